From an optimization exercise on the open Yosys and OpenROAD flow, aimed at small area; shortcuts taken in it are not production practice. The RTL was checked by simulation tests, not by an equivalence proof against the original design. Runs are listed by start time; runs that overlapped did not see each other's results, and the first one shown may already differ from the original design. Some runs may be left out. An edit can pass the tests and still lose a function that they never use. The clock port is modelled as an ideal driver; clocking choices that lean on that would not hold on a real chip.

`design/flow/design.v`:
```
module vwradio_cmd (
    input  wire       clk,
    input  wire       rst,
    input  wire       rx_valid,
    input  wire [7:0] rx_data,
    output wire       rx_ready,
    input  wire       tick,
    output wire       tx_valid,
    output wire [7:0] tx_data,
    output wire       tx_last,
    input  wire       tx_ready,
    output reg  [1:0] led,
    output reg        co_valid,
    output reg  [1:0] co_kind,
    output reg  [7:0] co_data
);
    localparam [10:0] T_IDLE = 11'd2000;
    localparam [7:0] ACK_BYTE = 8'h06;
    localparam [7:0] NAK_BYTE = 8'h15;
    localparam [7:0] CODE_SET_LED   = 8'h01;
    localparam [7:0] CODE_ECHO      = 8'h02;
    localparam [7:0] CODE_RS_DUMP   = 8'h11;
    localparam [7:0] CODE_RS_RESET  = 8'h12;
    localparam [7:0] CODE_UPD_DUMP  = 8'h20;
    localparam [7:0] CODE_UPD_SEND  = 8'h21;
    localparam [7:0] CODE_UPD_RESET = 8'h22;
    localparam [7:0] CODE_FP_SEND   = 8'h31;
    localparam [7:0] CODE_FP_CLEAR  = 8'h32;
    localparam [1:0] AREA_DISPLAY = 2'd0;
    localparam [1:0] AREA_PICTO   = 2'd1;
    localparam [1:0] AREA_CHARGEN = 2'd2;
    localparam [1:0] AREA_NONE    = 2'd3;
    localparam [1:0] CO_RS_RESET = 2'd0;
    localparam [1:0] CO_FP_CLEAR = 2'd1;
    localparam [1:0] CO_FP_BYTE  = 2'd2;
    localparam [1:0] CO_FP_END   = 2'd3;
    localparam [2:0] S_IDLE    = 3'd0;
    localparam [2:0] S_COLLECT = 3'd1;
    localparam [2:0] S_EXEC    = 3'd2;
    localparam [2:0] S_UNIT    = 3'd3;
    localparam [2:0] S_FP      = 3'd4;
    localparam [2:0] S_RESP    = 3'd5;
    localparam [1:0] P_NONE = 2'd0;
    localparam [1:0] P_ECHO = 2'd1;
    localparam [1:0] P_DUMP = 2'd2;
    reg [2:0]  state;
    reg [7:0]  rx_expected;    
    reg [7:0]  rx_count;       
    reg [10:0] rx_age;         
    reg [7:0]  frame [0:254];  
    reg [7:0]  idx;            
    reg        resp_ack;       
    reg [1:0]  resp_kind;      
    reg [7:0]  resp_len;       
    reg [1:0]  ram_area;
    reg [6:0]  address;
    reg        increment;
    reg [2:0]  dirty;
    reg [7:0]  display_ram  [0:24];
    reg [7:0]  picto_ram    [0:7];
    reg [7:0]  chargen_ram  [0:111];
    integer i;
    wire [7:0] code  = frame[0];
    wire [7:0] nargs = rx_expected - 8'd1;
    reg        cmd_known;
    reg        cmd_ok;
    always @(*) begin
        cmd_known = 1'b1;
        cmd_ok    = 1'b0;
        case (code)
            CODE_ECHO:      cmd_ok = 1'b1;
            CODE_SET_LED:   cmd_ok = (nargs == 8'd2) &&
                                     (frame[1] == 8'h00 || frame[1] == 8'h01);
            CODE_RS_RESET:  cmd_ok = (nargs == 8'd0);
            CODE_RS_DUMP:   cmd_ok = (nargs == 8'd0);
            CODE_UPD_RESET: cmd_ok = (nargs == 8'd0);
            CODE_UPD_DUMP:  cmd_ok = (nargs == 8'd0);
            CODE_UPD_SEND:  cmd_ok = (nargs <= 8'd32);
            CODE_FP_CLEAR:  cmd_ok = (nargs == 8'd0);
            CODE_FP_SEND:   cmd_ok = (nargs <= 8'd32);
            default:        cmd_known = 1'b0;
        endcase
    end
    reg [6:0] capacity;
    always @(*) begin
        case (ram_area)
            AREA_DISPLAY: capacity = 7'd25;
            AREA_PICTO:   capacity = 7'd8;
            AREA_CHARGEN: capacity = 7'd112;
            default:      capacity = 7'd0;
        endcase
    end
    reg [7:0] cur_byte;
    always @(*) begin
        case (ram_area)
            AREA_DISPLAY: cur_byte = display_ram[address];
            AREA_PICTO:   cur_byte = picto_ram[address];
            AREA_CHARGEN: cur_byte = chargen_ram[address];
            default:      cur_byte = 8'h00;
        endcase
    end
    wire [4:0] raw = frame[idx][4:0];
    reg  [6:0] translated;
    always @(*) begin
        case (ram_area)
            AREA_DISPLAY: translated = (raw < 5'd25) ? {2'b00, raw} : 7'd0;
            AREA_PICTO:   translated = (raw < 5'd8)  ? {2'b00, raw} : 7'd0;
            AREA_CHARGEN: translated = (raw < 5'd16) ? raw * 7'd7   : 7'd0;
            default:      translated = 7'd0;
        endcase
    end
    reg [7:0] dump_byte;
    always @(*) begin
        if (idx == 8'd1)
            dump_byte = (ram_area == AREA_NONE) ? 8'hFF : {6'd0, ram_area};
        else if (idx == 8'd2)
            dump_byte = {1'b0, capacity};
        else if (idx == 8'd3)
            dump_byte = {1'b0, address};
        else if (idx == 8'd4)
            dump_byte = {7'd0, increment};
        else if (idx == 8'd5)
            dump_byte = {5'd0, dirty};
        else if (idx < 8'd31)
            dump_byte = display_ram[idx - 8'd6];
        else if (idx < 8'd39)
            dump_byte = picto_ram[idx - 8'd31];
        else
            dump_byte = chargen_ram[idx - 8'd39];
    end
    assign rx_ready = (state == S_IDLE) || (state == S_COLLECT);
    assign tx_valid = (state == S_RESP);
    assign tx_last  = (state == S_RESP) && (idx == resp_len - 8'd1);
    assign tx_data  = (idx == 8'd0)        ? (resp_ack ? ACK_BYTE : NAK_BYTE) :
                      (resp_kind == P_ECHO) ? frame[idx] :
                                              dump_byte;
    wire rx_fire = rx_valid && rx_ready;
    always @(posedge clk) begin
        co_valid <= 1'b0;
        if (rst) begin
            state       <= S_IDLE;
            rx_expected <= 8'd0;
            rx_count    <= 8'd0;
            rx_age      <= 11'd0;
            idx         <= 8'd0;
            resp_ack    <= 1'b0;
            resp_kind   <= P_NONE;
            resp_len    <= 8'd1;
            led         <= 2'b00;
            co_kind     <= 2'd0;
            co_data     <= 8'd0;
        end else begin
            case (state)
                S_IDLE: begin
                    if (rx_fire) begin
                        if (rx_data == 8'd0) begin
                            resp_ack  <= 1'b0;
                            resp_kind <= P_NONE;
                            resp_len  <= 8'd1;
                            idx       <= 8'd0;
                            state     <= S_RESP;
                        end else begin
                            rx_expected <= rx_data;
                            rx_count    <= 8'd0;
                            rx_age      <= 11'd0;
                            state       <= S_COLLECT;
                        end
                    end
                end
                S_COLLECT: begin
                    if (rx_fire) begin
                        frame[rx_count] <= rx_data;
                        rx_count        <= rx_count + 8'd1;
                        rx_age          <= 11'd0;
                        if (rx_count + 8'd1 == rx_expected)
                            state <= S_EXEC;
                    end else if (tick) begin
                        if (rx_age == T_IDLE)
                            state <= S_IDLE;           
                        else
                            rx_age <= rx_age + 11'd1;
                    end
                end
                S_EXEC: begin
                    idx       <= 8'd0;
                    resp_kind <= P_NONE;
                    resp_len  <= 8'd1;
                    resp_ack  <= cmd_known && cmd_ok;
                    state     <= S_RESP;
                    if (cmd_known && cmd_ok) begin
                        case (code)
                            CODE_ECHO: begin
                                resp_kind <= P_ECHO;
                                resp_len  <= rx_expected;
                            end
                            CODE_SET_LED: begin
                                led[frame[1][0]] <= (frame[2] != 8'h00);
                            end
                            CODE_RS_RESET: begin
                                co_valid <= 1'b1;
                                co_kind  <= CO_RS_RESET;
                                co_data  <= 8'd0;
                            end
                            CODE_FP_CLEAR: begin
                                co_valid <= 1'b1;
                                co_kind  <= CO_FP_CLEAR;
                                co_data  <= 8'd0;
                            end
                            CODE_UPD_DUMP: begin
                                resp_kind <= P_DUMP;
                                resp_len  <= 8'd151;
                            end
                            CODE_UPD_SEND: begin
                                if (nargs != 8'd0) begin
                                    idx   <= 8'd1;
                                    state <= S_UNIT;
                                end
                            end
                            CODE_FP_SEND: begin
                                idx   <= 8'd1;
                                state <= S_FP;
                            end
                            default: ;
                        endcase
                    end
                end
                S_UNIT: begin
                    if (idx == rx_expected - 8'd1) begin
                        idx   <= 8'd0;
                        state <= S_RESP;
                    end else begin
                        idx <= idx + 8'd1;
                    end
                end
                S_FP: begin
                    co_valid <= 1'b1;
                    if (idx == rx_expected) begin
                        co_kind <= CO_FP_END;
                        co_data <= 8'd0;
                        idx     <= 8'd0;
                        state   <= S_RESP;
                    end else begin
                        co_kind <= CO_FP_BYTE;
                        co_data <= frame[idx];
                        idx     <= idx + 8'd1;
                    end
                end
                S_RESP: begin
                    if (tx_ready) begin
                        if (idx == resp_len - 8'd1) begin
                            idx   <= 8'd0;
                            state <= S_IDLE;
                        end else begin
                            idx <= idx + 8'd1;
                        end
                    end
                end
                default: state <= S_IDLE;
            endcase
        end
    end
    wire upd_reset = rst || (state == S_EXEC && cmd_known && cmd_ok &&
                             code == CODE_UPD_RESET);
    wire unit_byte = (state == S_UNIT);
    wire is_ctrl   = unit_byte && (idx == 8'd1);
    wire [7:0] ub  = frame[idx];
    always @(posedge clk) begin
        if (upd_reset) begin
            ram_area  <= AREA_NONE;
            address   <= 7'd0;
            increment <= 1'b0;
            dirty     <= 3'b000;
            for (i = 0; i < 25; i = i + 1)  display_ram[i] <= 8'h00;
            for (i = 0; i < 8; i = i + 1)   picto_ram[i]   <= 8'h00;
            for (i = 0; i < 112; i = i + 1) chargen_ram[i] <= 8'h00;
        end else if (is_ctrl) begin
            case (ub[7:6])
                2'b01: begin  
                    ram_area  <= ub[1:0];
                    address   <= 7'd0;
                    increment <= (ub[1:0] == AREA_DISPLAY || ub[1:0] == AREA_PICTO) ?
                                 ~ub[3] : 1'b1;
                end
                2'b10: begin  
                    address <= translated;
                end
                default: ;  
            endcase
        end else if (unit_byte && ram_area != AREA_NONE) begin
            if (cur_byte != ub) begin
                dirty[ram_area] <= 1'b1;
                case (ram_area)
                    AREA_DISPLAY: display_ram[address] <= ub;
                    AREA_PICTO:   picto_ram[address]   <= ub;
                    default:      chargen_ram[address] <= ub;
                endcase
            end
            if (increment)
                address <= (address + 7'd1 == capacity) ? 7'd0 : address + 7'd1;
        end
    end
endmodule
```
`design/flow/run.sh`:
```
#!/bin/bash
# synth_recipe.tcl (not shown) runs the flow's synth.tcl, then flattens the netlist and writes it again
# the make line also repeats each setting of config.mk as NAME=value (left out here)
make -C /OpenROAD-flow-scripts/flow DESIGN_CONFIG=/design/flow/config.mk WORK_HOME=/design/flow/orfs CLKGATE_MAP_FILE= SYNTH_SCRIPT=/design/flow/synth_recipe.tcl finish
```
`design/flow/config.mk`:
```
export PLATFORM = sky130hd
export DESIGN_NAME = vwradio_cmd
export DESIGN_NICKNAME = vwradio_cmd
export VERILOG_FILES = /design/flow/design.v
export SDC_FILE = /design/flow/constraint.sdc
export NUM_CORES = 4
export LEC_CHECK = 0
export CAP_MARGIN = 20
export CORE_MARGIN = 2
export CORE_UTILIZATION = 40
export PLACE_DENSITY = 0.6
export SLEW_MARGIN = 20
```
`design/flow/constraint.sdc`:
```
create_clock -name core_clock -period 10.0 [get_ports {clk}]
set_input_delay 2.0000 -clock core_clock [delete_from_list [all_inputs] [get_ports {clk}]]
set_output_delay 2.0000 -clock core_clock [all_outputs]
set_load 0.01 [all_outputs]
```
==> flow_summary_export.csv, run 1 <==
group,metric,value,unit
drt,route.detailed.vias_per_inst,6.39,
synth,synth_fp_nets,9261,
die,die-area,400000,sq um
synth,synth.yosys.warnings,1,
synth,synth_area,158000,sq um
timing,setup_tns,0,ns
worst_setup_path,reg2reg_depth,13,
clocking,ctsHtreeMaxLevel,5,
clocking,cts-buffers-inserted,360,
timing,fin_skew,0.111,ns
timing,fmax,0.114,GHz
worst_setup_path,critical_path.max_fanout,35,
hold_path,hold_path.class,"register to register",
flow_run,cap_viol_max_count,0,
drt,drc,0,
layout,area.growth.synth_to_final,11.4,%
layout,nNetsFinal,9204,
worst_setup_path,critPathRequiredTime,8.00,ns
global_route,grt_antenna_before_repair,15,
placed_design,placement.io_buffers,36,
synth,postSynth.asyncResetShare,0,%
timing,final_min_period_over_clock_period,88.1,%
clocking,insertion_delay,0.96,ns
placed_design,detailedPlacementHpwl,323000,um
die,start_util,40.2,%
run_status,run_status,"finished clean",
drt,route.detailed.wl_per_inst,34.4,um
hold_path,whs_endpoint,"co_kind[0]",
clocking,cts_setup_buffers,0,
global_route,via_count_of_the_first_global_routing_pass,92464,
drt,vias_after_detailed_routing,93864,
die,core_region_area,393000,sq um
worst_setup_path,setup.worst_path.end_class,"output pin",
die,die_width,632,um
clocking,cts.repair.resized,0,
drt,ant_nets,0,
synth,postSynthAreaPerCell,17.1,sq um
synth,netlist-cell-type-count,91,
synth,synth_area_leaders,"edfxtp_1 (65%), mux4_2 (18%), nor2_1 (2.8%)",
timing,timing.final.crit_period,8.81,ns
global_route,grt_first_pass_wirelength,710000,um
global_route,globalRoute.totalOverflow,0,
worst_setup_path,kind_of_start_point_of_the_critical_path,"register",
synth,ys_seq_elements,3482,
drt,first_iter_violations,13345,
synth,yosysTopAreaCellShare,64.5,%
synth,netlist_top_cells_count,"edfxtp_1 (3392), mux4_2 (1246), nor2_1 (1198)",
drt,drt_pass_1_iters,7,
timing,final_hold_viol_count,0,
placed_design,area_post_placement,164000,sq um
timing,timing.final.setup_violations,0,
layout,postLayoutCellArea,176000,sq um
layout,share_of_layout_cells_above_drive_strength_1,25.6,%
timing,slew_headroom,15.1,%
die,io-pin-count,37,
clocking,cts_hold_buffers,0,
global_route,total_routing_resource_utilization_after_global_routing,24.8,%
layout,final_cells,14678,
drt,wirelength,504000,um
hold_path,holdPathStages,2,
placed_design,placedCellCount,14012,
synth,synthMostInstantiatedCell,"edfxtp_1",
synth,netlist.top_cell.by_area,"edfxtp_1",
clocking,tritoncts_clock_tree,"built",
hold_path,worst_hold_startpoint,"co_kind[0]",
worst_setup_path,timing.reg2reg.setup_slack,2.20,ns
synth,synth-edff-count,3392,
placed_design,place_congestion,0.978,
synth,synth_top_flop_cell,"edfxtp_1",
synth,netlist_instances,9215,
clocking,cts_buffer_depth,4,
clocking,numClockSinks,3482,
worst_setup_path,arrival,6.81,ns
global_route,maximum_number_of_pins_on_one_net_before_global_route_repair,222,
clocking,clk_transition_reported_paths,0.07,ns
die,fp-row-count,230,
timing,grt_setup_unrepaired,"no",
worst_setup_path,crit_reg_reg_endpoint,"picto_ram[4][0]",
timing,tightest_slew,1.27,ns
layout,layout.core_utilization,44.8,%
worst_setup_path,setup.worst_path.class,"register to output pin",
synth,synth.yosys.seq_area_share,65.7,%
clocking,cts-root-buf,"clkbuf_16",
timing,final_max_slew_viols,0,
die,dieHeight,632,um
worst max-delay path by stage:
stage                     startpoint    endpoint  slack [ns]  cells past startpoint
after detailed placement      idx[0]  tx_data[5]        2.29                     12
final                       register  tx_data[6]        1.19                     11
after global placement      register    register        1.68                     21
after global routing        register  tx_data[6]        1.03                     11
after CTS                   register  tx_data[6]        1.30                     11
after floorplan               idx[0]  tx_data[1]        2.37                     20
flip-flops by register name (all words and copies together), names as in the netlist, 3 cells and up, named ones only:
register     count
display_ram    256
frame         2048
co_data          8
rx_expected      8
dirty            3
rx_age          11
idx              8
address          7
resp_len         8
rx_count         8
chargen_ram   1024
picto_ram       64
state            3
through the flow:
| step | hold slack [ns] | setup slack (ns) |
|---|---|---|
| after floorplan | 0.426 | 2.37 |
| after detailed placement | 0.445 | 2.29 |
| after global routing | 0.489 | 1.03 |
| after CTS | 0.457 | 1.30 |
| final | 0.458 | 1.19 |
| after global placement | 0.437 | 1.68 |
cell families after synthesis:
family	share of synthesized area (%)
XOR/XNOR	0.366
buffers and inverters	2.84
multiplexers	19.4
adder cells (fa/ha/maj)	0.285
flip-flops	65.7
AND/OR/NAND/NOR	7.78
AO/OA/AOI/OAI	3.67
metal layers:
layer  vias up  track usage [%]  routed length [um]
met5         -                0                  69
met4         6             12.9               30100
met3      1186             5.54               51200
met2      5888             39.5              238000
met1     49356             31.9              185000
li1      37428                -                   -
worst max-delay path, cell delays in order, from the launching register on:
cell and delay (ns):
dfxtp_4 0.96, buf_12 0.37, buf_4 0.38, mux4_2 0.29, o22ai_1 0.07, a211oi_1 0.67, a21oi_1 0.37, a22o_1 0.33
nor3_2 0.65, o221ai_1 0.47, a21oi_1 0.55, clkdlybuf4s50_1 0.64
cells in the final DEF (no fill, tap or decap), drive strengths merged, types with 141 or more instances in the layout:
master     n
edfxtp  3392
mux4    1246
nor2    1201
clkbuf   437
nor4     400
nand2    354
buf      334
a22oi    222
mux2i    217
o21ai    217
clkinv   153
a21oi    151
nand3    141
layout make-up:
class                   count  area [sq um]
diodes                     15          37.5
clock buffers             427          9460
clock inverters           220          2380
fillers                 33630        217000
inverters                  42           158
multi-input cells        4901         50200
flip-flops and latches   3482        104000
well taps                5220          6530
repair buffers            371          3400
Power of run 1 is not shown: the default activity estimate is doubtful for this run.
==> inputs of run 2 (changes only) <==
==> design/flow/design.v (replaced) <==
module vwradio_cmd (
    input  wire       clk,
    input  wire       rst,
    input  wire       rx_valid,
    input  wire [7:0] rx_data,
    output wire       rx_ready,
    input  wire       tick,
    output wire       tx_valid,
    output wire [7:0] tx_data,
    output wire       tx_last,
    input  wire       tx_ready,
    output reg  [1:0] led,
    output reg        co_valid,
    output reg  [1:0] co_kind,
    output reg  [7:0] co_data
);
    localparam [10:0] T_IDLE = 11'd2000;
    localparam [7:0] ACK_BYTE = 8'h06;
    localparam [7:0] NAK_BYTE = 8'h15;
    localparam [1:0] AREA_DISPLAY = 2'd0;
    localparam [1:0] AREA_PICTO   = 2'd1;
    localparam [1:0] AREA_CHARGEN = 2'd2;
    localparam [1:0] AREA_NONE    = 2'd3;
    localparam [3:0] C_NAK  = 4'd0;
    localparam [3:0] C_ECHO = 4'd1;
    localparam [3:0] C_LED  = 4'd2;
    localparam [3:0] C_RSR  = 4'd3;    
    localparam [3:0] C_ACK  = 4'd4;    
    localparam [3:0] C_UR   = 4'd5;    
    localparam [3:0] C_UD   = 4'd6;    
    localparam [3:0] C_US   = 4'd7;    
    localparam [3:0] C_FC   = 4'd8;    
    localparam [3:0] C_FS   = 4'd9;    
    localparam [3:0] C_RST  = 4'd10;   
    localparam [3:0] S_IDLE  = 4'd0;
    localparam [3:0] S_CODE  = 4'd1;
    localparam [3:0] S_ARGS  = 4'd2;
    localparam [3:0] S_EXEC  = 4'd3;
    localparam [3:0] S_PROC1 = 4'd4;
    localparam [3:0] S_PROCN = 4'd5;
    localparam [3:0] S_FPEND = 4'd6;
    localparam [3:0] S_CLR1  = 4'd7;
    localparam [3:0] S_CLR2  = 4'd8;
    localparam [3:0] S_ACK   = 4'd9;
    localparam [3:0] S_ECHO  = 4'd10;
    localparam [3:0] S_DH    = 4'd11;
    localparam [3:0] S_DD    = 4'd12;
    localparam [3:0] S_DP    = 4'd13;
    localparam [3:0] S_DC    = 4'd14;
    localparam [1:0] M254 = 2'd0;
    localparam [1:0] M50  = 2'd1;
    localparam [1:0] M112 = 2'd2;
    reg       rx_rdy;
    reg       tx_v;
    reg [7:0] tx_d;
    reg       tx_l;
    assign rx_ready = rx_rdy;
    assign tx_valid = tx_v;
    assign tx_data  = tx_d;
    assign tx_last  = tx_l;
    reg [254*8-1:0] fr;     
    reg [25*8-1:0]  dr;     
    reg [8*8-1:0]   pr;     
    reg [112*8-1:0] cr;     
    reg [3:0]  st;
    reg [3:0]  cls;
    reg [1:0]  fmode;      
    reg [7:0]  fp;         
    reg [7:0]  na;         
    reg [7:0]  rem;        
    reg [10:0] age;        
    reg [4:0]  ph_d;       
    reg [2:0]  ph_p;
    reg [6:0]  ph_c;
    reg        owm;        
    reg        nd;         
    reg [3:0]  lag;        
    reg        lv;         
    reg [1:0]  ram_area;
    reg [6:0]  address;
    reg        increment;
    reg [2:0]  dirty;
    reg [7:0] r;           
    reg [7:0] lm1;         
    always @(*) begin
        case (fmode)
            M50:     begin r = fr[49*8 +: 8];  lm1 = 8'd49;  end
            M112:    begin r = fr[111*8 +: 8]; lm1 = 8'd111; end
            default: begin r = fr[253*8 +: 8]; lm1 = 8'd253; end
        endcase
    end
    wire [7:0] f0   = fr[7:0];
    wire [7:0] d_o  = dr[24*8 +: 8];
    wire [7:0] p_o  = pr[7*8 +: 8];
    wire [7:0] c_o  = cr[111*8 +: 8];
    wire [4:0] ph_d_n = (ph_d == 5'd24) ? 5'd0 : ph_d + 5'd1;
    wire [2:0] ph_p_n = ph_p + 3'd1;
    wire [6:0] ph_c_n = (ph_c == 7'd111) ? 7'd0 : ph_c + 7'd1;
    wire       fp_at_tap = (fp == lm1);
    wire [7:0] fp_p1     = fp + 8'd1;
    wire [7:0] fp_n      = fp_at_tap ? 8'd0 : fp_p1;
    wire [7:0] cb = (st == S_ARGS) ? rx_data : r;
    wire       ds = (cb[7:6] == 2'b01);
    wire       as = (cb[7:6] == 2'b10);
    wire [4:0] raw = cb[4:0];
    reg  [6:0] translated;
    always @(*) begin
        case (ram_area)
            AREA_DISPLAY: translated = (raw < 5'd25) ? {2'b00, raw} : 7'd0;
            AREA_PICTO:   translated = (raw < 5'd8)  ? {2'b00, raw} : 7'd0;
            AREA_CHARGEN: translated = (raw < 5'd16) ? {raw[3:0], 3'b000} - {3'b000, raw[3:0]} : 7'd0;
            default:      translated = 7'd0;
        endcase
    end
    wire [1:0] n_area = ds ? cb[1:0] : ram_area;
    wire       n_inc  = ds ? (cb[1] | ~cb[3]) : increment;
    wire [6:0] n_addr = ds ? 7'd0 : as ? translated : address;
    reg [6:0] n_ph;        
    always @(*) begin
        case (n_area)
            AREA_DISPLAY: n_ph = {2'b00, ph_d_n};
            AREA_PICTO:   n_ph = {4'b0000, ph_p_n};
            default:      n_ph = ph_c_n;
        endcase
    end
    reg [7:0] a_o;
    reg [6:0] a_ph_n;
    always @(*) begin
        case (ram_area)
            AREA_DISPLAY: begin a_o = d_o; a_ph_n = {2'b00, ph_d_n};   end
            AREA_PICTO:   begin a_o = p_o; a_ph_n = {4'b0000, ph_p_n}; end
            default:      begin a_o = c_o; a_ph_n = ph_c_n;            end
        endcase
    end
    wire stores = (cls == C_ECHO) || (cls == C_LED) || (cls == C_US) || (cls == C_FS);
    wire ctrl_align = (cls == C_US) && (rem >= 8'd2) && (n_area != AREA_NONE);
    wire slot_ok = (na == 8'd0) ? (!ctrl_align || (n_ph == n_addr))
                                : (fp_p1 == (owm ? 8'd1 : na));
    always @(*) begin
        case (st)
            S_IDLE, S_CODE: rx_rdy = 1'b1;
            S_ARGS:         rx_rdy = !stores || slot_ok;
            default:        rx_rdy = 1'b0;
        endcase
    end
    wire rx_fire = rx_valid && rx_rdy;
    wire fr_wr   = (st == S_ARGS) && rx_fire && stores;
    reg [3:0] code_cls;
    always @(*) begin
        case (rx_data)
            8'h02:   code_cls = C_ECHO;
            8'h01:   code_cls = (rem == 8'd3)  ? C_LED : C_NAK;
            8'h12:   code_cls = (rem == 8'd1)  ? C_RSR : C_NAK;
            8'h11:   code_cls = (rem == 8'd1)  ? C_ACK : C_NAK;
            8'h22:   code_cls = (rem == 8'd1)  ? C_UR  : C_NAK;
            8'h20:   code_cls = (rem == 8'd1)  ? C_UD  : C_NAK;
            8'h21:   code_cls = (rem <= 8'd33) ? C_US  : C_NAK;
            8'h32:   code_cls = (rem == 8'd1)  ? C_FC  : C_NAK;
            8'h31:   code_cls = (rem <= 8'd33) ? C_FS  : C_NAK;
            default: code_cls = C_NAK;
        endcase
    end
    wire proc    = (st == S_PROC1) || (st == S_PROCN);
    wire cons    = proc && fp_at_tap;
    wire upd_dat = (st == S_PROCN) && cons && (cls == C_US) && (ram_area != AREA_NONE);
    wire differs = (r != a_o);
    wire ram_wr  = upd_dat && differs;
    wire clr     = (st == S_CLR1) || (st == S_CLR2);
    reg [7:0] hdr;
    always @(*) begin
        case (na[2:0])
            3'd0:    hdr = (ram_area == AREA_NONE) ? 8'hFF : {6'd0, ram_area};
            3'd1:    hdr = (ram_area == AREA_DISPLAY) ? 8'd25 :
                           (ram_area == AREA_PICTO)   ? 8'd8  :
                           (ram_area == AREA_CHARGEN) ? 8'd112 : 8'd0;
            3'd2:    hdr = {1'b0, address};
            3'd3:    hdr = {7'd0, increment};
            default: hdr = {5'd0, dirty};
        endcase
    end
    reg [7:0] f_w, c_w;
    always @(*) begin
        case (lag)
            4'd0:    f_w = r;
            4'd1:    f_w = fr[7:0];
            4'd2:    f_w = fr[15:8];
            4'd3:    f_w = fr[23:16];
            4'd4:    f_w = fr[31:24];
            4'd5:    f_w = fr[39:32];
            4'd6:    f_w = fr[47:40];
            4'd7:    f_w = fr[55:48];
            4'd8:    f_w = fr[63:56];
            4'd9:    f_w = fr[71:64];
            4'd10:   f_w = fr[79:72];
            default: f_w = fr[87:80];
        endcase
        case (lag[1:0])
            2'd0:    c_w = c_o;
            2'd1:    c_w = cr[7:0];
            2'd2:    c_w = cr[15:8];
            default: c_w = cr[23:16];
        endcase
    end
    wire lag_end = (st == S_ECHO) ? (lag == 4'd11) : (lag[1:0] == 2'd3);
    always @(*) begin
        tx_v = 1'b0;
        tx_d  = r;
        tx_l  = 1'b0;
        case (st)
            S_ACK: begin
                tx_v = 1'b1;
                tx_d  = (cls == C_NAK) ? NAK_BYTE : ACK_BYTE;
                tx_l  = !((cls == C_ECHO && na != 8'd0) || cls == C_UD);
            end
            S_ECHO: begin
                tx_v = lv || fp_at_tap;
                tx_d  = f_w;
                tx_l  = (na == 8'd1);
            end
            S_DH: begin
                tx_v = 1'b1;
                tx_d  = hdr;
            end
            S_DD: begin
                tx_v = (ph_d == na[4:0]);
                tx_d  = d_o;
            end
            S_DP: begin
                tx_v = (ph_p == na[2:0]);
                tx_d  = p_o;
            end
            S_DC: begin
                tx_v = lv || (ph_c == na[6:0]);
                tx_d  = c_w;
                tx_l  = (na[6:0] == 7'd111);
            end
            default: ;
        endcase
    end
    wire tx_fire = tx_v && tx_ready;
    always @(*) begin
        co_valid = 1'b0;
        co_kind  = 2'd0;
        co_data  = 8'd0;
        case (st)
            S_EXEC: begin
                co_valid = (cls == C_RSR) || (cls == C_FC);
                co_kind  = (cls == C_FC) ? 2'd1 : 2'd0;
            end
            S_PROC1, S_PROCN: begin
                co_valid = cons && (cls == C_FS);
                co_kind  = 2'd2;
                co_data  = r;
            end
            S_FPEND: begin
                co_valid = 1'b1;
                co_kind  = 2'd3;
            end
            default: ;
        endcase
    end
    always @(posedge clk) begin
        fr <= {fr[253*8-1:0], fr_wr ? rx_data : r};
        dr <= {dr[24*8-1:0], clr ? 8'd0 : (ram_wr && ram_area == AREA_DISPLAY) ? r : d_o};
        pr <= {pr[7*8-1:0],  clr ? 8'd0 : (ram_wr && ram_area == AREA_PICTO)   ? r : p_o};
        cr <= {cr[111*8-1:0], clr ? 8'd0 : (ram_wr && ram_area == AREA_CHARGEN) ? r : c_o};
    end
    wire hold_fp = cons || (st == S_ECHO && tx_fire);
    always @(posedge clk) begin
        if (rst) begin
            st        <= S_CLR2;
            cls       <= C_RST;
            fmode     <= M254;
            fp        <= 8'd0;
            na        <= 8'd0;
            rem       <= 8'd0;
            age       <= 11'd0;
            ph_d      <= 5'd0;
            ph_p      <= 3'd0;
            ph_c      <= 7'd0;
            owm       <= 1'b0;
            nd        <= 1'b0;
            lag       <= 4'd0;
            lv        <= 1'b0;
            led       <= 2'b00;
            ram_area  <= AREA_NONE;
            address   <= 7'd0;
            increment <= 1'b0;
            dirty     <= 3'b000;
        end else begin
            ph_d <= ph_d_n;
            ph_p <= ph_p_n;
            ph_c <= ph_c_n;
            if ((st == S_ECHO || st == S_DC) && tx_v) begin
                if (tx_ready) begin
                    lv <= (lag != 4'd0);
                end else if (lag_end) begin
                    lv  <= 1'b0;
                    lag <= 4'd0;
                end else begin
                    lv  <= 1'b1;
                    lag <= lag + 4'd1;
                end
            end else if (st != S_ECHO && st != S_DC) begin
                lv  <= 1'b0;
                lag <= 4'd0;
            end
            if (fr_wr && na == 8'd0)
                fp <= 8'd0;
            else if (!hold_fp)
                fp <= fp_n;
            case (st)
                S_IDLE: begin
                    if (rx_fire) begin
                        rem <= rx_data;
                        na  <= 8'd0;
                        nd  <= 1'b0;
                        age <= 11'd0;
                        if (rx_data == 8'd0) begin
                            cls <= C_NAK;      
                            st  <= S_ACK;
                        end else begin
                            st  <= S_CODE;
                        end
                    end
                end
                S_CODE, S_ARGS: begin
                    if (rx_fire) begin
                        rem <= rem - 8'd1;
                        age <= 11'd0;
                        if (st == S_CODE)
                            cls <= code_cls;
                        if (fr_wr) begin
                            if (na == 8'd0) begin
                                na    <= 8'd1;
                                fmode <= (cls != C_US) ? M254 :
                                         (n_area == AREA_DISPLAY) ? M50 : M112;
                                owm   <= (cls == C_US) && !n_inc;
                            end else if (owm && na == 8'd2) begin
                                nd <= nd | (rx_data != r);
                            end else begin
                                na <= na + 8'd1;
                            end
                        end
                        st <= (rem == 8'd1) ? S_EXEC : S_ARGS;
                    end else if (tick) begin
                        if (age == T_IDLE)
                            st <= S_IDLE;      
                        else
                            age <= age + 11'd1;
                    end
                end
                S_EXEC: begin
                    case (cls)
                        C_UR: begin
                            ram_area  <= AREA_NONE;
                            address   <= 7'd0;
                            increment <= 1'b0;
                            dirty     <= 3'b000;
                            st        <= S_CLR1;
                        end
                        C_LED:   st <= S_PROC1;
                        C_US:    st <= (na == 8'd0) ? S_ACK : S_PROC1;
                        C_FS:    st <= (na == 8'd0) ? S_FPEND : S_PROC1;
                        default: st <= S_ACK;
                    endcase
                end
                S_PROC1, S_PROCN: begin
                    if (cons) begin
                        na <= na - 8'd1;
                        st <= (na != 8'd1) ? S_PROCN : (cls == C_FS) ? S_FPEND : S_ACK;
                        if (cls == C_US && st == S_PROC1) begin
                            ram_area  <= n_area;
                            increment <= n_inc;
                            address   <= n_addr;
                        end
                        if (upd_dat) begin
                            if (differs || nd)
                                dirty[ram_area] <= 1'b1;
                            if (increment)
                                address <= a_ph_n;
                        end
                        if (cls == C_LED && st == S_PROCN) begin
                            if (f0[7:1] == 7'd0)
                                led[f0[0]] <= (r != 8'd0);
                            else
                                cls <= C_NAK;
                        end
                    end
                end
                S_FPEND: st <= S_ACK;
                S_CLR1: if (ph_c == 7'd111) st <= S_CLR2;
                S_CLR2: if (ph_c == 7'd111) st <= (cls == C_RST) ? S_IDLE : S_ACK;
                S_ACK: begin
                    if (tx_ready) begin
                        na <= 8'd0;
                        if (cls == C_ECHO && na != 8'd0) begin
                            na <= na;
                            st <= S_ECHO;
                        end else if (cls == C_UD)
                            st <= S_DH;
                        else
                            st <= S_IDLE;
                    end
                end
                S_ECHO: begin
                    if (tx_fire) begin
                        na <= na - 8'd1;
                        if (na == 8'd1) st <= S_IDLE;
                    end
                end
                S_DH: begin
                    if (tx_ready) begin
                        if (na == 8'd4) begin
                            na <= 8'd0;
                            st <= S_DD;
                        end else
                            na <= na + 8'd1;
                    end
                end
                S_DD: begin
                    if (tx_fire) begin
                        if (na == 8'd24) begin
                            na <= 8'd0;
                            st <= S_DP;
                        end else
                            na <= na + 8'd1;
                    end
                end
                S_DP: begin
                    if (tx_fire) begin
                        if (na == 8'd7) begin
                            na <= 8'd0;
                            st <= S_DC;
                        end else
                            na <= na + 8'd1;
                    end
                end
                S_DC: begin
                    if (tx_fire) begin
                        if (na == 8'd111)
                            st <= S_IDLE;
                        else
                            na <= na + 8'd1;
                    end
                end
                default: st <= S_IDLE;
            endcase
        end
    end
endmodule
==> run 2 against run 1 <==
- critical path type is now input port to output pin
- global-route usage fell by 12 points
- sequential share of layout area grew 17 points
- design area decreased by 51%
- still clean
- highest routed layer is now met4
- largest cell class unchanged
- maximum frequency is 4.8% higher
- critical endpoint is now rx_ready
==> flow_summary_export.csv, run 2 <==
group,metric,value,unit
synth,netlist_instances,4550,
run_status,run_status,"finished clean",
die,fp-row-count,157,
die,dieHeight,432,um
die,core_region_area,183000,sq um
timing,fmax,0.119,GHz
layout,multi_input_gate_area_in_the_final_layout,7250,sq um
die,io-pin-count,37,
clocking,insertion_delay,0.89,ns
clocking,clk_transition_reported_paths,0.06,ns
synth,postSynth.asyncResetShare,0,%
timing,tightest_slew,1.11,ns
clocking,numClockSinks,3274,
worst_setup_path,cpPeakStageDelay,0.59,ns
clocking,cts-buffers-inserted,305,
drt,route.detailed.vias_per_inst,4.27,
die,start_util,40.2,%
timing,setup_tns,0,ns
timing,fin_skew,0.0472,ns
drt,wirelength,119000,um
hold_path,holdPathStages,0,
synth,netlist.top_cell.by_area,"dfxtp_1",
synth,netlist_top_cells_count,"dfxtp_1 (3274), nor2_1 (145), nand2_1 (132)",
layout,largest_register_ff_count,2032,
worst_setup_path,critical_path.max_fanout,11,
synth,synth-edff-count,0,
layout,nNetsFinal,4862,
worst_setup_path,worst_path_buf_inv,4,
worst_setup_path,arrival,6.41,ns
drt,route.detailed.wl_per_inst,16.0,um
global_route,globalRoute.totalOverflow,0,
synth,yosysTopAreaCellShare,89.3,%
synth,synthMostInstantiatedCell,"dfxtp_1",
timing,timing.final.setup_violations,0,
synth,ys_seq_elements,3274,
worst_setup_path,kind_of_start_point_of_the_critical_path,"input port",
timing,final_min_period_over_clock_period,84.1,%
layout,final.fill_count,15429,
global_route,grt_first_pass_wirelength,183000,um
global_route,grt_antenna_before_repair,11,
synth,synth_top_flop_cell,"dfxtp_1",
drt,first_iter_violations,2230,
timing,slew_headroom,25.9,%
global_route,maximum_number_of_pins_on_one_net_before_global_route_repair,54,
global_route,via_count_of_the_first_global_routing_pass,31418,
worst_setup_path,timing.critical_path.cells,"clkdlybuf4s50_1 > buf_4 > or3_1 > a41oi_1 > a21boi_0 > nor3_1 > o211ai_1 > o211ai_1 > a211oi_4 > a41oi_1 > buf_4 > nor3_1 > clkdlybuf4s50_1",
clocking,cts.repair.resized,0,
layout,layout_common_cells,"dfxtp_1 (3274), clkbuf_16 (310), nor2_1 (145)",
timing,grt_setup_unrepaired,"no",
layout,register_area,65500,sq um
clocking,cts-root-buf,"clkbuf_16",
drt,drt_pass_1_iters,6,
layout,final_common_cell,"dfxtp_1",
layout,share_of_layout_cells_above_drive_strength_1,10.5,%
clocking,ctsHtreeMaxLevel,5,
timing,final_hold_viol_count,0,
global_route,total_routing_resource_utilization_after_global_routing,12.7,%
synth,synth.yosys.seq_area_share,89.3,%
hold_path,hold_path.class,"register to register",
synth,synth_fp_nets,4589,
synth,synth.yosys.warnings,1,
layout,area.growth.synth_to_final,18.1,%
synth,netlist-cell-type-count,93,
worst_setup_path,reg2reg_depth,12,
worst_setup_path,setup.worst_path.end_class,"output pin",
clocking,cts_hold_buffers,0,
timing,timing.final.crit_period,8.41,ns
worst_setup_path,setup.worst_path.class,"input port to output pin",
synth,synth_area,73400,sq um
clocking,cts_buffer_depth,4,
drt,drc,0,
worst_setup_path,critPathRequiredTime,8.00,ns
layout,layout_top_registers,"fr (2032), cr (896), dr (200)",
drt,ant_nets,0,
die,die_width,432,um
placed_design,place_congestion,0.894,
clocking,tritoncts_clock_tree,"built",
synth,synth_area_leaders,"dfxtp_1 (89%), mux2i_1 (0.76%), nor2_1 (0.74%)",
placed_design,detailedPlacementHpwl,70800,um
flow_run,cap_viol_max_count,0,
synth,postSynthAreaPerCell,16.1,sq um
placed_design,placement.io_buffers,36,
worst_setup_path,path_delay_family,"compound AO/OA/AOI/OAI gates",
layout,largest_register,"fr",
drt,vias_after_detailed_routing,31699,
worst_setup_path,timing.critical_path.depth,13,
worst_setup_path,slowest_cell_on_the_critical_path,"clkdlybuf4s50_1",
die,die-area,187000,sq um
clocking,cts_setup_buffers,0,
timing,final_max_slew_viols,0,
## run 2: cell types whose count changed in the layout (fill, tap and decap cells not counted), moves of 187 or more
cell      change
edfxtp_1   -3392
nor4_1      -193
buf_4       -259
a22oi_1     -187
mux4_2     -1246
nand2_1     -214
nor2_1     -1044
dfxtp_1    +3197
## run 2: metal layers
layer	up-vias	global-route usage [%]	share of wire, %
met4	0	6.01	3.8
met5	-	0	0
li1	15534	-	-
met3	315	3.08	5.7
met2	770	17.4	40
met1	15080	18.6	51
## run 2: worst reg2reg max path, delay by kind of cell, from the launching register on
family | cells | cell delay, ns
AO/OA/AOI/OAI | 7 | 2.72
buffers and inverters | 1 | 0.07
AND/OR/NAND/NOR | 3 | 1.25
flip-flops | 1 | 0.39
adder cells (fa/ha/maj) | 1 | 0.58
## run 2: layout make-up
type / instances / area share (%)
Sequential cell: 3274 / 75.6
Clock buffer: 424 / 10.1
Multi-Input combinational cell: 1121 / 8.36
Tap cell: 2385 / 3.44
Clock inverter: 97 / 1.52
Timing Repair Buffer: 68 / 0.687
Inverter: 53 / 0.229
Antenna cell: 7 / 0.0202
## run 2: kinds of logic (layout without fill, tap and decap cells)
group | after synthesis | in the layout | share of synthesized area [%]
xor+xnor | 60 | 60 | 0.716
mux | 59 | 59 | 0.825
compound gates | 434 | 434 | 4.23
flops | 3274 | 3274 | 89.3
fa+ha+maj | 28 | 28 | 0.471
other cells | 0 | 7 | 0
simple gates | 540 | 540 | 3.62
buf+inv | 155 | 642 | 0.834
## run 2: worst paths after layout
kind / start / endpoint / slack, ns
setup / recovery: rx_data[1] / rx_ready / 1.59
hold / removal: cr[586] / cr[594] / 0.28
setup reg to reg: fmode[0] / age[1] / 4.82
hold reg to reg: cr[586] / cr[594] / 0.28
## run 2: stage by stage
| step | instances | utilization, % | area (sq um) | hold slack, ns | setup WS [ns] |
|---|---|---|---|---|---|
| floorplan | 4550 | - | 73400 | 0.310 | 3.27 |
| global placement | 6900 | 41.9 | 76600 | 0.310 | 1.57 |
| detailed placement | 6900 | 41.9 | 76600 | 0.312 | 1.57 |
| CTS | 7421 | 47.4 | 86700 | 0.284 | 1.57 |
| global route | 7425 | 47.4 | 86700 | 0.287 | 1.29 |
| finish | 7429 | 47.5 | 86700 | 0.281 | 1.59 |
Power of run 2 is not shown: the default activity estimate is doubtful for this run.
==> inputs of run 3 (changes only) <==
--- a/design/flow/design.v
+++ b/design/flow/design.v
@@ -15,5 +15,6 @@
     output reg  [7:0] co_data
 );
-    localparam [10:0] T_IDLE = 11'd2000;
+    localparam [10:0] AGE_0      = 11'd1;
+    localparam [10:0] AGE_T_IDLE = 11'd1257;
     localparam [7:0] ACK_BYTE = 8'h06;
     localparam [7:0] NAK_BYTE = 8'h15;
@@ -71,9 +72,8 @@
     reg [10:0] age;        
     reg [4:0]  ph_d;       
-    reg [2:0]  ph_p;
-    reg [6:0]  ph_c;
+    reg [6:0]  ph_c;       
     reg        owm;        
     reg        nd;         
-    reg [3:0]  lag;        
+    reg [2:0]  lag;        
     reg        lv;         
     reg [1:0]  ram_area;
@@ -95,6 +95,7 @@
     wire [7:0] c_o  = cr[111*8 +: 8];
     wire [4:0] ph_d_n = (ph_d == 5'd24) ? 5'd0 : ph_d + 5'd1;
-    wire [2:0] ph_p_n = ph_p + 3'd1;
     wire [6:0] ph_c_n = (ph_c == 7'd111) ? 7'd0 : ph_c + 7'd1;
+    wire [2:0] ph_p   = ph_c[2:0];
+    wire [2:0] ph_p_n = ph_c_n[2:0];
     wire       fp_at_tap = (fp == lm1);
     wire [7:0] fp_p1     = fp + 8'd1;
@@ -164,7 +165,8 @@
     wire cons    = proc && fp_at_tap;
     wire upd_dat = (st == S_PROCN) && cons && (cls == C_US) && (ram_area != AREA_NONE);
-    wire differs = (r != a_o);
+    wire differs = (r != ((st == S_ARGS) ? rx_data : a_o));
     wire ram_wr  = upd_dat && differs;
     wire clr     = (st == S_CLR1) || (st == S_CLR2);
+    wire [7:0] wd = clr ? 8'd0 : r;    
     reg [7:0] hdr;
     always @(*) begin
@@ -182,16 +184,12 @@
     always @(*) begin
         case (lag)
-            4'd0:    f_w = r;
-            4'd1:    f_w = fr[7:0];
-            4'd2:    f_w = fr[15:8];
-            4'd3:    f_w = fr[23:16];
-            4'd4:    f_w = fr[31:24];
-            4'd5:    f_w = fr[39:32];
-            4'd6:    f_w = fr[47:40];
-            4'd7:    f_w = fr[55:48];
-            4'd8:    f_w = fr[63:56];
-            4'd9:    f_w = fr[71:64];
-            4'd10:   f_w = fr[79:72];
-            default: f_w = fr[87:80];
+            3'd0:    f_w = r;
+            3'd1:    f_w = fr[7:0];
+            3'd2:    f_w = fr[15:8];
+            3'd3:    f_w = fr[23:16];
+            3'd4:    f_w = fr[31:24];
+            3'd5:    f_w = fr[39:32];
+            3'd6:    f_w = fr[47:40];
+            default: f_w = fr[55:48];
         endcase
         case (lag[1:0])
@@ -202,5 +200,5 @@
         endcase
     end
-    wire lag_end = (st == S_ECHO) ? (lag == 4'd11) : (lag[1:0] == 2'd3);
+    wire lag_end = (st == S_ECHO) ? (lag == 3'd7) : (lag[1:0] == 2'd3);
     always @(*) begin
         tx_v = 1'b0;
@@ -262,7 +260,7 @@
     always @(posedge clk) begin
         fr <= {fr[253*8-1:0], fr_wr ? rx_data : r};
-        dr <= {dr[24*8-1:0], clr ? 8'd0 : (ram_wr && ram_area == AREA_DISPLAY) ? r : d_o};
-        pr <= {pr[7*8-1:0],  clr ? 8'd0 : (ram_wr && ram_area == AREA_PICTO)   ? r : p_o};
-        cr <= {cr[111*8-1:0], clr ? 8'd0 : (ram_wr && ram_area == AREA_CHARGEN) ? r : c_o};
+        dr <= {dr[24*8-1:0], (clr || (ram_wr && ram_area == AREA_DISPLAY)) ? wd : d_o};
+        pr <= {pr[7*8-1:0],  (clr || (ram_wr && ram_area == AREA_PICTO))   ? wd : p_o};
+        cr <= {cr[111*8-1:0], (clr || (ram_wr && ram_area == AREA_CHARGEN)) ? wd : c_o};
     end
     wire hold_fp = cons || (st == S_ECHO && tx_fire);
@@ -275,11 +273,10 @@
             na        <= 8'd0;
             rem       <= 8'd0;
-            age       <= 11'd0;
+            age       <= AGE_0;
             ph_d      <= 5'd0;
-            ph_p      <= 3'd0;
             ph_c      <= 7'd0;
             owm       <= 1'b0;
             nd        <= 1'b0;
-            lag       <= 4'd0;
+            lag       <= 3'd0;
             lv        <= 1'b0;
             led       <= 2'b00;
@@ -290,19 +287,18 @@
         end else begin
             ph_d <= ph_d_n;
-            ph_p <= ph_p_n;
             ph_c <= ph_c_n;
             if ((st == S_ECHO || st == S_DC) && tx_v) begin
                 if (tx_ready) begin
-                    lv <= (lag != 4'd0);
+                    lv <= (lag != 3'd0);
                 end else if (lag_end) begin
                     lv  <= 1'b0;
-                    lag <= 4'd0;
+                    lag <= 3'd0;
                 end else begin
                     lv  <= 1'b1;
-                    lag <= lag + 4'd1;
+                    lag <= lag + 3'd1;
                 end
             end else if (st != S_ECHO && st != S_DC) begin
                 lv  <= 1'b0;
-                lag <= 4'd0;
+                lag <= 3'd0;
             end
             if (fr_wr && na == 8'd0)
@@ -316,5 +312,5 @@
                         na  <= 8'd0;
                         nd  <= 1'b0;
-                        age <= 11'd0;
+                        age <= AGE_0;
                         if (rx_data == 8'd0) begin
                             cls <= C_NAK;      
@@ -328,5 +324,5 @@
                     if (rx_fire) begin
                         rem <= rem - 8'd1;
-                        age <= 11'd0;
+                        age <= AGE_0;
                         if (st == S_CODE)
                             cls <= code_cls;
@@ -338,5 +334,5 @@
                                 owm   <= (cls == C_US) && !n_inc;
                             end else if (owm && na == 8'd2) begin
-                                nd <= nd | (rx_data != r);
+                                nd <= nd | differs;
                             end else begin
                                 na <= na + 8'd1;
@@ -345,8 +341,8 @@
                         st <= (rem == 8'd1) ? S_EXEC : S_ARGS;
                     end else if (tick) begin
-                        if (age == T_IDLE)
+                        if (age == AGE_T_IDLE)
                             st <= S_IDLE;      
                         else
-                            age <= age + 11'd1;
+                            age <= {age[9:0], age[10] ^ age[8]};
                     end
                 end
==> design/flow/flow/run.sh (new file) <==
#!/bin/bash
# Layout flow: the standard layout (standard.sh, with its unchanged synthesis), except
#  - the port buffers are the smallest buffer cell.
# Each tool's output goes to a log of its own in this folder (ORFS steps also log under orfs/logs/).
set -euo pipefail
here=$(pwd)
export BUFFER_PORTS_ARGS="-buffer_cell sky130_fd_sc_hd__buf_1"
bash standard.sh place > flow_place.log 2>&1

base="-sink_clustering_enable -repair_clock_nets -dont_use_dummy_load -buf_list sky130_fd_sc_hd__clkbuf_16"
export TRY_DIR=$here/orfs/results/sky130hd/vwradio_cmd/base
export MIN_ROUTING_LAYER=met1 MAX_ROUTING_LAYER=met5 MIN_CLK_ROUTING_LAYER=met3
chosen=""
best=""
n=0
for cfg in "36 150" "32 120" "30 100" "28 100" "28 80" "26 100" "26 80" "24 100" "24 80" "22 80" "20 100"; do
  set -- $cfg
  n=$((n + 1))
  args="$base -sink_clustering_size $1 -sink_clustering_max_diameter $2"
  TRY_CTS_ARGS="$args" openroad -no_init -threads ${NUM_CORES:-4} -exit flow/cts_try.tcl > cts_try_$n.log 2>&1 || true
  res=$(grep TRY_RESULT cts_try_$n.log | tail -1 || true)
  echo "size $1 diameter $2: $res" >> cts_try_summary.log
  slew=$(echo "$res" | awk '{print $2}')
  area=$(echo "$res" | awk '{print $3}')
  if [[ -n "$slew" ]] && awk -v s="$slew" 'BEGIN{exit !(s < 0.115)}'; then
    if [[ -z "$best" ]] || awk -v a="$area" -v b="$best" 'BEGIN{exit !(a < b)}'; then
      best="$area"
      chosen="$args"
    fi
  fi
done
if [[ -z "$chosen" ]]; then
  chosen="$base -sink_clustering_size 12 -sink_clustering_max_diameter 50"
fi
echo "chosen: $chosen" >> cts_try_summary.log
export CTS_ARGS="$chosen"
bash standard.sh finish > flow_finish.log 2>&1
==> design/flow/flow/cts_try.tcl (new file) <==
# Trial clock tree on the placed design, in memory only (nothing is written):
# runs CTS with $::env(TRY_CTS_ARGS), legalizes, global-routes, and prints the
# largest flip-flop clock-pin slew and the clock buffer area.
set pf $::env(FLOW_HOME)/platforms/sky130hd
read_liberty $pf/lib/sky130_fd_sc_hd__tt_025C_1v80.lib
read_lef $pf/lef/sky130_fd_sc_hd.tlef
read_lef $pf/lef/sky130_fd_sc_hd_merged.lef
read_db $::env(TRY_DIR)/3_place.odb
read_sdc $::env(TRY_DIR)/3_place.sdc
source $pf/setRC.tcl
eval clock_tree_synthesis $::env(TRY_CTS_ARGS)
set_propagated_clock [all_clocks]
detailed_placement
source $pf/fastroute.tcl
global_route -congestion_iterations 30
estimate_parasitics -global_routing
set mx 0
foreach pin [all_registers -clock_pins -edge_triggered] {
  foreach e {rise fall} { foreach a {min max} {
    set s [get_property $pin slew_${a}_$e]
    if {$s > $mx} {set mx $s}
  }}
}
set ar 0
foreach inst [[ord::get_db_block] getInsts] {
  set m [$inst getMaster]
  if {[string match *clkbuf* [$m getName]]} { set ar [expr {$ar + [$m getWidth]*[$m getHeight]/1e6}] }
}
puts "TRY_RESULT $mx $ar"
==> design/flow/standard.sh (new file) <==
#!/bin/bash
# synth_recipe.tcl (not shown) runs the flow's synth.tcl, then flattens the netlist and writes it again
# the make line also repeats each setting of config.mk as NAME=value (left out here)
make -C /OpenROAD-flow-scripts/flow DESIGN_CONFIG=/design/flow/config.mk WORK_HOME=/design/flow/orfs CLKGATE_MAP_FILE= SYNTH_SCRIPT=/design/flow/synth_recipe.tcl "${@:-finish}"
--- a/design/flow/config.mk
+++ b/design/flow/config.mk
@@ -6,7 +6,8 @@
 export NUM_CORES = 4
 export LEC_CHECK = 0
+export ABC_AREA = 1
 export CAP_MARGIN = 20
 export CORE_MARGIN = 2
-export CORE_UTILIZATION = 40
-export PLACE_DENSITY = 0.6
+export CORE_UTILIZATION = 70
+export PLACE_DENSITY = 0.8
 export SLEW_MARGIN = 20
removed: design/flow/run.sh
==> run 3 against run 2 <==
- highest routed layer is now met5
- clock skew increased by 0.021 ns
- register-to-register slack better by 0.05 ns
- largest cell class unchanged
- critical endpoint unchanged
- critical path depth is 10 higher
==> flow_summary_export.csv, run 3 <==
group,metric,value,unit
run_status,run_status,"finished clean",
layout,largest_register_ff_count,2032,
hold_path,whs_endpoint,"dr[25]",
clocking,numClockSinks,3270,
worst_setup_path,timing.reg2reg.setup_slack,4.87,ns
worst_setup_path,arrival,4.92,ns
synth,synth_top_flop_cell,"dfxtp_1",
clocking,clk_transition_reported_paths,0.09,ns
layout,layout_top_registers,"fr (2032), cr (896), dr (200)",
worst_setup_path,setup.worst_path.end_class,"output pin",
hold_path,hold_path.class,"register to register",
global_route,maximum_number_of_pins_on_one_net_before_global_route_repair,36,
placed_design,place_congestion,0.962,
placed_design,placement.io_buffers,36,
timing,fmax,0.145,GHz
synth,yosysTopAreaCellShare,90.7,%
synth,netlist_instances,4622,
worst_setup_path,critPathRequiredTime,8.00,ns
placed_design,detailedPlacementHpwl,82700,um
timing,timing.final.setup_violations,0,
synth,synth.yosys.warnings,1,
drt,route.detailed.vias_per_inst,5.19,
global_route,via_count_of_the_first_global_routing_pass,33929,
synth,netlist_top_cells_count,"dfxtp_1 (3270), nand2_1 (349), nor2_1 (185)",
synth,postSynth.asyncResetShare,0,%
global_route,total_routing_resource_utilization_after_global_routing,28.8,%
drt,first_iter_violations,3272,
die,core_region_area,102000,sq um
synth,netlist.top_cell.by_area,"dfxtp_1",
timing,grt_setup_unrepaired,"no",
drt,route.detailed.wl_per_inst,24.4,um
clocking,cts-buffers-inserted,154,
layout,final_common_cell,"dfxtp_1",
layout,layout_common_cells,"dfxtp_1 (3270), nand2_1 (349), nor2_1 (185)",
drt,drc,0,
synth,synth_fp_nets,4660,
synth,synth-simple-area-share,4.43,%
timing,final_max_slew_viols,0,
die,dieHeight,325,um
synth,synth.yosys.seq_area_share,90.7,%
clocking,insertion_delay,0.79,ns
clocking,cts_hold_buffers,0,
global_route,grt_antenna_before_repair,16,
hold_path,holdPathStages,0,
worst_setup_path,reg2reg_depth,13,
synth,synth_compound_area_share,2.70,%
worst_setup_path,kind_of_start_point_of_the_critical_path,"input port",
drt,drt_pass_1_iters,10,
layout,area.growth.synth_to_final,7.76,%
layout,nNetsFinal,4819,
layout,largest_register,"fr",
global_route,globalRoute.totalOverflow,0,
layout,share_of_layout_cells_above_drive_strength_1,4.67,%
die,fp-row-count,117,
worst_setup_path,rr_startpoint,"st[2]",
timing,setup_tns,0,ns
die,io-pin-count,37,
timing,fin_skew,0.0687,ns
synth,dominant_combinational_cell_family_by_area_after_synthesis,"simple AND/OR/NAND/NOR gates",
synth,synth-adder-area-share,0.433,%
synth,postSynthAreaPerCell,15.6,sq um
synth,synth_area_leaders,"dfxtp_1 (91%), nand2_1 (1.8%), nor2_1 (0.96%)",
synth,post_synth_mux_area_share,0,%
timing,timing.final.crit_period,6.92,ns
hold_path,worst_hold_startpoint,"dr[17]",
synth,netlist-cell-type-count,55,
die,die_width,325,um
drt,vias_after_detailed_routing,31933,
worst_setup_path,setup.worst_path.class,"input port to output pin",
drt,wirelength,150000,um
timing,final_hold_viol_count,0,
die,start_util,70.7,%
worst_setup_path,crit_reg_reg_endpoint,"address[0]",
synth,synthMostInstantiatedCell,"dfxtp_1",
synth,synth-edff-count,0,
worst_setup_path,critical_path.max_fanout,6,
clocking,cts_setup_buffers,0,
die,die-area,106000,sq um
flow_run,cap_viol_max_count,0,
timing,tightest_slew,1.10,ns
synth,ys_seq_elements,3270,
clocking,cts.repair.resized,0,
global_route,grt_first_pass_wirelength,223000,um
synth,yosys.area_share.xor_xnor,0.413,%
synth,synth_area,72200,sq um
timing,final_min_period_over_clock_period,69.2,%
timing,slew_headroom,26.6,%
clocking,tritoncts_clock_tree,"built",
drt,ant_nets,0,
## run 3: kinds of logic (layout without fill, tap and decap cells)
kind of cell | after synthesis | count (layout)
buffers and inverters | 241 | 398
AND/OR/NAND/NOR | 732 | 732
adder cells (fa/ha/maj) | 25 | 25
AO/OA/AOI/OAI | 320 | 320
flip-flops | 3270 | 3270
XOR/XNOR | 34 | 34
other | 0 | 7
## run 3: critical path: stages
cell	delay, ns
buf_1	0.14
inv_1	0.17
nand2_1	0.08
nand2_2	0.19
inv_1	0.11
ha_1	0.37
nand4_1	0.19
nand2_1	0.10
nand2_1	0.05
nand3_1	0.06
nand2_1	0.05
nand2_1	0.10
nand2_1	0.09
nand2_1	0.08
nand2_1	0.06
nor2_1	0.11
nand3_1	0.11
nand2_1	0.08
nand2_1	0.05
nand2_1	0.07
nand2_2	0.07
nand2_4	0.12
buf_1	0.44
## run 3: area by class of cell
cell class	instances	area (sq um)
repair buffers	47	218
diodes	7	17.5
clock buffers	154	3850
multi-input cells	1111	5760
fillers	5386	24300
inverters	197	739
flip-flops and latches	3270	65500
well taps	1368	1710
## run 3: worst max path at each step
stage / slack, ns / start / to / cells after the start
after floorplan: 4.29 / rx_data[0] / rx_ready / 21
after global placement: 3.09 / rx_data[0] / rx_ready / 23
after detailed placement: 3.17 / rx_data[0] / rx_ready / 23
after CTS: 3.11 / rx_data[0] / rx_ready / 23
after global routing: 2.83 / rx_data[0] / rx_ready / 21
final: 3.08 / rx_data[0] / rx_ready / 23
## run 3: through the flow
step / cell area [sq um] / utilization (%) / setup slack, ns / hold WS [ns] / cells
2_1_floorplan: 72200 / - / 4.29 / 0.310 / 4622
3_3_place_gp: 73900 / 72.4 / 3.09 / 0.310 / 5993
3_5_place_dp: 73900 / 72.4 / 3.17 / 0.312 / 5993
4_1_cts: 77700 / 76.2 / 3.11 / 0.273 / 6147
5_1_grt: 77700 / 76.2 / 2.83 / 0.279 / 6147
6_report: 77800 / 76.2 / 3.08 / 0.280 / 6154
## run 3: layer usage
metal	up-vias	global-route usage, %	wire, um
met5	-	0	78
met3	511	6.68	10100
li1	14739	-	-
met4	12	13.0	7660
met1	15344	35.0	57400
met2	1327	49.1	74800
Power of run 3 is not shown: the default activity estimate is doubtful for this run.
==> inputs of run 4 (changes only) <==
==> design/flow/flow/run.sh (replaced) <==
#!/bin/bash
# Layout flow: the standard layout (standard.sh, with its unchanged synthesis), except
#  - the port buffers are the smallest buffer cell.
# Each tool's output goes to a log of its own in this folder (ORFS steps also log under orfs/logs/).
set -euo pipefail
here=$(pwd)
export BUFFER_PORTS_ARGS="-buffer_cell sky130_fd_sc_hd__buf_1"
bash standard.sh place > flow_place.log 2>&1

base="-sink_clustering_enable -repair_clock_nets -dont_use_dummy_load"
export TRY_DIR=$here/orfs/results/sky130hd/vwradio_cmd/base
export MIN_ROUTING_LAYER=met1 MAX_ROUTING_LAYER=met5 MIN_CLK_ROUTING_LAYER=met3
cfgs=("16 36 150" "16 32 120" "16 32 100" "16 30 100" "16 30 80" "16 28 100" "16 28 80" "16 26 100"
      "16 26 80" "16 24 100" "16 24 80" "16 22 80" "16 22 100" "16 20 100" "16 20 80" "16 18 80")
par=${NUM_CORES:-4}
i=0
for cfg in "${cfgs[@]}"; do
  set -- $cfg
  i=$((i + 1))
  TRY_CTS_ARGS="$base -buf_list sky130_fd_sc_hd__clkbuf_$1 -sink_clustering_size $2 -sink_clustering_max_diameter $3" \
    openroad -no_init -threads 1 -exit flow/cts_try.tcl > cts_try_$i.log 2>&1 &
  if (( i % par == 0 )); then wait; fi
done
wait
chosen=""
best=""
i=0
for cfg in "${cfgs[@]}"; do
  set -- $cfg
  i=$((i + 1))
  args="$base -buf_list sky130_fd_sc_hd__clkbuf_$1 -sink_clustering_size $2 -sink_clustering_max_diameter $3"
  res=$(grep TRY_RESULT cts_try_$i.log | tail -1 || true)
  echo "clkbuf_$1 size $2 diameter $3: $res" >> cts_try_summary.log
  slew=$(echo "$res" | awk '{print $2}')
  area=$(echo "$res" | awk '{print $3}')
  tree=$(echo "$res" | awk '{print $4}')
  if [[ -n "$slew" && -n "$tree" ]] && awk -v s="$slew" -v t="$tree" 'BEGIN{exit !(s < 0.116 && t < 0.35)}'; then
    if [[ -z "$best" ]] || awk -v a="$area" -v b="$best" 'BEGIN{exit !(a < b)}'; then
      best="$area"
      chosen="$args"
    fi
  fi
done
if [[ -z "$chosen" ]]; then
  chosen="$base -buf_list sky130_fd_sc_hd__clkbuf_16 -sink_clustering_size 12 -sink_clustering_max_diameter 50"
fi
echo "chosen: $chosen" >> cts_try_summary.log
export CTS_ARGS="$chosen"
bash standard.sh finish > flow_finish.log 2>&1
--- a/design/flow/flow/cts_try.tcl
+++ b/design/flow/flow/cts_try.tcl
@@ -27,3 +27,5 @@
   if {[string match *clkbuf* [$m getName]]} { set ar [expr {$ar + [$m getWidth]*[$m getHeight]/1e6}] }
 }
-puts "TRY_RESULT $mx $ar"
+set mall 0
+foreach net [get_nets -hierarchical *clk*] { foreach pin [get_pins -of_objects $net -filter "direction == input"] { set s [get_property $pin slew_max_rise]; if {$s > $mall} {set mall $s} } }
+puts "TRY_RESULT $mx $ar $mall"
--- a/design/flow/config.mk
+++ b/design/flow/config.mk
@@ -9,5 +9,5 @@
 export CAP_MARGIN = 20
 export CORE_MARGIN = 2
-export CORE_UTILIZATION = 70
-export PLACE_DENSITY = 0.8
+export CORE_UTILIZATION = 65
+export PLACE_DENSITY = 0.75
 export SLEW_MARGIN = 20
==> run 4 against run 3 <==
- still clean on timing, DRC and antenna
- design area about the same
- first-iteration DRC count down 42%
- register-to-register slack better by 0.34 ns
- critical path type unchanged
==> flow_summary_export.csv, run 4 <==
group,metric,value,unit
run_status,run_status,"finished clean",
worst_setup_path,critical_path.max_fanout,6,
layout,share_of_layout_cells_above_drive_strength_1,4.53,%
synth,netlist_top_cells_count,"dfxtp_1 (3270), nand2_1 (349), nor2_1 (185)",
drt,route.detailed.vias_per_inst,4.72,
synth,synth_compound_area_share,2.70,%
synth,ys_seq_elements,3270,
clocking,tritoncts_clock_tree,"built",
synth,synth-edff-count,0,
timing,grt_setup_unrepaired,"no",
global_route,maximum_number_of_pins_on_one_net_before_global_route_repair,36,
die,die-area,114000,sq um
layout,largest_register,"fr",
synth,synth.yosys.seq_area_share,90.7,%
timing,slew_headroom,30.3,%
synth,dominant_combinational_cell_family_by_area_after_synthesis,"simple AND/OR/NAND/NOR gates",
timing,final_hold_viol_count,0,
layout,area.growth.synth_to_final,7.69,%
timing,tightest_slew,1.04,ns
timing,timing.final.crit_period,6.75,ns
global_route,grt_first_pass_wirelength,185000,um
worst_setup_path,setup.worst_path.end_class,"output pin",
timing,setup_tns,0,ns
synth,synth_area_leaders,"dfxtp_1 (91%), nand2_1 (1.8%), nor2_1 (0.96%)",
clocking,numClockSinks,3270,
global_route,total_routing_resource_utilization_after_global_routing,21.8,%
synth,post_synth_mux_area_share,0,%
global_route,grt.met2_usage,36.3,%
worst_setup_path,kind_of_start_point_of_the_critical_path,"input port",
flow_run,cap_viol_max_count,0,
clocking,clk_transition_reported_paths,0.10,ns
timing,final_min_period_over_clock_period,67.5,%
die,die_width,337,um
die,dieHeight,337,um
worst_setup_path,arrival,4.75,ns
layout,layout_common_cells,"dfxtp_1 (3270), nand2_1 (349), nor2_1 (185)",
global_route,grt_antenna_before_repair,5,
clocking,cts_setup_buffers,0,
worst_setup_path,timing.reg2reg.setup_slack,5.21,ns
synth,postSynthAreaPerCell,15.6,sq um
synth,netlist_instances,4622,
synth,synth_top_flop_cell,"dfxtp_1",
layout,nNetsFinal,4813,
placed_design,place_congestion,0.943,
timing,fin_skew,0.0722,ns
clocking,cts.repair.resized,0,
worst_setup_path,critPathRequiredTime,8.00,ns
drt,wirelength,121000,um
drt,drt_pass_1_iters,5,
drt,drc,0,
placed_design,area_post_placement,74100,sq um
synth,synth-simple-area-share,4.43,%
synth,synthMostInstantiatedCell,"dfxtp_1",
drt,first_iter_violations,1904,
drt,ant_nets,0,
global_route,globalRoute.busiestLayer,"met2",
placed_design,placement.io_buffers,36,
placed_design,detailedPlacementHpwl,69100,um
synth,yosysTopAreaCellShare,90.7,%
synth,yosys.area_share.xor_xnor,0.413,%
global_route,via_count_of_the_first_global_routing_pass,30534,
layout,layout_top_registers,"fr (2032), cr (896), dr (200)",
layout,multi_input_gate_area_in_the_final_layout,5760,sq um
layout,layout.core_utilization,70.4,%
die,io-pin-count,37,
drt,route.detailed.wl_per_inst,19.3,um
die,fp-row-count,122,
synth,synth-adder-area-share,0.433,%
timing,final_max_slew_viols,0,
hold_path,hold_path.class,"register to register",
worst_setup_path,setup.worst_path.class,"input port to output pin",
synth,netlist.top_cell.by_area,"dfxtp_1",
drt,vias_after_detailed_routing,29579,
clocking,insertion_delay,0.78,ns
synth,synth_fp_nets,4660,
timing,timing.final.setup_violations,0,
layout,register_area,65500,sq um
die,core_region_area,110000,sq um
global_route,grt_use_met1,29.7,%
clocking,cts-buffers-inserted,146,
layout,final_cells,6264,
global_route,globalRoute.totalOverflow,0,
synth,postSynth.asyncResetShare,0,%
layout,largest_register_ff_count,2032,
layout,postLayoutCellArea,77700,sq um
synth,netlist-cell-type-count,55,
global_route,grt.met3_usage,3.06,%
placed_design,placedCellCount,6115,
die,start_util,65.4,%
synth,synth_area,72200,sq um
layout,final.fill_count,6778,
clocking,cts_hold_buffers,0,
layout,final_common_cell,"dfxtp_1",
timing,fmax,0.148,GHz
synth,synth.yosys.warnings,1,
-- run 4: worst max-delay path, stage by stage --
cell and delay [ns]:
buf_1 0.13, inv_1 0.17, nand2_1 0.09, nand2_2 0.20, inv_1 0.12, ha_1 0.35, nand4_1 0.18, nand2_1 0.11
nand2_1 0.05, nand3_1 0.06, nand2_1 0.06, nand2_1 0.10, nand2_1 0.08, nand2_1 0.06, nand2_1 0.04, nor2_1 0.09
nand3_1 0.10, nand2_1 0.07, nand2_1 0.05, nand2_1 0.08, nand2_2 0.06, nand2_4 0.13, buf_1 0.37
-- run 4: cell type report --
cell class / instances / share of cell area, %
diodes: 3 / 0.00966
clock buffers: 146 / 4.70
inverters: 197 / 0.951
multi-input cells: 1111 / 7.41
flip-flops and latches: 3270 / 84.2
well taps: 1488 / 2.40
repair buffers: 49 / 0.299
-- run 4: layer usage --
metal  wire length [um]  vias to the layer above  share of wire [%]
li1                   -                    14748                  -
met1              55000                    14080                 46
met2              57900                      535                 48
met3               4600                      214                3.8
met4               3360                        2                2.8
met5                  9                        -             0.0074
-- run 4: kinds of logic (layout without fill, tap and decap cells) --
group	count (synthesis)	count (layout)
AOI/OAI and AO/OA	320	320
xor gates and xnor gates	34	34
adders and majority gates	25	25
buffers and inverters	241	392
DFF	3270	3270
other	0	3
and+or+nand+nor	732	732
-- run 4: through the flow --
stage | setup slack [ns] | hold WS [ns]
after CTS | 3.22 | 0.283
after detailed placement | 3.23 | 0.312
after floorplan | 4.29 | 0.310
after global placement | 3.20 | 0.310
final | 3.25 | 0.284
after global routing | 2.90 | 0.293
-- run 4: final timing paths --
path	startpoint	end	depth (start not counted)
setup / recovery	rx_data[0]	rx_ready	23
hold / removal	pr[33]	pr[41]	0
setup reg to reg	fmode[0]	na[1]	32
hold reg to reg	pr[33]	pr[41]	0
Power of run 4 is not shown: the default activity estimate is doubtful for this run.
==> inputs of run 5 (changes only) <==
--- a/design/flow/config.mk
+++ b/design/flow/config.mk
@@ -9,5 +9,5 @@
 export CAP_MARGIN = 20
 export CORE_MARGIN = 2
-export CORE_UTILIZATION = 65
-export PLACE_DENSITY = 0.75
+export CORE_UTILIZATION = 60
+export PLACE_DENSITY = 0.7
 export SLEW_MARGIN = 20
==> run 5 against run 4 <==
- core utilization fell by 5.5 points
- synthesized cell count did not move
- worst hold slack worse by 0.039 ns
- die area up 8.2%
- critical endpoint unchanged
- critical path depth stayed put
- sequential cell count unchanged
- clock skew up 0.057 ns
- setup slack worse by 0.093 ns
- clock-buffer cell count shrank 8
- largest cell class unchanged
- via count shrank 0.86%
- first-iteration DRC count rose by 5.5%
==> flow_summary_export.csv, run 5 <==
group,metric,value,unit
worst_setup_path,crit_reg_reg_endpoint,"owm",
global_route,via_count_of_the_first_global_routing_pass,28342,
layout,layout_top_registers,"fr (2032), cr (896), dr (200)",
global_route,maximum_number_of_pins_on_one_net_before_global_route_repair,36,
synth,yosys.area_share.xor_xnor,0.413,%
drt,ant_nets,0,
synth,synth_fp_nets,4660,
worst_setup_path,setup.worst_path.class,"input port to output pin",
layout,largest_register_ff_count,2032,
synth,netlist_top_cells_count,"dfxtp_1 (3270), nand2_1 (349), nor2_1 (185)",
timing,final_max_slew_viols,0,
worst_setup_path,arrival,4.85,ns
synth,netlist-cell-type-count,55,
worst_setup_path,rr_startpoint,"fmode[0]",
die,fp-row-count,127,
drt,route.met3.wl,4750,um
drt,wirelength,107000,um
timing,slew_headroom,25.0,%
layout,share_of_layout_cells_above_drive_strength_1,4.43,%
die,io-pin-count,37,
drt,route.detailed.wl_per_inst,16.8,um
synth,synthMostInstantiatedCell,"dfxtp_1",
global_route,grt_first_pass_wirelength,164000,um
worst_setup_path,kind_of_start_point_of_the_critical_path,"input port",
drt,met2WireLength,44200,um
synth,synth_area_leaders,"dfxtp_1 (91%), nand2_1 (1.8%), nor2_1 (0.96%)",
timing,final_hold_viol_count,0,
clocking,cts_setup_buffers,0,
layout,multi_input_gate_area_in_the_final_layout,5760,sq um
synth,synth-edff-count,0,
layout,area.growth.synth_to_final,7.66,%
clocking,numClockSinks,3270,
synth,postSynth.asyncResetShare,0,%
synth,synth-adder-area-share,0.433,%
synth,synth-simple-area-share,4.43,%
synth,postSynthAreaPerCell,15.6,sq um
worst_setup_path,critical_path.max_fanout,6,
die,die-area,123000,sq um
worst_setup_path,cp-startpoint,"rx_data[0]",
clocking,cts-buffers-inserted,138,
die,start_util,60.3,%
global_route,grt_antenna_before_repair,10,
drt,drc,0,
synth,synth_area,72200,sq um
run_status,run_status,"finished clean",
flow_run,cap_viol_max_count,0,
timing,grt_setup_unrepaired,"no",
timing,timing.final.setup_violations,0,
die,core_region_area,120000,sq um
timing,fmax,0.146,GHz
layout,layout_common_cells,"dfxtp_1 (3270), nand2_1 (349), nor2_1 (185)",
synth,dominant_combinational_cell_family_by_area_after_synthesis,"simple AND/OR/NAND/NOR gates",
layout,largest_register,"fr",
placed_design,place_congestion,0.932,
drt,vias_after_detailed_routing,29325,
layout,register_area,65500,sq um
worst_setup_path,crit_path_end,"rx_ready",
clocking,tritoncts_clock_tree,"built",
timing,timing.final.crit_period,6.85,ns
drt,routedLengthMet1,54000,um
drt,first_iter_violations,2008,
drt,top_layer,"met5",
global_route,globalRoute.totalOverflow,0,
worst_setup_path,setup.worst_path.end_class,"output pin",
synth,synth.yosys.seq_area_share,90.7,%
global_route,total_routing_resource_utilization_after_global_routing,17.7,%
timing,final_min_period_over_clock_period,68.5,%
clocking,cts_hold_buffers,0,
synth,netlist_instances,4622,
hold_path,hold_path.class,"register to register",
drt,drt_pass_1_iters,6,
timing,fin_skew,0.129,ns
clocking,clk_transition_reported_paths,0.11,ns
die,dieHeight,351,um
layout,final.fill_count,8324,
worst_setup_path,timing.reg2reg.setup_slack,5.15,ns
timing,finalHoldWorstSlack,0.245,ns
synth,post_synth_mux_area_share,0,%
placed_design,detailedPlacementHpwl,67500,um
layout,layout.core_utilization,64.9,%
drt,route.detailed.vias_per_inst,4.59,
timing,setup_tns,0,ns
synth,yosysTopAreaCellShare,90.7,%
worst_setup_path,critPathRequiredTime,8.00,ns
worst_setup_path,reg2reg_depth,30,
synth,ys_seq_elements,3270,
synth,synth_compound_area_share,2.70,%
synth,synth.yosys.warnings,1,
die,die_width,351,um
synth,netlist.top_cell.by_area,"dfxtp_1",
layout,nNetsFinal,4808,
layout,final_common_cell,"dfxtp_1",
timing,tightest_slew,1.12,ns
synth,synth_top_flop_cell,"dfxtp_1",
clocking,cts.repair.resized,0,
placed_design,placement.io_buffers,36,
clocking,insertion_delay,0.80,ns
==> run 5: cell counts after synthesis <==
No cell type changed its count.
==> run 5: kinds of logic after synthesis <==
| group | count (synthesis) |
|---|---|
| buf+inv | 241 |
| flops | 3270 |
| simple gates | 732 |
| compound gates | 320 |
| fa+ha+maj | 25 |
| xor+xnor | 34 |
==> run 5: how the worst min path moves through the flow <==
stage,from,end,slack [ns],depth (start not counted)
floorplan,cr[92],cr[100],0.31,0
global placement,cr[436],cr[444],0.31,0
detailed placement,cr[171],cr[179],0.31,0
CTS,cr[9],cr[17],0.24,0
global route,cr[9],cr[17],0.24,0
finish,cr[9],cr[17],0.24,0
==> run 5: worst max-delay path, cell delays in order <==
cell and delay (ns):
buf_1 0.13, inv_1 0.21, nand2_1 0.11, nand2_2 0.21, inv_1 0.13, ha_1 0.37
nand4_1 0.20, nand2_1 0.10, nand2_1 0.05, nand3_1 0.08, nand2_1 0.07, nand2_1 0.10
nand2_1 0.09, nand2_1 0.06, nand2_1 0.05, nor2_1 0.10, nand3_1 0.15, nand2_1 0.11
nand2_1 0.05, nand2_1 0.07, nand2_2 0.07, nand2_4 0.11, buf_1 0.22
==> run 5: layer usage <==
layer  vias to the layer above  GRT usage, %
met4                         2          7.93
met1                     13793          26.0
li1                      14710             -
met2                       574          25.6
met5                         -             0
met3                       246          3.27
==> run 5: metrics by stage <==
stage | cell area [sq um] | setup WS, ns | std cells
CTS | 77700 | 3.14 | 6380
finish | 77700 | 3.15 | 6383
detailed placement | 74200 | 3.15 | 6242
global placement | 74200 | 3.14 | 6242
global route | 77700 | 2.90 | 6380
floorplan | 72200 | 4.29 | 4622
==> run 5: final cells by class <==
class / count / share of cell area, %
antenna: 3 / 0.00966
sequential: 3270 / 84.3
multi-input combinational: 1111 / 7.41
inverter: 197 / 0.952
clock buffer: 138 / 4.44
timing repair buffer: 52 / 0.329
tap: 1612 / 2.60
Power of run 5 is not shown: the default activity estimate is doubtful for this run.
==> inputs of run 6 (changes only) <==
--- a/design/flow/flow/run.sh
+++ b/design/flow/flow/run.sh
@@ -35,5 +35,5 @@
   area=$(echo "$res" | awk '{print $3}')
   tree=$(echo "$res" | awk '{print $4}')
-  if [[ -n "$slew" && -n "$tree" ]] && awk -v s="$slew" -v t="$tree" 'BEGIN{exit !(s < 0.116 && t < 0.35)}'; then
+  if [[ -n "$slew" && -n "$tree" ]] && awk -v s="$slew" -v t="$tree" 'BEGIN{exit !(s < 0.120 && t < 0.35)}'; then
     if [[ -z "$best" ]] || awk -v a="$area" -v b="$best" 'BEGIN{exit !(a < b)}'; then
       best="$area"
==> run 6 against run 5 <==
- highest routed layer unchanged
- core utilization shrank 0.15 points
- non-clock buffer count did not move
- worst hold slack gained 0.011 ns
- design area shrank 0.23%
- cell count fell by 0.13%
- still clean
- sequential cell count did not move
- die area stayed put
- clock skew fell by 0.020 ns
- largest cell class unchanged
- first-iteration DRC count fell by 0.80%
- routed wire length is 0.34% lower
- maximum frequency is 0.18% higher
- area after synthesis did not move
==> flow_summary_export.csv, run 6 <==
group,metric,value,unit
timing,fin_skew,0.109,ns
global_route,grt_antenna_before_repair,10,
synth,synth_area_leaders,"dfxtp_1 (91%), nand2_1 (1.8%), nor2_1 (0.96%)",
synth,synth.yosys.seq_area_share,90.7,%
die,core_region_area,120000,sq um
layout,share_of_layout_cells_above_drive_strength_1,4.28,%
synth,synth-adder-area-share,0.433,%
layout,final.fill_count,8384,
clocking,numClockSinks,3270,
synth,synth-simple-area-share,4.43,%
layout,layout_common_cells,"dfxtp_1 (3270), nand2_1 (349), nor2_1 (185)",
drt,vias_after_detailed_routing,29122,
clocking,cts_hold_buffers,0,
global_route,grt.met2_usage,25.5,%
worst_setup_path,timing.reg2reg.setup_slack,5.22,ns
placed_design,place_congestion,0.932,
die,fp-row-count,127,
clocking,insertion_delay,0.78,ns
synth,dominant_combinational_cell_family_by_area_after_synthesis,"simple AND/OR/NAND/NOR gates",
layout,final_common_cell,"dfxtp_1",
die,die_width,351,um
drt,drc,0,
synth,synth_compound_area_share,2.70,%
global_route,maximum_number_of_pins_on_one_net_before_global_route_repair,36,
synth,post_synth_mux_area_share,0,%
hold_path,hold_path.class,"register to register",
worst_setup_path,cp-startpoint,"rx_data[0]",
flow_run,cap_viol_max_count,0,
synth,postSynthAreaPerCell,15.6,sq um
timing,final_max_slew_viols,0,
layout,area.growth.synth_to_final,7.41,%
die,die-area,123000,sq um
timing,setup_tns,0,ns
worst_setup_path,reg2reg_depth,30,
synth,yosys.area_share.xor_xnor,0.413,%
placed_design,placement.io_buffers,36,
synth,netlist_top_cells_count,"dfxtp_1 (3270), nand2_1 (349), nor2_1 (185)",
layout,largest_register_ff_count,2032,
synth,yosysTopAreaCellShare,90.7,%
drt,route.detailed.wl_per_inst,16.8,um
run_status,run_status,"finished clean",
layout,layout_top_registers,"fr (2032), cr (896), dr (200)",
worst_setup_path,kind_of_start_point_of_the_critical_path,"input port",
synth,synth_top_flop_cell,"dfxtp_1",
timing,final_hold_viol_count,0,
worst_setup_path,critPathRequiredTime,8.00,ns
drt,drt_pass_1_iters,8,
synth,synthMostInstantiatedCell,"dfxtp_1",
worst_setup_path,crit_reg_reg_endpoint,"owm",
timing,tightest_slew,1.06,ns
hold_path,whs_endpoint,"cr[17]",
global_route,globalRoute.totalOverflow,0,
placed_design,detailedPlacementHpwl,67500,um
synth,netlist.top_cell.by_area,"dfxtp_1",
drt,first_iter_violations,1992,
clocking,cts-buffers-inserted,131,
clocking,tritoncts_clock_tree,"built",
clocking,cts.repair.resized,0,
global_route,via_count_of_the_first_global_routing_pass,28119,
drt,ant_nets,0,
timing,fmax,0.146,GHz
synth,synth_fp_nets,4660,
global_route,grt_first_pass_wirelength,163000,um
synth,netlist_instances,4622,
timing,final_min_period_over_clock_period,68.4,%
global_route,globalRoute.busiestLayer,"met1",
synth,ys_seq_elements,3270,
synth,netlist-cell-type-count,55,
worst_setup_path,setup.worst_path.class,"input port to output pin",
die,dieHeight,351,um
layout,nNetsFinal,4801,
worst_setup_path,rr_startpoint,"fmode[0]",
hold_path,worst_hold_startpoint,"cr[9]",
worst_setup_path,setup.worst_path.end_class,"output pin",
layout,largest_register,"fr",
clocking,cts_setup_buffers,0,
timing,slew_headroom,28.8,%
synth,synth-edff-count,0,
synth,postSynth.asyncResetShare,0,%
worst_setup_path,critical_path.max_fanout,6,
global_route,total_routing_resource_utilization_after_global_routing,17.5,%
drt,route.detailed.vias_per_inst,4.57,
die,io-pin-count,37,
worst_setup_path,arrival,4.84,ns
die,start_util,60.3,%
hold_path,holdPathStages,0,
timing,grt_setup_unrepaired,"no",
synth,synth.yosys.warnings,1,
global_route,grt_use_met1,25.7,%
timing,timing.final.setup_violations,0,
timing,timing.final.crit_period,6.84,ns
synth,synth_area,72200,sq um
clocking,clk_transition_reported_paths,0.11,ns
global_route,grt.met3_usage,3.49,%
drt,wirelength,107000,um
[run 6: cell types whose count changed in the layout (fill, tap and decap cells not counted)]
cell	before	now
clkbuf_16	138	131
diode_2	3	2
[run 6: through the flow]
step	cells	setup slack [ns]	hold WS [ns]	cell area (sq um)	utilization [%]
after floorplan	4622	4.29	0.310	72200	-
after global placement	6242	3.14	0.310	74200	62.0
after detailed placement	6242	3.15	0.312	74200	62.0
after CTS	6373	3.14	0.247	77500	64.8
after global routing	6373	2.90	0.244	77500	64.8
final	6375	3.16	0.256	77500	64.8
[run 6: area by class of cell]
type / instances / area, sq um / share of cell area, %
diodes: 2 / 5.00 / 0.00646
clock buffers: 131 / 3280 / 4.23
inverters: 197 / 739 / 0.954
multi-input cells: 1111 / 5760 / 7.43
flip-flops and latches: 3270 / 65500 / 84.4
well taps: 1612 / 2020 / 2.60
repair buffers: 52 / 255 / 0.329
[run 6: cells by family after synthesis]
kind of cell | count (synthesis)
buf+inv | 241
fa+ha+maj | 25
flops | 3270
compound gates | 320
simple gates | 732
xor+xnor | 34
[run 6: how the worst max path moves through the flow]
stage	end	slack, ns	depth (start not counted)
4_1_cts	rx_ready	3.14	23
6_report	rx_ready	3.16	23
3_3_place_gp	rx_ready	3.14	23
5_1_grt	rx_ready	2.90	23
2_1_floorplan	rx_ready	4.29	21
3_5_place_dp	rx_ready	3.15	23
[run 6: routing by layer]
metal	up-vias	wire [um]
met1	13645	53900
met4	2	4000
met3	236	5020
met5	-	14
met2	550	44100
li1	14689	-
[run 6: critical path, stage by stage]
cell and delay (ns):
buf_1 0.13, inv_1 0.22, nand2_1 0.11, nand2_2 0.21, inv_1 0.13, ha_1 0.37
nand4_1 0.20, nand2_1 0.10, nand2_1 0.05, nand3_1 0.08, nand2_1 0.07, nand2_1 0.10
nand2_1 0.09, nand2_1 0.06, nand2_1 0.05, nor2_1 0.10, nand3_1 0.14, nand2_1 0.10
nand2_1 0.05, nand2_1 0.07, nand2_2 0.07, nand2_4 0.11, buf_1 0.22
Power of run 6 is not shown: the default activity estimate is doubtful for this run.
==> inputs of run 7 (changes only) <==
--- a/design/flow/config.mk
+++ b/design/flow/config.mk
@@ -9,5 +9,5 @@
 export CAP_MARGIN = 20
 export CORE_MARGIN = 2
-export CORE_UTILIZATION = 60
-export PLACE_DENSITY = 0.7
+export CORE_UTILIZATION = 55
+export PLACE_DENSITY = 0.65
 export SLEW_MARGIN = 20
==> run 7 against run 6 <==
- still clean
- register-to-register slack got worse by 0.13 ns
- routed wire length decreased by 2.4%
- clock-buffer cell count increased by 11
- clock skew decreased by 0.011 ns
- sequential cell count unchanged
- via count increased by 0.28%
- die area increased by 9.0%
- critical path type unchanged
- highest routed layer is now met4
==> flow_summary_export.csv, run 7 <==
group,metric,value,unit
run_status,run_status,"finished clean",
timing,slew_headroom,27.7,%
worst_setup_path,critPathRequiredTime,8.00,ns
layout,postLayoutCellArea,77900,sq um
drt,routedLengthMet1,54200,um
synth,netlist-cell-type-count,55,
worst_setup_path,timing.reg2reg.setup_slack,5.09,ns
synth,netlist_top_cells_count,"dfxtp_1 (3270), nand2_1 (349), nor2_1 (185)",
placed_design,area_post_placement,74400,sq um
worst_setup_path,worst_path_buf_inv,4,
layout,final.fill_count,9937,
die,die_width,366,um
drt,top_layer,"met4",
clocking,insertion_delay,0.78,ns
layout,final_common_cell,"dfxtp_1",
die,fp-row-count,132,
global_route,grt_antenna_before_repair,9,
timing,timing.final.crit_period,6.82,ns
synth,ys_seq_elements,3270,
clocking,cts-buffers-inserted,142,
worst_setup_path,setup.worst_path.class,"input port to output pin",
drt,route.met3.wl,5270,um
clocking,cts_hold_buffers,0,
layout,share_of_layout_cells_above_drive_strength_1,4.41,%
worst_setup_path,critical_path.max_fanout,6,
synth,netlist.top_cell.by_area,"dfxtp_1",
layout,layout_top_registers,"fr (2032), cr (896), dr (200)",
timing,final_hold_viol_count,0,
synth,synth_area,72200,sq um
drt,route.detailed.vias_per_inst,4.49,
layout,layout_common_cells,"dfxtp_1 (3270), nand2_1 (349), nor2_1 (185)",
placed_design,place_congestion,0.887,
timing,setup_tns,0,ns
clocking,tritoncts_clock_tree,"built",
drt,met2WireLength,41800,um
layout,largest_register,"fr",
synth,synth_fp_nets,4660,
layout,largest_register_ff_count,2032,
synth,postSynth.asyncResetShare,0,%
global_route,total_routing_resource_utilization_after_global_routing,15.7,%
layout,nNetsFinal,4806,
synth,synth_top_flop_cell,"dfxtp_1",
drt,wirelength,104000,um
synth,synth_area_leaders,"dfxtp_1 (91%), nand2_1 (1.8%), nor2_1 (0.96%)",
worst_setup_path,slowest_cell_on_the_critical_path,"buf_1",
worst_setup_path,arrival,4.82,ns
layout,area.growth.synth_to_final,7.96,%
worst_setup_path,rr_startpoint,"fmode[0]",
worst_setup_path,cpPeakStageDelay,0.38,ns
synth,synth-edff-count,0,
timing,fin_skew,0.0977,ns
die,start_util,55.6,%
clocking,cts.repair.resized,0,
worst_setup_path,timing.critical_path.mode_cell,"nand2_1",
timing,timing.final.setup_violations,0,
global_route,via_count_of_the_first_global_routing_pass,28320,
synth,yosysTopAreaCellShare,90.7,%
hold_path,worst_hold_startpoint,"cr[682]",
clocking,numClockSinks,3270,
timing,finalHoldWorstSlack,0.271,ns
synth,synth.yosys.warnings,1,
die,dieHeight,366,um
synth,synth.yosys.seq_area_share,90.7,%
clocking,cts_setup_buffers,0,
global_route,maximum_number_of_pins_on_one_net_before_global_route_repair,36,
drt,drt_pass_1_iters,5,
die,core_region_area,130000,sq um
synth,netlist_instances,4622,
global_route,grt_first_pass_wirelength,162000,um
global_route,globalRoute.totalOverflow,0,
die,die-area,134000,sq um
timing,fmax,0.147,GHz
drt,ant_nets,0,
flow_run,cap_viol_max_count,0,
worst_setup_path,path_delay_family,"simple AND/OR/NAND/NOR gates",
worst_setup_path,kind_of_start_point_of_the_critical_path,"input port",
synth,synthMostInstantiatedCell,"dfxtp_1",
placed_design,placement.io_buffers,36,
drt,vias_after_detailed_routing,29203,
drt,drc,0,
clocking,clk_transition_reported_paths,0.09,ns
hold_path,hold_path.class,"register to register",
timing,final_min_period_over_clock_period,68.2,%
worst_setup_path,setup.worst_path.end_class,"output pin",
timing,tightest_slew,1.08,ns
drt,first_iter_violations,2051,
worst_setup_path,timing.critical_path.cells,"buf_1 > inv_1 > nand2_1 > nand2_2 > inv_1 > ha_1 > nand4_1 > nand2_1 > nand2_1 > nand3_1 > nand2_1 > nand2_1 > nand2_1 > nand2_1 > nand2_1 > nor2_1 > nand3_1 > nand2_1 > nand2_1 > nand2_1 > nand2_2 > nand2_4 > buf_1",
timing,grt_setup_unrepaired,"no",
placed_design,detailedPlacementHpwl,66700,um
worst_setup_path,cp-startpoint,"rx_data[0]",
timing,final_max_slew_viols,0,
die,io-pin-count,37,
drt,route.detailed.wl_per_inst,16.0,um
synth,postSynthAreaPerCell,15.6,sq um
run 7: cell counts after synthesis:
Identical to the previous run, type by type.
run 7: metal layers:
metal	GRT usage [%]	vias to the layer above
met5	0	-
met4	5.61	0
met3	3.39	189
met2	22.0	522
met1	23.9	13794
li1	-	14698
run 7: logic make-up (layout without fill, tap and decap cells):
group | count (synthesis) | after routing | synth area share [%]
flops | 3270 | 3270 | 90.7
buf+inv | 241 | 385 | 1.31
fa+ha+maj | 25 | 25 | 0.433
xor+xnor | 34 | 34 | 0.413
compound gates | 320 | 320 | 2.70
other cells | 0 | 3 | 0
simple gates | 732 | 732 | 4.43
run 7: layout make-up:
type	instances	area (sq um)	area share, %
Timing Repair Buffer	46	210	0.270
Tap cell	1742	2180	2.80
Antenna cell	3	7.51	0.00963
Multi-Input combinational cell	1111	5760	7.40
Sequential cell	3270	65500	84.0
Inverter	197	739	0.949
Clock buffer	142	3550	4.56
run 7: final timing paths:
path,end,cells after the start
setup / recovery,rx_ready,23
hold / removal,cr[690],0
setup reg to reg,owm,30
hold reg to reg,cr[690],0
run 7: metrics by stage:
step | util, % | std cells | setup slack, ns
floorplan | - | 4622 | 4.29
global placement | 57.3 | 6366 | 3.11
detailed placement | 57.3 | 6366 | 3.20
CTS | 60.0 | 6508 | 3.19
global route | 60.0 | 6509 | 2.89
finish | 60.0 | 6511 | 3.18
Power of run 7 is not shown: the default activity estimate is doubtful for this run.
==> inputs of run 8 (changes only) <==
--- a/design/flow/flow/run.sh
+++ b/design/flow/flow/run.sh
@@ -35,5 +35,5 @@
   area=$(echo "$res" | awk '{print $3}')
   tree=$(echo "$res" | awk '{print $4}')
-  if [[ -n "$slew" && -n "$tree" ]] && awk -v s="$slew" -v t="$tree" 'BEGIN{exit !(s < 0.120 && t < 0.35)}'; then
+  if [[ -n "$slew" && -n "$tree" ]] && awk -v s="$slew" -v t="$tree" 'BEGIN{exit !(s < 0.122 && t < 0.35)}'; then
     if [[ -z "$best" ]] || awk -v a="$area" -v b="$best" 'BEGIN{exit !(a < b)}'; then
       best="$area"
--- a/design/flow/config.mk
+++ b/design/flow/config.mk
@@ -9,5 +9,5 @@
 export CAP_MARGIN = 20
 export CORE_MARGIN = 2
-export CORE_UTILIZATION = 55
-export PLACE_DENSITY = 0.65
+export CORE_UTILIZATION = 60
+export PLACE_DENSITY = 0.7
 export SLEW_MARGIN = 20
==> run 8 against run 7 <==
- sequential cell count stayed put
- clock-buffer cell count is 21 lower
- via count is 0.41% lower
- sequential share of layout area rose by 0.71 points
- clock skew grew 0.014 ns
- cell count down 2.2%
- routed wire length increased by 2.6%
- critical path depth unchanged
- non-clock buffer count is 6 higher
- first-iteration DRC count up 0.44%
- worst hold slack worse by 0.0076 ns
- critical path type unchanged
==> flow_summary_export.csv, run 8 <==
group,metric,value,unit
run_status,run_status,"finished clean",
placed_design,place_congestion,0.932,
synth,synth-edff-count,0,
worst_setup_path,critical_path.max_fanout,6,
synth,yosysTopAreaCellShare,90.7,%
timing,final_min_period_over_clock_period,68.1,%
worst_setup_path,setup.worst_path.class,"input port to output pin",
layout,layout_top_registers,"fr (2032), cr (896), dr (200)",
synth,synth.yosys.seq_area_share,90.7,%
clocking,cts-buffers-inserted,121,
synth,synth_area,72200,sq um
die,start_util,60.3,%
hold_path,hold_path.class,"register to register",
synth,postSynth.asyncResetShare,0,%
drt,route.detailed.vias_per_inst,4.57,
die,die-area,123000,sq um
drt,route.detailed.wl_per_inst,16.8,um
synth,postSynthAreaPerCell,15.6,sq um
global_route,grt_first_pass_wirelength,163000,um
clocking,numClockSinks,3270,
timing,slew_headroom,23.1,%
layout,nNetsFinal,4791,
layout,largest_register,"fr",
placed_design,detailedPlacementHpwl,67500,um
timing,timing.final.crit_period,6.81,ns
synth,synth.yosys.warnings,1,
synth,netlist-cell-type-count,55,
layout,final_common_cell,"dfxtp_1",
worst_setup_path,critPathRequiredTime,8.00,ns
timing,tightest_slew,1.15,ns
flow_run,cap_viol_max_count,0,
die,fp-row-count,127,
timing,fin_skew,0.112,ns
clocking,cts_setup_buffers,0,
die,core_region_area,120000,sq um
placed_design,placement.io_buffers,36,
die,io-pin-count,37,
drt,vias_after_detailed_routing,29083,
layout,layout_common_cells,"dfxtp_1 (3270), nand2_1 (349), nor2_1 (185)",
drt,drc,0,
timing,timing.final.setup_violations,0,
clocking,clk_transition_reported_paths,0.11,ns
synth,netlist_top_cells_count,"dfxtp_1 (3270), nand2_1 (349), nor2_1 (185)",
clocking,cts_hold_buffers,0,
clocking,cts.repair.resized,0,
worst_setup_path,kind_of_start_point_of_the_critical_path,"input port",
timing,setup_tns,0,ns
timing,final_max_slew_viols,0,
synth,netlist_instances,4622,
die,die_width,351,um
global_route,total_routing_resource_utilization_after_global_routing,17.5,%
die,dieHeight,351,um
worst_setup_path,arrival,4.81,ns
synth,synth_top_flop_cell,"dfxtp_1",
global_route,via_count_of_the_first_global_routing_pass,28130,
timing,fmax,0.147,GHz
global_route,globalRoute.totalOverflow,0,
global_route,grt_antenna_before_repair,8,
global_route,maximum_number_of_pins_on_one_net_before_global_route_repair,36,
worst_setup_path,setup.worst_path.end_class,"output pin",
clocking,insertion_delay,0.77,ns
layout,share_of_layout_cells_above_drive_strength_1,4.08,%
synth,ys_seq_elements,3270,
worst_setup_path,reg2reg_depth,30,
timing,final_hold_viol_count,0,
synth,synth_area_leaders,"dfxtp_1 (91%), nand2_1 (1.8%), nor2_1 (0.96%)",
synth,synthMostInstantiatedCell,"dfxtp_1",
synth,netlist.top_cell.by_area,"dfxtp_1",
hold_path,holdPathStages,0,
timing,grt_setup_unrepaired,"no",
clocking,tritoncts_clock_tree,"built",
drt,ant_nets,0,
drt,drt_pass_1_iters,6,
drt,wirelength,107000,um
layout,largest_register_ff_count,2032,
layout,area.growth.synth_to_final,7.06,%
drt,first_iter_violations,2060,
synth,synth_fp_nets,4660,
==> run 8: changes by cell type in the layout (fill, tap and decap cells not counted) <==
cell and delta:
clkbuf_16 -21, a21oi_1 +1, diode_2 -1, a21oi_2 -1
buf_4 +6
==> run 8: logic make-up (layout without fill, tap and decap cells) <==
family                   after synthesis  in the layout  share of synthesized area, %
XOR/XNOR                              34             34                         0.413
buffers and inverters                241            370                          1.31
other                                  0              2                             0
AO/OA/AOI/OAI                        320            320                          2.70
AND/OR/NAND/NOR                      732            732                          4.43
adder cells (fa/ha/maj)               25             25                         0.433
flip-flops                          3270           3270                          90.7
==> run 8: path summary, 6_finish.rpt <==
kind	start	to	slack (ns)
worst max-delay path	rx_data[0]	rx_ready	3.19
worst min-delay path	cr[9]	cr[17]	0.26
worst max register to register	fmode[0]	owm	5.22
worst min register to register	cr[9]	cr[17]	0.26
==> run 8: per-stage QoR <==
step           util, %  cell area (sq um)  hold WS [ns]  setup slack (ns)  std cells
2_1_floorplan        -              72200         0.310              4.29       4622
3_3_place_gp      62.0              74200         0.310              3.14       6242
3_5_place_dp      62.0              74200         0.312              3.15       6242
4_1_cts           64.6              77300         0.258              3.14       6363
5_1_grt           64.6              77300         0.255              2.90       6363
6_report          64.6              77300         0.264              3.19       6365
==> run 8: cell type report <==
type | instances | area [sq um]
timing repair buffer | 52 | 255
inverter | 197 | 739
clock buffer | 121 | 3030
antenna | 2 | 5.00
sequential | 3270 | 65500
fill | 8377 | 42400
tap | 1612 | 2020
multi-input combinational | 1111 | 5760
==> run 8: worst max-delay path, cell delays in order <==
cell and delay, ns:
buf_1 0.13, inv_1 0.21, nand2_1 0.10, nand2_2 0.21
inv_1 0.12, ha_1 0.37, nand4_1 0.20, nand2_1 0.10
nand2_1 0.05, nand3_1 0.08, nand2_1 0.07, nand2_1 0.10
nand2_1 0.08, nand2_1 0.06, nand2_1 0.05, nor2_1 0.10
nand3_1 0.13, nand2_1 0.10, nand2_1 0.05, nand2_1 0.07
nand2_2 0.07, nand2_4 0.11, buf_1 0.22
==> run 8: routing by layer <==
layer | GRT usage, % | up-vias | wire, um
li1 | - | 14660 | -
met3 | 3.63 | 229 | 4850
met5 | 0 | - | 0
met1 | 25.5 | 13679 | 53600
met2 | 25.8 | 515 | 44500
met4 | 6.67 | 0 | 4270
Power of run 8 is not shown: the default activity estimate is doubtful for this run.
==> inputs of run 9 (changes only) <==
--- a/design/flow/flow/run.sh
+++ b/design/flow/flow/run.sh
@@ -35,5 +35,5 @@
   area=$(echo "$res" | awk '{print $3}')
   tree=$(echo "$res" | awk '{print $4}')
-  if [[ -n "$slew" && -n "$tree" ]] && awk -v s="$slew" -v t="$tree" 'BEGIN{exit !(s < 0.122 && t < 0.35)}'; then
+  if [[ -n "$slew" && -n "$tree" ]] && awk -v s="$slew" -v t="$tree" 'BEGIN{exit !(s < 0.128 && t < 0.35)}'; then
     if [[ -z "$best" ]] || awk -v a="$area" -v b="$best" 'BEGIN{exit !(a < b)}'; then
       best="$area"
==> run 9 against run 8 <==
- routed wire length shrank 0.92%
- area after synthesis unchanged
- sequential share of layout area up 0.19 points
- die area unchanged
- first-iteration DRC count shrank 0.97%
- core utilization shrank 0.15 points
- cell count fell by 0.11%
- maximum frequency is 0.11% lower
==> flow_summary_export.csv, run 9 <==
group,metric,value,unit
run_status,run_status,"finished clean",
layout,register_area,65500,sq um
worst_setup_path,critical_path.max_fanout,6,
timing,timing.final.setup_violations,0,
synth,synth-simple-area-share,4.43,%
synth,netlist-cell-type-count,55,
worst_setup_path,setup.worst_path.end_class,"output pin",
clocking,tritoncts_clock_tree,"built",
placed_design,place_congestion,0.932,
die,die-area,123000,sq um
timing,setup_tns,0,ns
global_route,via_count_of_the_first_global_routing_pass,27975,
timing,fmax,0.147,GHz
timing,slew_headroom,19.5,%
drt,drt_pass_1_iters,5,
clocking,cts-buffers-inserted,114,
synth,synth.yosys.seq_area_share,90.7,%
timing,final_max_slew_viols,0,
timing,grt_setup_unrepaired,"no",
placed_design,placement.io_buffers,36,
layout,area.growth.synth_to_final,6.82,%
synth,yosysTopAreaCellShare,90.7,%
drt,first_iter_violations,2040,
clocking,clk_transition_reported_paths,0.11,ns
die,fp-row-count,127,
synth,yosys.area_share.xor_xnor,0.413,%
layout,multi_input_gate_area_in_the_final_layout,5760,sq um
clocking,cts_hold_buffers,0,
timing,final_min_period_over_clock_period,68.1,%
worst_setup_path,setup.worst_path.class,"input port to output pin",
synth,synthMostInstantiatedCell,"dfxtp_1",
worst_setup_path,critPathRequiredTime,8.00,ns
worst_setup_path,kind_of_start_point_of_the_critical_path,"input port",
timing,timing.final.crit_period,6.81,ns
drt,vias_after_detailed_routing,28992,
layout,final.fill_count,8447,
clocking,cts.repair.resized,0,
synth,synth.yosys.warnings,1,
drt,ant_nets,0,
global_route,total_routing_resource_utilization_after_global_routing,17.3,%
synth,netlist_top_cells_count,"dfxtp_1 (3270), nand2_1 (349), nor2_1 (185)",
synth,synth_area,72200,sq um
drt,wirelength,106000,um
synth,synth-adder-area-share,0.433,%
global_route,globalRoute.totalOverflow,0,
timing,fin_skew,0.0921,ns
layout,largest_register_ff_count,2032,
timing,final_hold_viol_count,0,
synth,netlist_instances,4622,
layout,layout.core_utilization,64.4,%
drt,route.detailed.wl_per_inst,16.7,um
layout,nNetsFinal,4784,
global_route,maximum_number_of_pins_on_one_net_before_global_route_repair,36,
layout,final_common_cell,"dfxtp_1",
global_route,grt_first_pass_wirelength,162000,um
synth,synth_compound_area_share,2.70,%
synth,post_synth_mux_area_share,0,%
layout,layout_top_registers,"fr (2032), cr (896), dr (200)",
flow_run,cap_viol_max_count,0,
synth,synth-edff-count,0,
worst_setup_path,arrival,4.81,ns
clocking,insertion_delay,0.74,ns
synth,postSynthAreaPerCell,15.6,sq um
die,start_util,60.3,%
clocking,cts_setup_buffers,0,
timing,tightest_slew,1.20,ns
synth,postSynth.asyncResetShare,0,%
synth,ys_seq_elements,3270,
synth,dominant_combinational_cell_family_by_area_after_synthesis,"simple AND/OR/NAND/NOR gates",
hold_path,hold_path.class,"register to register",
layout,share_of_layout_cells_above_drive_strength_1,3.94,%
drt,drc,0,
die,dieHeight,351,um
die,core_region_area,120000,sq um
layout,largest_register,"fr",
drt,route.detailed.vias_per_inst,4.56,
synth,netlist.top_cell.by_area,"dfxtp_1",
clocking,numClockSinks,3270,
layout,layout_common_cells,"dfxtp_1 (3270), nand2_1 (349), nor2_1 (185)",
placed_design,detailedPlacementHpwl,67500,um
synth,synth_fp_nets,4660,
die,die_width,351,um
synth,synth_area_leaders,"dfxtp_1 (91%), nand2_1 (1.8%), nor2_1 (0.96%)",
synth,synth_top_flop_cell,"dfxtp_1",
global_route,grt_antenna_before_repair,12,
die,io-pin-count,37,
[run 9: metrics by stage]
stage          hold slack (ns)  worst slack (ns)  instance area, sq um  cells
2_1_floorplan            0.310              4.29                 72200   4622
3_3_place_gp             0.310              3.14                 74200   6242
3_5_place_dp             0.312              3.15                 74200   6242
4_1_cts                  0.247              3.14                 77100   6356
5_1_grt                  0.252              2.91                 77100   6356
6_report                 0.264              3.19                 77100   6358
[run 9: worst paths after layout]
| path | from | to | slack, ns | cells after the start |
|---|---|---|---|---|
| setup / recovery | rx_data[0] | rx_ready | 3.19 | 23 |
| hold / removal | cr[9] | cr[17] | 0.26 | 0 |
| setup reg to reg | fmode[0] | fp[1] | 5.19 | 30 |
| hold reg to reg | cr[9] | cr[17] | 0.26 | 0 |
[run 9: cell type report]
cell class | count | share of cell area, %
antenna | 2 | 0.00649
clock buffer | 114 | 3.70
inverter | 197 | 0.959
multi-input combinational | 1111 | 7.47
sequential | 3270 | 84.9
tap | 1612 | 2.62
timing repair buffer | 52 | 0.331
[run 9: worst max-delay path, cell delays in order]
cell and delay, ns:
buf_1 0.13, inv_1 0.21, nand2_1 0.10, nand2_2 0.20
inv_1 0.12, ha_1 0.37, nand4_1 0.20, nand2_1 0.10
nand2_1 0.05, nand3_1 0.08, nand2_1 0.07, nand2_1 0.10
nand2_1 0.09, nand2_1 0.06, nand2_1 0.05, nor2_1 0.10
nand3_1 0.14, nand2_1 0.10, nand2_1 0.05, nand2_1 0.07
nand2_2 0.07, nand2_4 0.11, buf_1 0.22
[run 9: cells by family (layout without fill, tap and decap cells)]
logic type / Yosys count / in the layout
other: 0 / 2
and+or+nand+nor: 732 / 732
adders and majority gates: 25 / 25
buffers and inverters: 241 / 363
xor gates and xnor gates: 34 / 34
DFF: 3270 / 3270
AOI/OAI and AO/OA: 320 / 320
[run 9: layer usage]
metal | vias to the layer above | routed length (um) | GRT usage, %
met2 | 481 | 43500 | 25.3
met5 | - | 47 | 0
met1 | 13636 | 54000 | 25.7
met4 | 8 | 4180 | 6.57
met3 | 222 | 4450 | 3.28
li1 | 14645 | - | -
Power of run 9 is not shown: the default activity estimate is doubtful for this run.

-- static timing again, ports no longer ideal --
In the flow no input, the clock included, has a driving cell. The finished layouts below were timed again as built, in two steps. Step 1, drivers: a clkbuf_16 drives clk and a buf_2 each remaining input, both assumed. Step 2 also shifts input and output timing later by t, the mid clock arrival at the registers, as if the neighbouring blocks saw the same clock. Slacks: ideal ports / drivers / drivers and shift; pairs: ideal ports / drivers.
run	t (ns)	setup WS [ns]	hold slack, ns	worst setup path after step 2
run 1	1.010	1.190 / 1.082 / 2.092	0.458 / 0.458 / 0.458	register to output
run 2	0.946	1.594 / 1.571 / 1.571	0.281 / 0.281 / 0.281	input to output
run 3	0.839	3.083 / 3.042 / 3.042	0.280 / 0.280 / 0.280	input to output
run 4	0.811	3.245 / 3.202 / 3.202	0.284 / 0.284 / 0.284	input to output
run 5	0.814	3.153 / 3.113 / 3.113	0.245 / 0.245 / 0.245	input to output
run 6	0.800	3.165 / 3.123 / 3.123	0.256 / 0.256 / 0.256	input to output
run 7	0.802	3.177 / 3.129 / 3.129	0.271 / 0.271 / 0.271	input to output
run 8	0.791	3.194 / 3.152 / 3.152	0.264 / 0.264 / 0.264	input to output
run 9	0.767	3.187 / 3.149 / 3.149	0.264 / 0.264 / 0.264	input to output
After both steps every run listed still meets setup and hold. The setup slack of run 7, which loses most, moves by -0.048 ns with the drivers and by -0.048 ns with both steps.
